From an optimization exercise on the open Yosys and OpenROAD flow, aimed at small area, a short achievable clock period and few clock cycles per item; shortcuts taken in it are not production practice.
Where RTL was checked, it was by simulation tests only, not by an equivalence proof against the original.
Runs are listed by start time; runs that overlapped did not see each other's results, and the first one shown may already differ from the original design.
The series may have gaps, and a smaller design here may also do less where the tests do not look.
For run 1, only the layout was checked, not whether the RTL still works.

==> flow/design.v <==
module c64fc_crc8 (
    input  wire [63:0] acc_in,
    input  wire [7:0]  data_in,
    output reg  [63:0] acc_out
);
    localparam [63:0] POLY = 64'h42F0E1EBA9EA3693;
    integer i;
    always @* begin
        acc_out = acc_in ^ {data_in, 56'd0};
        for (i = 0; i < 8; i = i + 1)
            acc_out = acc_out[63] ? ({acc_out[62:0], 1'b0} ^ POLY) : {acc_out[62:0], 1'b0};
    end
endmodule
module c64fc #(
    parameter integer RECLEN    = 88,
    parameter integer NONCE_OFF = 72
) (
    input  wire        clk,
    input  wire        rst,
    input  wire        cmd_valid,
    output wire        cmd_ready,
    input  wire [31:0] cmd_word,
    output wire        rsp_valid,
    input  wire        rsp_ready,
    output wire [3:0]  rsp_code,
    output wire [63:0] rsp_data,
    output wire        out_valid,
    input  wire        out_ready,
    output wire [7:0]  out_data
);
    localparam integer FLEN = RECLEN + 8;
    localparam integer NW   = 64;
    localparam integer NFB  = 8 + NONCE_OFF;      
    localparam integer AW   = $clog2(FLEN);       
    localparam [63:0] INIT    = 64'hFFFFFFFFFFFFFFFF;
    localparam [63:0] RESIDUE = 64'hFCACBEBD5931A992;
    localparam [7:0]  CFG_NW  = NW;
    localparam [15:0] CFG_OFF = NONCE_OFF;
    localparam [15:0] CFG_LEN = RECLEN;
    localparam [63:0] CFG     = {24'd0, CFG_NW, CFG_OFF, CFG_LEN};
    localparam [1:0] M_IDLE = 2'd0, M_RUN = 2'd1, M_EMIT = 2'd2, M_FAULT = 2'd3;
    localparam [3:0] R_OK = 4'd0, R_ILLEGAL = 4'd1, R_BUSY = 4'd2,
                     R_NOVALUE = 4'd3, R_FAULT = 4'd4;
    localparam [7:0] OP_CRC_INIT = 8'h10, OP_CRC_UPDB = 8'h11, OP_CRC_UPDM = 8'h12,
                     OP_CRC_VAL  = 8'h13, OP_CRC_STB  = 8'h14, OP_CRC_RES  = 8'h15,
                     OP_CRC_BYTE = 8'h16, OP_FB_WR    = 8'h20, OP_FB_RD    = 8'h21,
                     OP_COMPOSE  = 8'h30, OP_PARSE    = 8'h31, OP_PR_RD    = 8'h32,
                     OP_STEP     = 8'h40, OP_RUN      = 8'h41, OP_CSR_RD   = 8'h50;
    localparam [1:0] C_WAIT = 2'd0, C_BUSY = 2'd1, C_RSP = 2'd2;
    localparam [2:0] E_IDLE = 3'd0, E_INC = 3'd1, E_COMP = 3'd2, E_CSTORE = 3'd3,
                     E_PARS = 3'd4, E_PCHK = 3'd5, E_UPDM = 3'd6, E_STB = 3'd7;
    localparam [1:0] J_STEP = 2'd0, J_COMPOSE = 2'd1, J_PARSE = 2'd2, J_UPDM = 2'd3;
    reg [63:0]          acc;
    reg [8*FLEN-1:0]    fb;           
    reg [8*RECLEN-1:0]  pr;           
    reg                 prv;
    reg [1:0]           mode;
    reg [AW-1:0]        ep;
    reg                 found, exh, cerr;
    reg [63:0]          iter;
    reg [1:0]   c_state;
    reg [3:0]   rsp_code_r;
    reg [63:0]  rsp_data_r;
    reg [2:0]   e_state;
    reg [1:0]   e_job;
    reg         e_from_cmd;           
    reg [11:0]  e_ptr;
    reg [11:0]  e_cnt;
    reg [63:0]  tacc;
    wire [7:0]  op    = cmd_word[31:24];
    wire [11:0] addr  = cmd_word[11:0];
    wire [11:0] len   = cmd_word[23:12];
    wire [7:0]  imm_w = cmd_word[23:16];
    wire [7:0]  imm_b = cmd_word[7:0];
    wire [2:0]  idx   = cmd_word[2:0];
    reg legal;
    always @* begin
        case (op)
            OP_CRC_INIT, OP_CRC_VAL, OP_CRC_RES, OP_COMPOSE, OP_PARSE, OP_STEP, OP_RUN:
                legal = (cmd_word[23:0] == 24'd0);
            OP_CRC_UPDB:
                legal = (cmd_word[23:8] == 16'd0);
            OP_CSR_RD:
                legal = (cmd_word[23:8] == 16'd0) && (imm_b <= 8'd2);
            OP_CRC_BYTE:
                legal = (cmd_word[23:3] == 21'd0);
            OP_CRC_STB, OP_FB_RD, OP_PR_RD:
                legal = (cmd_word[23:12] == 12'd0);
            OP_FB_WR:
                legal = (cmd_word[15:12] == 4'd0);
            OP_CRC_UPDM:
                legal = 1'b1;
            default:
                legal = 1'b0;
        endcase
    end
    wire is_csr = legal && (op == OP_CSR_RD);
    wire        resok  = (acc == RESIDUE);
    wire [63:0] status = {57'd0, cerr, exh, found, prv, resok, mode};
    reg  [63:0] csr_val;
    always @* begin
        case (imm_b[1:0])
            2'd0:    csr_val = status;
            2'd1:    csr_val = iter;
            default: csr_val = CFG;
        endcase
    end
    wire [63:0] value    = ~acc;
    wire [7:0]  val_byte = value[63 - 8*idx -: 8];
    wire [12:0] updm_end  = {1'b0, addr} + {1'b0, len};
    wire        updm_bad  = updm_end > FLEN;
    wire        stb_bad   = ({1'b0, addr} + 13'd8) > FLEN;
    wire        fb_bad    = addr >= FLEN;
    wire        pr_bad    = addr >= RECLEN;
    wire [7:0]  fb_at_addr = fb[8*addr[AW-1:0] +: 8];
    wire [7:0]  pr_at_addr = pr[8*addr[AW-1:0] +: 8];
    wire [63:0] acc_updb;
    c64fc_crc8 u_crc_updb (.acc_in(acc), .data_in(imm_b), .acc_out(acc_updb));
    wire [7:0]  e_byte = fb[8*e_ptr[AW-1:0] +: 8];
    wire [63:0] e_acc_in = (e_job == J_UPDM) ? acc : tacc;
    wire [63:0] e_acc_next;
    c64fc_crc8 u_crc_walk (.acc_in(e_acc_in), .data_in(e_byte), .acc_out(e_acc_next));
    wire [63:0] nonce      = fb[8*NFB +: 64];
    wire [63:0] nonce_next = nonce + 64'd1;
    reg [63:0] trail;
    integer k;
    always @* begin
        for (k = 0; k < 8; k = k + 1)
            trail[63 - 8*k -: 8] = fb[8*(RECLEN + k) +: 8];
    end
    wire trail_ok = (~tacc == trail);
    assign cmd_ready = (c_state == C_WAIT);
    assign rsp_valid = (c_state == C_RSP);
    assign rsp_code  = rsp_code_r;
    assign rsp_data  = rsp_data_r;
    assign out_valid = (mode == M_EMIT);
    assign out_data  = fb[8*ep +: 8];
    wire cmd_fire = cmd_valid && cmd_ready;
    integer b;
    always @(posedge clk) begin
        if (rst) begin
            acc      <= INIT;
            fb       <= {8*FLEN{1'b0}};
            prv      <= 1'b0;
            mode     <= M_IDLE;
            ep       <= {AW{1'b0}};
            found    <= 1'b0;
            exh      <= 1'b0;
            cerr     <= 1'b0;
            iter     <= 64'd0;
            c_state  <= C_WAIT;
            e_state  <= E_IDLE;
        end else begin
            case (c_state)
                C_WAIT: if (cmd_fire) begin
                    rsp_code_r <= R_OK;
                    rsp_data_r <= 64'd0;
                    c_state    <= C_RSP;
                    if (mode == M_FAULT) begin
                        if (is_csr)
                            rsp_data_r <= csr_val;
                        else
                            rsp_code_r <= R_FAULT;
                    end else if (!legal) begin
                        rsp_code_r <= R_ILLEGAL;
                        cerr       <= 1'b1;
                    end else if (is_csr) begin
                        rsp_data_r <= csr_val;
                    end else if (mode != M_IDLE) begin
                        rsp_code_r <= R_BUSY;
                        cerr       <= 1'b1;
                    end else begin
                        case (op)
                            OP_CRC_INIT: acc <= INIT;
                            OP_CRC_UPDB: acc <= acc_updb;
                            OP_CRC_UPDM:
                                if (updm_bad) begin
                                    rsp_code_r <= R_FAULT;
                                    mode       <= M_FAULT;
                                end else if (len != 12'd0) begin
                                    e_state    <= E_UPDM;
                                    e_job      <= J_UPDM;
                                    e_from_cmd <= 1'b1;
                                    e_ptr      <= addr;
                                    e_cnt      <= len;
                                    c_state    <= C_BUSY;
                                end
                            OP_CRC_VAL:  rsp_data_r <= value;
                            OP_CRC_STB:
                                if (stb_bad) begin
                                    rsp_code_r <= R_FAULT;
                                    mode       <= M_FAULT;
                                end else begin
                                    e_state    <= E_STB;
                                    e_from_cmd <= 1'b1;
                                    e_ptr      <= addr;
                                    e_cnt      <= 12'd0;
                                    c_state    <= C_BUSY;
                                end
                            OP_CRC_RES:  rsp_data_r <= {63'd0, resok};
                            OP_CRC_BYTE: rsp_data_r <= {56'd0, val_byte};
                            OP_FB_WR:
                                if (fb_bad) begin
                                    rsp_code_r <= R_FAULT;
                                    mode       <= M_FAULT;
                                end else begin
                                    fb[8*addr[AW-1:0] +: 8] <= imm_w;
                                end
                            OP_FB_RD:
                                if (fb_bad) begin
                                    rsp_code_r <= R_FAULT;
                                    mode       <= M_FAULT;
                                end else begin
                                    rsp_data_r <= {56'd0, fb_at_addr};
                                end
                            OP_COMPOSE: begin
                                e_state    <= E_COMP;
                                e_job      <= J_COMPOSE;
                                e_from_cmd <= 1'b1;
                                e_ptr      <= 12'd8;
                                tacc       <= INIT;
                                c_state    <= C_BUSY;
                            end
                            OP_PARSE: begin
                                e_state    <= E_PARS;
                                e_job      <= J_PARSE;
                                e_from_cmd <= 1'b1;
                                e_ptr      <= 12'd0;
                                tacc       <= INIT;
                                c_state    <= C_BUSY;
                            end
                            OP_PR_RD:
                                if (pr_bad) begin
                                    rsp_code_r <= R_FAULT;
                                    mode       <= M_FAULT;
                                end else if (!prv) begin
                                    rsp_code_r <= R_NOVALUE;
                                end else begin
                                    rsp_data_r <= {56'd0, pr_at_addr};
                                end
                            OP_STEP: begin
                                found      <= 1'b0;
                                exh        <= 1'b0;
                                e_state    <= E_INC;
                                e_job      <= J_STEP;
                                e_from_cmd <= 1'b1;
                                c_state    <= C_BUSY;
                            end
                            OP_RUN: begin
                                found <= 1'b0;
                                exh   <= 1'b0;
                                iter  <= 64'd0;
                                mode  <= M_RUN;
                            end
                            default: ;
                        endcase
                    end
                end
                C_RSP: if (rsp_ready) c_state <= C_WAIT;
                default: ;    
            endcase
            case (e_state)
                E_IDLE:
                    if (mode == M_RUN && c_state != C_BUSY) begin
                        e_state    <= E_INC;
                        e_job      <= J_STEP;
                        e_from_cmd <= 1'b0;
                    end
                E_INC: begin
                    fb[8*NFB +: 64] <= nonce_next;
                    if (nonce_next == 64'd0) begin
                        exh     <= 1'b1;
                        e_state <= E_IDLE;
                        if (e_from_cmd) begin
                            rsp_code_r <= R_OK;
                            rsp_data_r <= 64'd2;
                            c_state    <= C_RSP;
                        end else begin
                            mode <= M_IDLE;
                        end
                    end else begin
                        tacc    <= INIT;
                        e_ptr   <= 12'd8;
                        e_state <= E_COMP;
                    end
                end
                E_COMP: begin
                    tacc  <= e_acc_next;
                    e_ptr <= e_ptr + 12'd1;
                    if (e_ptr == FLEN - 1)
                        e_state <= E_CSTORE;
                end
                E_CSTORE: begin
                    for (b = 0; b < 8; b = b + 1)
                        fb[8*b +: 8] <= ~tacc[63 - 8*b -: 8];
                    if (e_job == J_COMPOSE) begin
                        e_state    <= E_IDLE;
                        rsp_code_r <= R_OK;
                        rsp_data_r <= 64'd0;
                        c_state    <= C_RSP;
                    end else begin
                        tacc    <= INIT;
                        e_ptr   <= 12'd0;
                        e_state <= E_PARS;
                    end
                end
                E_PARS: begin
                    tacc  <= e_acc_next;
                    e_ptr <= e_ptr + 12'd1;
                    if (e_ptr == RECLEN - 1)
                        e_state <= E_PCHK;
                end
                E_PCHK: begin
                    e_state <= E_IDLE;
                    prv     <= trail_ok;
                    if (trail_ok)
                        pr <= fb[8*RECLEN-1:0];
                    if (e_job == J_STEP) begin
                        iter <= iter + 64'd1;
                        if (trail_ok) begin
                            found <= 1'b1;
                            mode  <= M_EMIT;
                            ep    <= {AW{1'b0}};
                        end
                    end
                    if (e_from_cmd) begin
                        rsp_code_r <= R_OK;
                        rsp_data_r <= {63'd0, trail_ok};
                        c_state    <= C_RSP;
                    end
                end
                E_UPDM: begin
                    acc   <= e_acc_next;
                    e_ptr <= e_ptr + 12'd1;
                    e_cnt <= e_cnt - 12'd1;
                    if (e_cnt == 12'd1) begin
                        e_state    <= E_IDLE;
                        rsp_code_r <= R_OK;
                        rsp_data_r <= 64'd0;
                        c_state    <= C_RSP;
                    end
                end
                E_STB: begin
                    fb[8*e_ptr[AW-1:0] +: 8] <= value[63 - 8*e_cnt[2:0] -: 8];
                    e_ptr <= e_ptr + 12'd1;
                    e_cnt <= e_cnt + 12'd1;
                    if (e_cnt == 12'd7) begin
                        e_state    <= E_IDLE;
                        rsp_code_r <= R_OK;
                        rsp_data_r <= 64'd0;
                        c_state    <= C_RSP;
                    end
                end
                default: e_state <= E_IDLE;
            endcase
            if (mode == M_EMIT && out_ready) begin
                ep <= ep + 1'b1;
                if (ep == FLEN - 1)
                    mode <= M_IDLE;
            end
        end
    end
endmodule
==> flow/run.sh <==
#!/bin/bash
# synth_recipe.tcl (not shown) runs the flow's synth.tcl, then flattens the netlist and writes it again
# the make line also repeats each setting of config.mk as NAME=value (left out here)
make -C /OpenROAD-flow-scripts/flow DESIGN_CONFIG=/design/flow/config.mk WORK_HOME=/design/flow/orfs CLKGATE_MAP_FILE= SYNTH_SCRIPT=/design/flow/synth_recipe.tcl finish
==> flow/config.mk <==
export PLATFORM = sky130hd
export DESIGN_NAME = c64fc
export DESIGN_NICKNAME = c64fc
export VERILOG_FILES = /design/flow/design.v
export SDC_FILE = /design/flow/constraint.sdc
export NUM_CORES = 4
export LEC_CHECK = 0
export CAP_MARGIN = 20
export CORE_MARGIN = 2
export CORE_UTILIZATION = 30
export PLACE_DENSITY = 0.5
export SLEW_MARGIN = 20
==> flow/constraint.sdc <==
create_clock -name core_clock -period 8.0 [get_ports {clk}]
set_input_delay 1.6000 -clock core_clock [delete_from_list [all_inputs] [get_ports {clk}]]
set_output_delay 1.6000 -clock core_clock [all_outputs]
set_load 0.01 [all_outputs]
==> results of run 1 <==
## sequential cells by signal (all words and copies together) (netlist names)
signal and cells:
pr 704, rsp_data_r 64, rsp_code_r 4, fb 768, mode 2, e_from_cmd 1, e_job 2, prv 1
exh 1, acc 64, c_state 2, e_state 3, e_cnt 12, ep 7, found 1, cerr 1
tacc 64, e_ptr 12, iter 64
## per-stage QoR
step	std cells	setup TNS [ns]	setup WS [ns]	hold slack, ns
floorplan	9673	-3409.09	-4.84	0.403
global placement	13953	0	0.983	0.471
detailed placement	13957	0	0.973	0.475
CTS	14352	0	1.13	0.477
global route	14354	0	1.04	0.493
finish	14366	0	1.10	0.474
## Yosys cell counts (all sizes together), types with 27 or more instances
master | number | area [um^2]
and2 | 39 | 244
o221ai | 38 | 333
nor4 | 48 | 300
o22ai | 82 | 513
a22oi | 48 | 360
nor2 | 1176 | 4430
xor2 | 160 | 1450
a21oi | 307 | 1540
a2bb2oi | 35 | 307
a31oi | 40 | 250
buf | 178 | 893
nand2 | 1131 | 4250
o21ai | 240 | 1200
a311oi | 380 | 3330
nand3 | 213 | 1070
nand4 | 92 | 576
ha | 27 | 338
dfxtp | 914 | 18300
inv | 45 | 169
a211oi | 354 | 2660
o21a | 29 | 218
mux2 | 188 | 2120
xnor2 | 303 | 2730
and3 | 66 | 413
or3 | 37 | 231
edfxtp | 863 | 25900
clkbuf | 734 | 2760
o211ai | 64 | 480
mux4 | 914 | 20600
nor3 | 130 | 701
or2 | 41 | 257
nor2b | 35 | 219
mux2i | 416 | 4160
## cell type report
class | instances | area [um^2] | share of cell area (%)
Antenna cell | 13 | 32.5 | 0.0271
Inverter | 45 | 176 | 0.147
Clock buffer | 310 | 6100 | 5.08
Sequential cell | 1777 | 44200 | 36.8
Timing Repair Buffer | 467 | 4340 | 3.61
Multi-Input combinational cell | 6939 | 58500 | 48.7
Clock inverter | 85 | 903 | 0.751
Tap cell | 4730 | 5920 | 4.92
## path summary, 6_finish.rpt
| kind | endpoint | slack [ns] | cells after the start |
|---|---|---|---|
| setup / recovery | tacc[47] | 1.10 | 14 |
| hold / removal | pr[626] | 0.47 | 0 |
| setup reg to reg | tacc[47] | 1.10 | 14 |
| hold reg to reg | pr[626] | 0.47 | 0 |
## layer usage
layer	track usage (%)	share of wire, %	vias up
li1	-	-	36773
met1	38.1	39	47190
met2	41.7	43	6576
met3	9.06	13	1149
met4	13.5	5.6	16
met5	0	0.020	-
## logic make-up (layout without fill, tap and decap cells)
logic type	after synthesis	after routing
adders and majority gates	29	29
other	0	13
DFF	1777	1777
buffers and inverters	957	907
and+or+nand+nor	3132	3132
AOI/OAI and AO/OA	1786	1786
muxes	1518	1518
xor gates and xnor gates	474	474
## cell usage in the layout (no fill, tap or decap), types with 31 or more instances in the layout
| cell | instances |
|---|---|
| a2bb2oi_1 | 35 |
| clkbuf_1 | 63 |
| mux4_2 | 914 |
| o211ai_1 | 64 |
| o221ai_1 | 38 |
| dfxtp_1 | 909 |
| a21oi_1 | 304 |
| and3_1 | 65 |
| nand2_1 | 1127 |
| buf_12 | 40 |
| nor2_1 | 1158 |
| xnor2_1 | 292 |
| or3_1 | 37 |
| xor2_1 | 154 |
| a311oi_1 | 380 |
| mux2_2 | 188 |
| inv_1 | 42 |
| o22ai_1 | 82 |
| nand4_1 | 92 |
| clkdlybuf4s50_1 | 99 |
| a22oi_1 | 48 |
| mux2i_1 | 416 |
| nor4_1 | 44 |
| or2_2 | 40 |
| edfxtp_1 | 863 |
| nand3_1 | 212 |
| clkbuf_16 | 219 |
| and2_1 | 36 |
| nor3_1 | 101 |
| buf_4 | 318 |
| a211oi_1 | 354 |
| a31oi_1 | 39 |
| nor2b_1 | 31 |
| o21ai_0 | 230 |
==> summary.txt, run 1 <==
Synth
  • Syn Inst Count: 9673
  • Largest family of logic cells by synthesized area: multiplexers
  • Synth Area per Inst: 11.0 um^2
  • Post-synthesis adder-cell area fraction: 0.347%
  • Async SR Flop Fraction: 0%
  • Post-synth EDFFs: 863
  • Post-synthesis mux area share: 25.3%
  • Mapped Area: 106000 um^2
  • Synthesized Nets: 9738
  • Synth unique cells: 98
  • Seq/Total Area, Yosys: 41.7%
  • Synthesized-area fraction occupied by and/or/nand/nor cells: 12.9%
  • Xor and xnor fraction of the mapped netlist area: 4.17%
  • Flop and latch count out of synthesis: 1777
  • Ys Warns: 2
  • Complex-gate fraction of the synthesized area: 12.0%
  • Post-synth top flop: dfxtp_1

STA
  • Clock Skew: 0.0628 ns
  • Final Cycle Share: 86.3%
  • Tmin final: 6.90 ns
  • Fin. Hold Viols: 0
  • Max-slew violations: 0
  • RSZ-0062 raised after global routing: no
  • Slew at the pin closest to its max-slew limit: 1.35 ns
  • F_max: 145 MHz
  • Relative slew slack: 9.46%
  • Setup violators final: 0

Worst setup path
  • Worst Path Required: 8.62 ns
  • Crit. End Element: flip-flop
  • Crit path from: e_ptr[0]
  • Worst Path Buf+Inv: 3
  • CP arrival: 7.52 ns
  • Worst-path maximum fanout: 29
  • CP max stage delay: 0.98 ns
  • WS Path Type: flip-flop to flip-flop
  • Startpoint type of the worst setup path: flip-flop
  • Worst reg2reg startpoint: e_ptr[0]
  • CP Cell Sequence: buf_4 -> mux4_2 -> mux4_2 -> mux2i_1 -> o22ai_1 -> a21oi_1 -> xnor2_2 -> buf_4 -> xor3_1 -> xnor2_1 -> buf_4 -> xnor2_1 -> xnor2_1 -> a21oi_1
  • Slowest cell on the critical path: edfxtp_1
  • CP top delay family: XOR/XNOR gates

Final layout
  • Fin area: 120000 um^2
  • Final nets: 9506
  • Fin util: 34.1%
  • Ratio of cells with drive above 1 in the final layout: 20.5%
  • Fillers: 35162
  • Area Overhead vs Synth: 13.3%

Die
  • Initial Util: 30.1%
  • Total I/O pin count: 116
  • Core area: 352000 um^2
  • Die height: 599 um
  • Die width: 599 um
  • Cell row count: 218
  • Die area: 358000 um^2

GRT
  • Largest net degree at the start of global routing: 191
  • First-pass GRT wire length: 720000 um
  • Vias in the first global route: 84574
  • Remaining Overflow, GRT: 0
  • GRT Util Overall: 28.5%
  • Initial antenna violation count: 42

Clock tree
  • Clock buffer depth: 4
  • CTS tree: done
  • Post-CTS setup buffers: 0
  • Clock latency on the worst-skew pair: 0.95 ns
  • Clock-pin slew on the worst setup and hold paths: 0.06 ns
  • Hold_buf cts: 0
  • Clock sinks: 1777
  • Post-cts sizing count: 0
  • Clock Root Buffer: clkbuf_16
  • Inserted Clock Buffers: 211
  • H-tree depth: 4

Route
  • # DRC: 0
  • Vias/cell: 6.38
  • Routed Antenna Nets: 0
  • WL final: 526000 um
  • TritonRoute pass-1 iters: 9
  • Drt initial violations: 14044
  • Vias: 91704
  • Routed wire per std cell: 36.6 um

Placement
  • Placed instance area: 113000 um^2
  • Dpl hpwl: 376000 um
  • PortBufs: 115
  • Gpl congestion: 1.02

Job
  • Total of max-cap violations: 0

Run status
  • Status: finished clean

Min path
  • Hold_sp: fb[626]
  • HP Class: flip-flop to flip-flop
Power of run 1 is not shown: the default activity estimate is doubtful for this run.
==> inputs of run 2 (changes only) <==
==> flow/design.v (replaced) <==
module c64fc_crc8 (
    input  wire [63:0] acc_in,
    input  wire [7:0]  data_in,
    output reg  [63:0] acc_out
);
    localparam [63:0] POLY = 64'h42F0E1EBA9EA3693;
    integer i;
    always @* begin
        acc_out = acc_in ^ {data_in, 56'd0};
        for (i = 0; i < 8; i = i + 1)
            acc_out = acc_out[63] ? ({acc_out[62:0], 1'b0} ^ POLY) : {acc_out[62:0], 1'b0};
    end
endmodule
module c64fc #(
    parameter integer RECLEN    = 88,
    parameter integer NONCE_OFF = 72
) (
    input  wire        clk,
    input  wire        rst,
    input  wire        cmd_valid,
    output wire        cmd_ready,
    input  wire [31:0] cmd_word,
    output wire        rsp_valid,
    input  wire        rsp_ready,
    output wire [3:0]  rsp_code,
    output wire [63:0] rsp_data,
    output wire        out_valid,
    input  wire        out_ready,
    output wire [7:0]  out_data
);
    localparam integer FLEN = RECLEN + 8;
    localparam integer NW   = 64;
    localparam integer NFB  = 8 + NONCE_OFF;      
    localparam [63:0] INIT    = 64'hFFFFFFFFFFFFFFFF;
    localparam [63:0] RESIDUE = 64'hFCACBEBD5931A992;
    localparam [63:0] POLY    = 64'h42F0E1EBA9EA3693;
    localparam [7:0]  CFG_NW  = NW;
    localparam [15:0] CFG_OFF = NONCE_OFF;
    localparam [15:0] CFG_LEN = RECLEN;
    localparam [63:0] CFG     = {24'd0, CFG_NW, CFG_OFF, CFG_LEN};
    localparam [63:0] K0 = 64'h005c8800ebaab96c, C0 = 64'hfbb6b4f93972e909;
    localparam [63:0] K1 = 64'h2f52ea887635232c, C1 = 64'hbb2c2b64b110e726;
    localparam [63:0] K2 = 64'h5e404c10d0958ced, C2 = 64'h7a838bc229b6f557;
    localparam [63:0] K3 = 64'h714e2e984d0a16ad, C3 = 64'h3a19145fa1d4fb78;
    localparam [1:0] M_IDLE = 2'd0, M_RUN = 2'd1, M_EMIT = 2'd2, M_FAULT = 2'd3;
    localparam [3:0] R_OK = 4'd0, R_ILLEGAL = 4'd1, R_BUSY = 4'd2,
                     R_NOVALUE = 4'd3, R_FAULT = 4'd4;
    localparam [7:0] OP_CRC_INIT = 8'h10, OP_CRC_UPDB = 8'h11, OP_CRC_UPDM = 8'h12,
                     OP_CRC_VAL  = 8'h13, OP_CRC_STB  = 8'h14, OP_CRC_RES  = 8'h15,
                     OP_CRC_BYTE = 8'h16, OP_FB_WR    = 8'h20, OP_FB_RD    = 8'h21,
                     OP_COMPOSE  = 8'h30, OP_PARSE    = 8'h31, OP_PR_RD    = 8'h32,
                     OP_STEP     = 8'h40, OP_RUN      = 8'h41, OP_CSR_RD   = 8'h50;
    localparam [1:0] C_WAIT = 2'd0, C_BUSY = 2'd1, C_RSP = 2'd2;
    localparam [3:0] E_IDLE = 4'd0, E_UPDB = 4'd1, E_UPDM = 4'd2, E_STB = 4'd3,
                     E_FBRD = 4'd4, E_PRRD = 4'd5, E_WALK = 4'd6, E_SWAIT = 4'd7,
                     E_SINC = 4'd8, E_SBLK = 4'd9, E_FND1 = 4'd10, E_FND2 = 4'd11,
                     E_FND3 = 4'd12;
    localparam [1:0] W_COMP = 2'd0, W_PARS = 2'd1, W_CONT = 2'd2;
    reg [8*FLEN-1:0]   fb;           
    reg [8*RECLEN-1:0] pr;
    reg                prv;
    reg [1:0]          mode;
    reg                found, exh, cerr;
    reg [63:0]         iter;
    reg [63:0]         acc;
    reg [1:0]   c_state;
    reg [3:0]   rsp_code_r;
    reg [63:0]  rsp_data_r;
    reg [3:0]   e_st;
    reg [1:0]   w_job;
    reg         e_step;               
    reg         e_exh;                
    reg [1:0]   e_hit;                
    reg [6:0]   ptr;                  
    reg [6:0]   cnt;
    reg [7:0]   imm;
    reg         wv, wfirst;           
    reg [5:0]   wend;                 
    reg [63:0]  tacc;
    reg         s_ok, s_rst;
    reg [63:0]  ti;
    reg         t_ok, t_load;
    reg [3:0]   tcnt;
    reg         xv;
    reg [8:0]   xadd;
    reg         wr_en;
    reg [6:0]   wr_addr;
    reg [7:0]   wr_data;
    reg [15:0]  rword;
    reg [6:0]   ep;
    reg [15:0]  ob;
    wire [7:0]  op    = cmd_word[31:24];
    wire [11:0] addr  = cmd_word[11:0];
    wire [11:0] len   = cmd_word[23:12];
    wire [7:0]  imm_w = cmd_word[23:16];
    wire [7:0]  imm_b = cmd_word[7:0];
    wire [2:0]  idx   = cmd_word[2:0];
    reg legal;
    always @* begin
        case (op)
            OP_CRC_INIT, OP_CRC_VAL, OP_CRC_RES, OP_COMPOSE, OP_PARSE, OP_STEP, OP_RUN:
                legal = (cmd_word[23:0] == 24'd0);
            OP_CRC_UPDB:
                legal = (cmd_word[23:8] == 16'd0);
            OP_CSR_RD:
                legal = (cmd_word[23:8] == 16'd0) && (imm_b <= 8'd2);
            OP_CRC_BYTE:
                legal = (cmd_word[23:3] == 21'd0);
            OP_CRC_STB, OP_FB_RD, OP_PR_RD:
                legal = (cmd_word[23:12] == 12'd0);
            OP_FB_WR:
                legal = (cmd_word[15:12] == 4'd0);
            OP_CRC_UPDM:
                legal = 1'b1;
            default:
                legal = 1'b0;
        endcase
    end
    wire is_csr = legal && (op == OP_CSR_RD);
    wire        resok  = (acc == RESIDUE);
    wire [63:0] status = {57'd0, cerr, exh, found, prv, resok, mode};
    reg  [63:0] csr_val;
    always @* begin
        case (imm_b[1:0])
            2'd0:    csr_val = status;
            2'd1:    csr_val = iter;
            default: csr_val = CFG;
        endcase
    end
    wire [63:0] value    = ~acc;
    wire [7:0]  val_byte = value[63 - 8*idx -: 8];
    wire [7:0]  stb_byte = value[63 - 8*cnt[2:0] -: 8];
    wire [12:0] updm_end = {1'b0, addr} + {1'b0, len};
    wire        updm_bad = updm_end > FLEN;
    wire        stb_bad  = ({1'b0, addr} + 13'd8) > FLEN;
    wire        fb_bad   = addr >= FLEN;
    wire        pr_bad   = addr >= RECLEN;
    wire [5:0] ep_word = ep[6:1] + 6'd1;
    wire [5:0] raddr   = (mode == M_EMIT) ? ep_word : ptr[6:1];
    always @(posedge clk)
        rword <= {fb[16*raddr +: 8], fb[16*raddr + 8 +: 8]};
    wire        use_acc = (e_st == E_UPDB) || (e_st == E_UPDM);
    wire [63:0] crc_a   = use_acc ? acc : (wfirst ? INIT : tacc);
    wire [7:0]  updm_b  = ptr[0] ? rword[7:0] : rword[15:8];
    wire [7:0]  crc_d0  = (e_st == E_UPDB) ? imm : (e_st == E_UPDM) ? updm_b : rword[15:8];
    wire [63:0] crc_o1, crc_o2;
    c64fc_crc8 u_crc0 (.acc_in(crc_a),  .data_in(crc_d0),     .acc_out(crc_o1));
    c64fc_crc8 u_crc1 (.acc_in(crc_o1), .data_in(rword[7:0]), .acc_out(crc_o2));
    reg [63:0] T;
    integer k;
    always @* begin
        for (k = 0; k < 8; k = k + 1)
            T[63 - 8*k -: 8] = fb[8*(RECLEN + k) +: 8];
    end
    reg [63:0] ti_next;
    integer s;
    always @* begin
        ti_next = ti;
        for (s = 0; s < 4; s = s + 1)
            ti_next = ti_next[0] ? ({1'b1, ti_next[63:1] ^ POLY[63:1]}) : {1'b0, ti_next[63:1]};
    end
    wire [63:0] nonce = fb[8*NFB +: 64];            
    wire [63:0] sv    = tacc ^ ti;
    wire [63:0] vb    = {sv[7:0], sv[15:8], sv[23:16], sv[31:24],
                         sv[39:32], sv[47:40], sv[55:48], sv[63:56]};
    wire [63:0] tau0 = vb ^ K0, tau1 = vb ^ K1, tau2 = vb ^ K2, tau3 = vb ^ K3;
    wire [7:0]  js   = nonce[7:0];
    wire h0 = (tau0[63:8] == nonce[63:8]) && (e_step ? (tau0[7:0] == js) : (tau0[7:0] >= js));
    wire h1 = (tau1[63:8] == nonce[63:8]) && (e_step ? (tau1[7:0] == js) : (tau1[7:0] >= js));
    wire h2 = (tau2[63:8] == nonce[63:8]) && (e_step ? (tau2[7:0] == js) : (tau2[7:0] >= js));
    wire h3 = (tau3[63:8] == nonce[63:8]) && (e_step ? (tau3[7:0] == js) : (tau3[7:0] >= js));
    wire hit = h0 | h1 | h2 | h3;
    wire [7:0] jhit = ({8{h0}} & tau0[7:0]) | ({8{h1}} & tau1[7:0]) |
                      ({8{h2}} & tau2[7:0]) | ({8{h3}} & tau3[7:0]);
    wire [1:0] ihit = {h2 | h3, h1 | h3};
    wire [55:0] nhi_inc = nonce[63:8] + 56'd1;
    wire        last_blk = &nonce[63:8];
    wire [8:0]  x_miss = 9'd256 - {1'b0, js};
    wire [8:0]  x_hit  = {1'b0, jhit} - {1'b0, js} + 9'd1;
    wire [63:0] n_inc  = nonce + 64'd1;
    reg [63:0] chdr;
    always @* begin
        case (e_hit)
            2'd0: chdr = C0;
            2'd1: chdr = C1;
            2'd2: chdr = C2;
            default: chdr = C3;
        endcase
    end
    reg        hdr_we;   reg [63:0] hdr_data;    
    reg        nce_we;   reg [63:0] nce_data;    
    reg        pr_load;
    wire wr_u = wr_en && (wr_addr >= 7'd8) && (wr_addr < NFB);
    wire wr_t = wr_en && (wr_addr >= RECLEN);
    wire walk_last = (e_st == E_WALK) && wv && (ptr[6:1] == wend + 6'd1);
    wire bg_walk = (e_st == E_IDLE || e_st == E_SWAIT) && !s_ok && (mode != M_EMIT);
    assign cmd_ready = (c_state == C_WAIT);
    assign rsp_valid = (c_state == C_RSP);
    assign rsp_code  = rsp_code_r;
    assign rsp_data  = rsp_data_r;
    assign out_valid = (mode == M_EMIT);
    assign out_data  = ob[15:8];
    wire cmd_fire = cmd_valid && cmd_ready;
    genvar ga;
    generate
        for (ga = 0; ga < FLEN; ga = ga + 1) begin : g_fb
            wire bwe = wr_en && (wr_addr == ga);
            if (ga < 8) begin : g_hdr
                always @(posedge clk)
                    if (rst)
                        fb[8*ga +: 8] <= 8'd0;
                    else if (hdr_we)
                        fb[8*ga +: 8] <= hdr_data[63 - 8*ga -: 8];
                    else if (bwe)
                        fb[8*ga +: 8] <= wr_data;
            end else if (ga >= NFB && ga < NFB + 8) begin : g_nce
                always @(posedge clk)
                    if (rst)
                        fb[8*ga +: 8] <= 8'd0;
                    else if (nce_we)
                        fb[8*ga +: 8] <= nce_data[8*(ga - NFB) +: 8];
                    else if (bwe)
                        fb[8*ga +: 8] <= wr_data;
            end else begin : g_gen
                always @(posedge clk)
                    if (rst)
                        fb[8*ga +: 8] <= 8'd0;
                    else if (bwe)
                        fb[8*ga +: 8] <= wr_data;
            end
        end
    endgenerate
    always @(posedge clk)
        if (pr_load)
            pr <= fb[8*RECLEN-1:0];
    wire [7:0] pr_byte = pr[8*ptr +: 8];
    always @* begin
        hdr_we   = 1'b0;
        hdr_data = ~tacc;
        nce_we   = 1'b0;
        nce_data = n_inc;
        pr_load  = 1'b0;
        case (e_st)
            E_WALK: begin
                hdr_data = ~crc_o2;
                if (walk_last && (w_job != W_PARS))
                    hdr_we = 1'b1;
            end
            E_SINC: begin
                nce_we   = 1'b1;
                nce_data = n_inc;
            end
            E_SBLK: begin
                nce_we = 1'b1;
                if (hit)
                    nce_data = {nonce[63:8], jhit};
                else if (e_step)
                    nce_data = nonce;
                else if (last_blk)
                    nce_data = {nonce[63:8], 8'hFF};
                else
                    nce_data = {nhi_inc, 8'h00};
            end
            E_FND1: begin
                hdr_we   = 1'b1;
                hdr_data = chdr;
            end
            E_FND2:
                pr_load = 1'b1;
            default: ;
        endcase
        if (walk_last && w_job == W_PARS && (~crc_o2 == T))
            pr_load = 1'b1;
        if (walk_last && w_job == W_CONT && e_exh) begin
            nce_we   = 1'b1;
            nce_data = 64'd0;
        end
    end
    always @(posedge clk) begin
        if (rst) begin
            acc      <= INIT;
            prv      <= 1'b0;
            mode     <= M_IDLE;
            ep       <= 7'd0;
            found    <= 1'b0;
            exh      <= 1'b0;
            cerr     <= 1'b0;
            iter     <= 64'd0;
            c_state  <= C_WAIT;
            e_st     <= E_IDLE;
            wr_en    <= 1'b0;
            s_ok     <= 1'b0;
            s_rst    <= 1'b1;
            t_ok     <= 1'b1;
            t_load   <= 1'b0;
            ti       <= 64'd0;
            xv       <= 1'b0;
            wv       <= 1'b0;
        end else begin
            wr_en <= 1'b0;
            if (wr_t) begin
                t_ok   <= 1'b0;
                t_load <= 1'b1;
            end else if (t_load) begin
                ti     <= T;
                tcnt   <= 4'd0;
                t_load <= 1'b0;
            end else if (!t_ok) begin
                ti   <= ti_next;
                tcnt <= tcnt + 4'd1;
                if (tcnt == 4'd15)
                    t_ok <= 1'b1;
            end
            if (xv) begin
                iter <= iter + {55'd0, xadd};
                xv   <= 1'b0;
            end
            case (e_st)
                E_IDLE, E_SWAIT: begin
                    if (bg_walk) begin
                        if (s_rst) begin
                            ptr    <= 7'd8;
                            wv     <= 1'b0;
                            wfirst <= 1'b1;
                            s_rst  <= 1'b0;
                        end else begin
                            if (wv) begin
                                tacc   <= crc_o2;
                                wfirst <= 1'b0;
                            end
                            if (wv && ptr[6:1] == 6'd40) begin
                                s_ok <= 1'b1;
                                wv   <= 1'b0;
                            end else begin
                                ptr <= ptr + 7'd2;
                                wv  <= 1'b1;
                            end
                        end
                    end
                    if (e_st == E_SWAIT && s_ok && t_ok && !t_load && !wr_t)
                        e_st <= E_SINC;
                end
                E_SINC: begin
                    if (nonce == 64'hFFFFFFFFFFFFFFFF) begin
                        exh  <= 1'b1;
                        e_st <= E_IDLE;
                        if (e_step) begin
                            rsp_code_r <= R_OK;
                            rsp_data_r <= 64'd2;
                            c_state    <= C_RSP;
                        end else begin
                            mode <= M_IDLE;
                        end
                    end else begin
                        e_st <= E_SBLK;
                    end
                end
                E_SBLK: begin
                    xv <= 1'b1;
                    if (hit) begin
                        xadd  <= x_hit;
                        e_hit <= ihit;
                        e_st  <= E_FND1;
                    end else if (e_step || last_blk) begin
                        xadd   <= e_step ? 9'd1 : x_miss;
                        e_exh  <= !e_step;
                        e_st   <= E_WALK;
                        w_job  <= W_CONT;
                        ptr    <= 7'd80;
                        wend   <= 6'd47;
                        wv     <= 1'b0;
                        wfirst <= 1'b0;
                    end else begin
                        xadd <= x_miss;
                    end
                end
                E_FND1: begin
                    ptr  <= 7'd0;             
                    e_st <= E_FND2;
                end
                E_FND2: e_st <= E_FND3;
                E_FND3: begin
                    prv   <= 1'b1;
                    found <= 1'b1;
                    ob   <= rword;
                    ep   <= 7'd0;
                    mode <= M_EMIT;
                    e_st <= E_IDLE;
                    if (e_step) begin
                        rsp_code_r <= R_OK;
                        rsp_data_r <= 64'd1;
                        c_state    <= C_RSP;
                    end
                end
                E_UPDB: begin
                    acc     <= crc_o1;
                    e_st    <= E_IDLE;
                    s_rst   <= 1'b1;
                    c_state <= C_RSP;
                end
                E_UPDM: begin
                    s_rst <= 1'b1;
                    if (!wv) begin
                        wv <= 1'b1;
                    end else begin
                        wv  <= 1'b0;
                        acc <= crc_o1;
                        ptr <= ptr + 7'd1;
                        cnt <= cnt - 7'd1;
                        if (cnt == 7'd1) begin
                            e_st    <= E_IDLE;
                            c_state <= C_RSP;
                        end
                    end
                end
                E_STB: begin
                    s_rst   <= 1'b1;
                    wr_en   <= 1'b1;
                    wr_addr <= ptr;
                    wr_data <= stb_byte;
                    ptr     <= ptr + 7'd1;
                    cnt     <= cnt + 7'd1;
                    if (cnt == 7'd7) begin
                        e_st    <= E_IDLE;
                        c_state <= C_RSP;
                    end
                end
                E_FBRD: begin
                    s_rst <= 1'b1;
                    if (!wv) begin
                        wv <= 1'b1;
                    end else begin
                        wv         <= 1'b0;
                        rsp_data_r <= {56'd0, updm_b};
                        e_st       <= E_IDLE;
                        c_state    <= C_RSP;
                    end
                end
                E_PRRD: begin
                    rsp_data_r <= {56'd0, pr_byte};
                    e_st       <= E_IDLE;
                    c_state    <= C_RSP;
                end
                E_WALK: begin
                    s_rst <= 1'b1;
                    if (wv) begin
                        tacc   <= crc_o2;
                        wfirst <= 1'b0;
                    end
                    if (walk_last) begin
                        wv   <= 1'b0;
                        s_ok <= 1'b0;
                        e_st <= E_IDLE;
                        case (w_job)
                            W_COMP: c_state <= C_RSP;
                            W_PARS: begin
                                prv        <= (~crc_o2 == T);
                                rsp_data_r <= {63'd0, (~crc_o2 == T)};
                                c_state    <= C_RSP;
                            end
                            default: begin    
                                prv <= 1'b0;
                                if (e_exh) begin
                                    exh  <= 1'b1;
                                    mode <= M_IDLE;
                                end else begin
                                    rsp_code_r <= R_OK;
                                    rsp_data_r <= 64'd0;
                                    c_state    <= C_RSP;
                                end
                            end
                        endcase
                    end else begin
                        ptr <= ptr + 7'd2;
                        wv  <= 1'b1;
                    end
                end
                default: e_st <= E_IDLE;
            endcase
            if (e_st != E_IDLE && e_st != E_SWAIT)
                s_rst <= 1'b1;
            if (wr_u) begin
                s_ok  <= 1'b0;
                s_rst <= 1'b1;
            end
            case (c_state)
                C_WAIT: if (cmd_fire) begin
                    rsp_code_r <= R_OK;
                    rsp_data_r <= 64'd0;
                    c_state    <= C_RSP;
                    if (mode == M_FAULT) begin
                        if (is_csr)
                            rsp_data_r <= csr_val;
                        else
                            rsp_code_r <= R_FAULT;
                    end else if (!legal) begin
                        rsp_code_r <= R_ILLEGAL;
                        cerr       <= 1'b1;
                    end else if (is_csr) begin
                        rsp_data_r <= csr_val;
                    end else if (mode != M_IDLE) begin
                        rsp_code_r <= R_BUSY;
                        cerr       <= 1'b1;
                    end else begin
                        case (op)
                            OP_CRC_INIT: acc <= INIT;
                            OP_CRC_UPDB: begin
                                imm     <= imm_b;
                                e_st    <= E_UPDB;
                                c_state <= C_BUSY;
                            end
                            OP_CRC_UPDM:
                                if (updm_bad) begin
                                    rsp_code_r <= R_FAULT;
                                    mode       <= M_FAULT;
                                end else if (len != 12'd0) begin
                                    e_st    <= E_UPDM;
                                    ptr     <= addr[6:0];
                                    cnt     <= len[6:0];
                                    wv      <= 1'b0;
                                    c_state <= C_BUSY;
                                end
                            OP_CRC_VAL:  rsp_data_r <= value;
                            OP_CRC_STB:
                                if (stb_bad) begin
                                    rsp_code_r <= R_FAULT;
                                    mode       <= M_FAULT;
                                end else begin
                                    e_st    <= E_STB;
                                    ptr     <= addr[6:0];
                                    cnt     <= 7'd0;
                                    c_state <= C_BUSY;
                                end
                            OP_CRC_RES:  rsp_data_r <= {63'd0, resok};
                            OP_CRC_BYTE: rsp_data_r <= {56'd0, val_byte};
                            OP_FB_WR:
                                if (fb_bad) begin
                                    rsp_code_r <= R_FAULT;
                                    mode       <= M_FAULT;
                                end else begin
                                    wr_en   <= 1'b1;
                                    wr_addr <= addr[6:0];
                                    wr_data <= imm_w;
                                end
                            OP_FB_RD:
                                if (fb_bad) begin
                                    rsp_code_r <= R_FAULT;
                                    mode       <= M_FAULT;
                                end else begin
                                    e_st    <= E_FBRD;
                                    ptr     <= addr[6:0];
                                    wv      <= 1'b0;
                                    c_state <= C_BUSY;
                                end
                            OP_COMPOSE: begin
                                e_st    <= E_WALK;
                                w_job   <= W_COMP;
                                ptr     <= 7'd8;
                                wend    <= 6'd47;
                                wv      <= 1'b0;
                                wfirst  <= 1'b1;
                                s_ok    <= 1'b0;
                                c_state <= C_BUSY;
                            end
                            OP_PARSE: begin
                                e_st    <= E_WALK;
                                w_job   <= W_PARS;
                                ptr     <= 7'd0;
                                wend    <= 6'd43;
                                wv      <= 1'b0;
                                wfirst  <= 1'b1;
                                s_ok    <= 1'b0;
                                c_state <= C_BUSY;
                            end
                            OP_PR_RD:
                                if (pr_bad) begin
                                    rsp_code_r <= R_FAULT;
                                    mode       <= M_FAULT;
                                end else if (!prv) begin
                                    rsp_code_r <= R_NOVALUE;
                                end else begin
                                    e_st    <= E_PRRD;
                                    ptr     <= addr[6:0];
                                    c_state <= C_BUSY;
                                end
                            OP_STEP: begin
                                found   <= 1'b0;
                                exh     <= 1'b0;
                                e_st    <= E_SWAIT;
                                e_step  <= 1'b1;
                                c_state <= C_BUSY;
                            end
                            OP_RUN: begin
                                found  <= 1'b0;
                                exh    <= 1'b0;
                                iter   <= 64'd0;
                                mode   <= M_RUN;
                                e_st   <= E_SWAIT;
                                e_step <= 1'b0;
                            end
                            default: ;
                        endcase
                    end
                end
                C_RSP: if (rsp_ready) c_state <= C_WAIT;
                default: ;
            endcase
            if (mode == M_EMIT && out_ready) begin
                ep <= ep + 7'd1;
                ob <= ep[0] ? rword : {ob[7:0], 8'h00};
                if (ep == FLEN - 1)
                    mode <= M_IDLE;
            end
        end
    end
endmodule
==> run 2 against run 1 <==
Net effect:
- synthesized cell count is 9.1% lower
- clock skew is 0.046 ns higher
- global-route usage is 4.5 points lower
- worst setup slack worse by 0.95 ns
- count of clock-buffer cells in the layout is 5 lower
- critical path depth is 2 higher
- fmax is 12% lower
- first-iteration DRC count is 31% lower
- critical endpoint is now pr[679]
- largest cell class is now flip-flops and latches
- highest routed layer unchanged
==> summary.txt, run 2 <==
Synth
  • Syn Inst Count: 8794 (was 9673)
  • Mapped Area: 95600 um^2 (was 106000 um^2)
  • Synth area leader: edfxtp_1 (unchanged)
  • Flop and latch count out of synthesis: 1917 (was 1777)
  • Async SR Flop Fraction: 0% (unchanged)
  • Count leader, synth: dfxtp_1 (was nor2_1)
  • Post-synth EDFFs: 915 (was 863)
  • Seq/Total Area, Yosys: 49.7% (was 41.7%)
  • Ys Warns: 2 (unchanged)
  • Synth cell count leaders: dfxtp_1, edfxtp_1, nand2_1 (was nor2_1, nand2_1, dfxtp_1, mux4_2, edfxtp_1)
  • Synthesized Nets: 8902 (was 9738)
  • Ranking of synthesized cells by area: edfxtp_1, dfxtp_1, mux4_2, mux2i_1, xnor2_1 (was edfxtp_1, mux4_2, dfxtp_1, nor2_1, nand2_1)
  • Synth unique cells: 98 (unchanged)
  • Post-synth top flop: dfxtp_1 (unchanged)
  • Post-synth top area share: 28.7% (was 24.4%)
  • Synth Area per Inst: 10.9 um^2 (was 11.0 um^2)

Worst setup path
  • Startpoint type of the worst setup path: flip-flop (unchanged)
  • Worst-path maximum fanout: 46 (was 29)
  • Crit. End Element: flip-flop (unchanged)
  • CP arrival: 8.37 ns (was 7.52 ns)
  • WS Path Type: flip-flop to flip-flop (unchanged)
  • Worst Path Required: 8.52 ns (was 8.62 ns)

Final layout
  • Final nets: 8895 (was 9506)
  • Top reg by flops: fb (unchanged)
  • Commonest non-fill, non-tap cell in the layout: dfxtp_1 (was nor2_1)
  • Max reg flops: 768 (unchanged)
  • Largest registers: fb (768), pr (704) (unchanged)
  • Non-filler cells, final: 13162 (was 14366)
  • Most frequent cells in the layout: dfxtp_1, edfxtp_1, nand2_1, nor2_1, a21oi_1 (was nor2_1, nand2_1, mux4_2, dfxtp_1, edfxtp_1)
  • Ratio of cells with drive above 1 in the final layout: 13.9% (was 20.5%)
  • Area Overhead vs Synth: 14.7% (was 13.3%)

Die
  • Core area: 318000 um^2 (was 352000 um^2)
  • Cell row count: 207 (was 218)
  • Total I/O pin count: 116 (unchanged)
  • Die area: 323000 um^2 (was 358000 um^2)
  • Initial Util: 30.1% (about the same)
  • Die height: 569 um (was 599 um)
  • Die width: 569 um (was 599 um)

Route
  • WL final: 401000 um (was 526000 um)
  • Routed wire per std cell: 30.4 um (was 36.6 um)
  • Routed Antenna Nets: 0 (unchanged)
  • Drt initial violations: 9638 (was 14044)
  • Vias: 74651 (was 91704)
  • TritonRoute pass-1 iters: 8 (was 9)
  • Vias/cell: 5.67 (was 6.38)
  • # DRC: 0 (unchanged)

Clock tree
  • Clock buffer depth: 4 (unchanged)
  • Clock-pin slew on the worst setup and hold paths: 0.06 ns (about the same)
  • Inserted Clock Buffers: 215 (was 211)
  • H-tree depth: 4 (unchanged)
  • Post-CTS setup buffers: 0 (unchanged)
  • Post-cts sizing count: 0 (unchanged)
  • CTS tree: done (unchanged)
  • Hold_buf cts: 0 (unchanged)
  • Clock sinks: 1917 (was 1777)
  • Clock Root Buffer: clkbuf_16 (unchanged)
  • Clock latency on the worst-skew pair: 0.94 ns (was 0.95 ns)

GRT
  • Initial antenna violation count: 45 (was 42)
  • Met1 usage: 32.8% (was 38.1%)
  • Largest net degree at the start of global routing: 224 (was 191)
  • M3 GR Usage: 4.50% (was 9.06%)
  • GRT Util Overall: 24.0% (was 28.5%)
  • Met2 Usage GRT: 37.1% (was 41.7%)
  • GRT Max-Usage Layer: met2 (unchanged)
  • Vias in the first global route: 70444 (was 84574)
  • First-pass GRT wire length: 559000 um (was 720000 um)
  • Remaining Overflow, GRT: 0 (unchanged)

STA
  • F_max: 127 MHz (was 145 MHz)
  • Setup violators final: 0 (unchanged)
  • Tmin final: 7.85 ns (was 6.90 ns)
  • Relative slew slack: 9.69% (was 9.46%)
  • Final Cycle Share: 98.1% (was 86.3%)
  • RSZ-0062 raised after global routing: no (unchanged)
  • Fin. Hold Viols: 0 (unchanged)
  • Clock Skew: 0.109 ns (was 0.0628 ns)
  • Max-slew violations: 0 (unchanged)
  • Slew at the pin closest to its max-slew limit: 1.35 ns (about the same)

Placement
  • PortBufs: 115 (unchanged)
  • DP Cell Count: 12750 (was 13957)
  • Dpl hpwl: 287000 um (was 376000 um)
  • Gpl congestion: 1.01 (was 1.02)

Job
  • Total of max-cap violations: 0 (unchanged)

Run status
  • Status: finished clean (unchanged)

Min path
  • HP Class: flip-flop to flip-flop (unchanged)
[run 2: changes by cell type in the layout (fill, tap and decap cells not counted), sizes merged, moves of 67 or more]
| cell | change |
|---|---|
| a21oi | +346 |
| a211oi | -249 |
| nand2 | -221 |
| mux4 | -506 |
| o21ai | +275 |
| a311oi | -367 |
| mux2i | +67 |
| nor2 | -318 |
| mux2 | -165 |
| nand3 | +114 |
| xnor2 | +179 |
| dfxtp | +88 |
[run 2: worst paths after layout]
| kind | startpoint | endpoint | slack [ns] | depth (start not counted) |
|---|---|---|---|---|
| max | e_st[1] | pr[679] | 0.15 | 16 |
| min | fb[465] | pr[465] | 0.44 | 0 |
| max reg2reg | e_st[1] | pr[679] | 0.15 | 16 |
| min reg2reg | fb[465] | pr[465] | 0.44 | 0 |
[run 2: stage by stage]
stage	hold slack (ns)	cell area (um^2)	worst slack [ns]	util [%]	setup TNS (ns)
final	0.435	110000	0.149	34.5	0
after global routing	0.453	110000	0.0259	34.5	0
after CTS	0.441	110000	0.245	34.5	0
after detailed placement	0.436	102000	0.261	32.3	0
after global placement	0.429	102000	0.347	32.3	0
after floorplan	0.406	95700	-4.47	-	-3145.87
[run 2: layout make-up]
| cell class | count | area (um^2) |
|---|---|---|
| antenna | 11 | 27.5 |
| clock buffer | 305 | 6250 |
| clock inverter | 96 | 850 |
| fill | 31685 | 208000 |
| inverter | 94 | 360 |
| multi-input combinational | 6117 | 45500 |
| sequential | 1917 | 47500 |
| tap | 4180 | 5230 |
| timing repair buffer | 442 | 3910 |
[run 2: cell families after synthesis]
group	count (synthesis)	synth area share, %
AND/OR/NAND/NOR	2654	12.4
flip-flops	1917	49.7
AO/OA/AOI/OAI	1744	10.9
multiplexers	914	14.9
buffers and inverters	760	3.07
XOR/XNOR	734	8.11
adder cells (fa/ha/maj)	71	0.953
[run 2: critical path, cell delays in order, from the launching register on]
cell	delay, ns
dfxtp_1	0.61
nor4b_4	0.53
nand2_2	0.25
o221a_2	0.37
xnor2_2	0.73
xnor3_1	0.56
xnor3_1	0.34
xnor2_1	0.95
buf_4	0.28
xnor2_2	0.18
or3_1	0.41
a2111oi_0	0.49
and4_1	0.29
nand4_1	0.30
o21ai_4	0.52
buf_12	0.30
buf_12	0.29
[run 2: layer usage]
metal  vias to the layer above  share of wire (%)
met4                        22                4.9
met3                       806                9.0
met1                     37698                 42
met2                      3945                 44
li1                      32180                  -
met5                         -              0.041
Testbench counts for the RTL of run 2, summed over its fixed seeds: cycles 4,642, items 14,430.
Power of run 2 is not shown: the default activity estimate is doubtful for this run.
==> inputs of run 3 (changes only) <==
==> flow/design.v (replaced) <==
module c64fc_crc8 (
    input  wire [63:0] acc_in,
    input  wire [7:0]  data_in,
    output reg  [63:0] acc_out
);
    localparam [63:0] POLY = 64'h42F0E1EBA9EA3693;
    integer i;
    always @* begin
        acc_out = acc_in ^ {data_in, 56'd0};
        for (i = 0; i < 8; i = i + 1)
            acc_out = acc_out[63] ? ({acc_out[62:0], 1'b0} ^ POLY) : {acc_out[62:0], 1'b0};
    end
endmodule
module c64fc #(
    parameter integer RECLEN    = 88,
    parameter integer NONCE_OFF = 72
) (
    input  wire        clk,
    input  wire        rst,
    input  wire        cmd_valid,
    output wire        cmd_ready,
    input  wire [31:0] cmd_word,
    output wire        rsp_valid,
    input  wire        rsp_ready,
    output wire [3:0]  rsp_code,
    output wire [63:0] rsp_data,
    output wire        out_valid,
    input  wire        out_ready,
    output wire [7:0]  out_data
);
    localparam integer FLEN = RECLEN + 8;
    localparam integer NW   = 64;
    localparam integer NFB  = 8 + NONCE_OFF;      
    localparam [63:0] INIT    = 64'hFFFFFFFFFFFFFFFF;
    localparam [63:0] RESIDUE = 64'hFCACBEBD5931A992;
    localparam [63:0] POLY    = 64'h42F0E1EBA9EA3693;
    localparam [7:0]  CFG_NW  = NW;
    localparam [15:0] CFG_OFF = NONCE_OFF;
    localparam [15:0] CFG_LEN = RECLEN;
    localparam [63:0] CFG     = {24'd0, CFG_NW, CFG_OFF, CFG_LEN};
    localparam [63:0] K0 = 64'h005c8800ebaab96c, C0 = 64'hfbb6b4f93972e909;
    localparam [63:0] K1 = 64'h2f52ea887635232c, C1 = 64'hbb2c2b64b110e726;
    localparam [63:0] K2 = 64'h5e404c10d0958ced, C2 = 64'h7a838bc229b6f557;
    localparam [63:0] K3 = 64'h714e2e984d0a16ad, C3 = 64'h3a19145fa1d4fb78;
    localparam [1:0] M_IDLE = 2'd0, M_RUN = 2'd1, M_EMIT = 2'd2, M_FAULT = 2'd3;
    localparam [3:0] R_OK = 4'd0, R_ILLEGAL = 4'd1, R_BUSY = 4'd2,
                     R_NOVALUE = 4'd3, R_FAULT = 4'd4;
    localparam [7:0] OP_CRC_INIT = 8'h10, OP_CRC_UPDB = 8'h11, OP_CRC_UPDM = 8'h12,
                     OP_CRC_VAL  = 8'h13, OP_CRC_STB  = 8'h14, OP_CRC_RES  = 8'h15,
                     OP_CRC_BYTE = 8'h16, OP_FB_WR    = 8'h20, OP_FB_RD    = 8'h21,
                     OP_COMPOSE  = 8'h30, OP_PARSE    = 8'h31, OP_PR_RD    = 8'h32,
                     OP_STEP     = 8'h40, OP_RUN      = 8'h41, OP_CSR_RD   = 8'h50;
    localparam [1:0] C_WAIT = 2'd0, C_BUSY = 2'd1, C_RSP = 2'd2;
    localparam integer S_IDLE = 0, S_UPDB = 1, S_UPDM = 2, S_STB = 3, S_FBRD = 4,
                       S_PRRD = 5, S_WALK = 6, S_SWAIT = 7, S_SINC = 8, S_SBLK = 9,
                       S_SACT = 10, S_FND = 11, S_PCHK = 12, S_WEND = 13;
    localparam integer NS = 14;
    localparam [NS-1:0] E_IDLE  = 1 << S_IDLE,  E_UPDB = 1 << S_UPDB, E_UPDM = 1 << S_UPDM,
                        E_STB   = 1 << S_STB,   E_FBRD = 1 << S_FBRD, E_PRRD = 1 << S_PRRD,
                        E_WALK  = 1 << S_WALK,  E_SWAIT = 1 << S_SWAIT, E_SINC = 1 << S_SINC,
                        E_SBLK  = 1 << S_SBLK,  E_SACT = 1 << S_SACT, E_FND  = 1 << S_FND,
                        E_PCHK  = 1 << S_PCHK,  E_WEND = 1 << S_WEND;
    localparam [1:0] W_COMP = 2'd0, W_PARS = 2'd1, W_CONT = 2'd2;
    reg [8*FLEN-1:0]   fb;           
    reg [8*RECLEN-1:0] pr;           
    reg                prv;
    reg [1:0]          mode;
    reg                found, exh, cerr;
    reg [63:0]         iter;
    reg [63:0]         acc;
    reg [1:0]   c_state;
    reg [3:0]   rsp_code_r;
    reg [63:0]  rsp_data_r;
    reg         p_valid;              
    reg [31:0]  p_word;
    reg [NS-1:0] e_st;
    reg [1:0]   w_job;
    reg         e_step;               
    reg         e_exh;                
    reg [1:0]   e_hit;                
    reg         hq;                   
    reg [6:0]   ptr;                  
    reg [6:0]   cnt;
    reg [7:0]   imm;
    reg         wv, wfirst;           
    reg [5:0]   wend;                 
    reg [63:0]  tacc;
    reg [5:0]   prrot;                
    reg [15:0]  jsr;                  
    reg         s_ok, s_rst;
    reg [63:0]  ti;
    reg         t_ok, t_load;
    reg [3:0]   tcnt;
    reg         xv;
    reg [16:0]  xadd;
    reg         wr_en;
    reg [6:0]   wr_addr;
    reg [7:0]   wr_data;
    reg [15:0]  rword;
    reg [6:0]   ep;
    reg [15:0]  ob;
    wire [7:0]  op    = cmd_word[31:24];
    wire [11:0] addr  = cmd_word[11:0];
    wire [7:0]  imm_w = cmd_word[23:16];
    wire [7:0]  imm_b = cmd_word[7:0];
    wire [2:0]  idx   = cmd_word[2:0];
    reg legal;
    always @* begin
        case (op)
            OP_CRC_INIT, OP_CRC_VAL, OP_CRC_RES, OP_COMPOSE, OP_PARSE, OP_STEP, OP_RUN:
                legal = (cmd_word[23:0] == 24'd0);
            OP_CRC_UPDB:
                legal = (cmd_word[23:8] == 16'd0);
            OP_CSR_RD:
                legal = (cmd_word[23:8] == 16'd0) && (imm_b <= 8'd2);
            OP_CRC_BYTE:
                legal = (cmd_word[23:3] == 21'd0);
            OP_CRC_STB, OP_FB_RD, OP_PR_RD:
                legal = (cmd_word[23:12] == 12'd0);
            OP_FB_WR:
                legal = (cmd_word[15:12] == 4'd0);
            OP_CRC_UPDM:
                legal = 1'b1;
            default:
                legal = 1'b0;
        endcase
    end
    wire is_csr = legal && (op == OP_CSR_RD);
    wire fb_bad = addr >= FLEN;
    wire        resok  = (acc == RESIDUE);
    wire [63:0] status = {57'd0, cerr, exh, found, prv, resok, mode};
    reg  [63:0] csr_val;
    always @* begin
        case (imm_b[1:0])
            2'd0:    csr_val = status;
            2'd1:    csr_val = iter;
            default: csr_val = CFG;
        endcase
    end
    wire [63:0] value    = ~acc;
    wire [7:0]  val_byte = value[63 - 8*idx -: 8];
    wire [7:0]  stb_byte = value[63 - 8*cnt[2:0] -: 8];
    wire [7:0]  p_op   = p_word[31:24];
    wire [11:0] p_addr = p_word[11:0];
    wire [11:0] p_len  = p_word[23:12];
    wire [12:0] p_end  = {1'b0, p_addr} + {1'b0, p_len};
    wire        p_updm_bad = p_end > FLEN;
    wire        p_stb_bad  = ({1'b0, p_addr} + 13'd8) > FLEN;
    wire        p_fb_bad   = p_addr >= FLEN;
    wire        p_pr_bad   = p_addr >= RECLEN;
    wire        p_go       = p_valid && e_st[S_IDLE];
    wire [5:0] ep_word = ep[6:1] + 6'd1;
    wire [5:0] raddr   = (mode == M_EMIT) ? ep_word : ptr[6:1];
    always @(posedge clk)
        rword <= {fb[16*raddr +: 8], fb[16*raddr + 8 +: 8]};
    wire        use_acc = e_st[S_UPDB] || e_st[S_UPDM];
    wire [63:0] crc_a   = use_acc ? acc : (wfirst ? INIT : tacc);
    wire [7:0]  updm_b  = ptr[0] ? rword[7:0] : rword[15:8];
    wire [7:0]  crc_d0  = use_acc ? imm : rword[15:8];
    wire [63:0] crc_o1, crc_o2;
    c64fc_crc8 u_crc0 (.acc_in(crc_a),  .data_in(crc_d0),     .acc_out(crc_o1));
    c64fc_crc8 u_crc1 (.acc_in(crc_o1), .data_in(rword[7:0]), .acc_out(crc_o2));
    reg [63:0] T;
    integer k;
    always @* begin
        for (k = 0; k < 8; k = k + 1)
            T[63 - 8*k -: 8] = fb[8*(RECLEN + k) +: 8];
    end
    reg [63:0] ti_next;
    integer s;
    always @* begin
        ti_next = ti;
        for (s = 0; s < 4; s = s + 1)
            ti_next = ti_next[0] ? ({1'b1, ti_next[63:1] ^ POLY[63:1]}) : {1'b0, ti_next[63:1]};
    end
    wire [63:0] nonce = fb[8*NFB +: 64];            
    wire [63:0] sv    = tacc ^ ti;
    wire [63:0] vb    = {sv[7:0], sv[15:8], sv[23:16], sv[31:24],
                         sv[39:32], sv[47:40], sv[55:48], sv[63:56]};
    wire [63:0] tau0 = vb ^ K0, tau1 = vb ^ K1, tau2 = vb ^ K2, tau3 = vb ^ K3;
    wire [15:0] js   = nonce[15:0];
    wire h0 = (tau0[63:16] == nonce[63:16]) && (e_step ? (tau0[15:0] == js) : (tau0[15:0] >= js));
    wire h1 = (tau1[63:16] == nonce[63:16]) && (e_step ? (tau1[15:0] == js) : (tau1[15:0] >= js));
    wire h2 = (tau2[63:16] == nonce[63:16]) && (e_step ? (tau2[15:0] == js) : (tau2[15:0] >= js));
    wire h3 = (tau3[63:16] == nonce[63:16]) && (e_step ? (tau3[15:0] == js) : (tau3[15:0] >= js));
    wire hit = h0 | h1 | h2 | h3;
    wire [1:0] ihit = {h2 | h3, h1 | h3};
    wire [15:0] jhit = (e_hit == 2'd0) ? tau0[15:0] : (e_hit == 2'd1) ? tau1[15:0] :
                       (e_hit == 2'd2) ? tau2[15:0] : tau3[15:0];
    wire [47:0] nhi_inc  = nonce[63:16] + 48'd1;
    wire        last_blk = &nonce[63:16];
    wire [16:0] x_miss = 17'h10000 - {1'b0, js};
    wire [16:0] x_hit  = {1'b0, nonce[15:0]} - {1'b0, jsr} + 17'd1;
    wire [16:0] lo_inc = {1'b0, nonce[15:0]} + 17'd1;
    wire [63:0] n_inc  = {lo_inc[16] ? nhi_inc : nonce[63:16], lo_inc[15:0]};
    reg [63:0] chdr;
    always @* begin
        case (e_hit)
            2'd0: chdr = C0;
            2'd1: chdr = C1;
            2'd2: chdr = C2;
            default: chdr = C3;
        endcase
    end
    reg        hdr_we;   reg [63:0] hdr_data;    
    reg        nce_we;   reg [63:0] nce_data;    
    wire wr_u = wr_en && (wr_addr >= 7'd8) && (wr_addr < NFB);
    wire wr_t = wr_en && (wr_addr >= RECLEN);
    wire walk_last = e_st[S_WALK] && wv && (ptr[6:1] == wend + 6'd1);
    wire bg_state = e_st[S_IDLE] || e_st[S_SWAIT] || e_st[S_SINC];
    wire bg_walk  = bg_state && !s_ok && (mode != M_EMIT);
    assign cmd_ready = (c_state == C_WAIT);
    assign rsp_valid = (c_state == C_RSP);
    assign rsp_code  = rsp_code_r;
    assign rsp_data  = rsp_data_r;
    assign out_valid = (mode == M_EMIT);
    assign out_data  = ob[15:8];
    wire cmd_fire = cmd_valid && cmd_ready;
    wire [7:0]  wr_d  = rst ? 8'd0  : wr_data;
    wire        hdr_g = hdr_we & ~rst;
    wire        nce_g = nce_we & ~rst;
    wire [63:0] hdr_d = rst ? 64'd0 : hdr_data;
    wire [63:0] nce_d = rst ? 64'd0 : nce_data;
    genvar ga;
    generate
        for (ga = 0; ga < FLEN; ga = ga + 1) begin : g_fb
            wire bwe = wr_en && (wr_addr == ga);
            if (ga < 8) begin : g_hdr
                always @(posedge clk)
                    if (rst || hdr_g || bwe)
                        fb[8*ga +: 8] <= hdr_g ? hdr_d[63 - 8*ga -: 8] : wr_d;
            end else if (ga >= NFB && ga < NFB + 8) begin : g_nce
                always @(posedge clk)
                    if (rst || nce_g || bwe)
                        fb[8*ga +: 8] <= nce_g ? nce_d[8*(ga - NFB) +: 8] : wr_d;
            end else begin : g_gen
                always @(posedge clk)
                    if (rst || bwe)
                        fb[8*ga +: 8] <= wr_d;
            end
        end
    endgenerate
    wire        pr_rot   = e_st[S_PRRD];
    wire        pr_shift = (e_st[S_PRRD] && prrot != ptr[6:1]) ||
                           (e_st[S_WALK] && w_job == W_PARS && wv) ||
                           e_st[S_FND] ||
                           (mode == M_EMIT && out_ready && ep[0] && ep[6:1] < 6'd43);
    wire [15:0] pr_in = pr_rot ? pr[15:0] : e_st[S_FND] ? chdr[63:48] : rword;
    always @(posedge clk)
        if (pr_shift)
            pr <= {pr_in, pr[8*RECLEN-1:16]};
    wire [7:0] pr_byte = ptr[0] ? pr[7:0] : pr[15:8];
    always @* begin
        hdr_we   = 1'b0;
        hdr_data = ~tacc;
        nce_we   = 1'b0;
        nce_data = n_inc;
        case (1'b1)
            e_st[S_WEND]:
                hdr_we = 1'b1;
            e_st[S_SINC]:
                nce_we = 1'b1;
            e_st[S_SACT]: begin
                nce_we   = 1'b1;
                hdr_data = chdr;
                if (hq) begin
                    nce_data = {nonce[63:16], jhit};
                    hdr_we   = 1'b1;
                end else if (e_step)
                    nce_data = nonce;
                else if (last_blk)
                    nce_data = {nonce[63:16], 16'hFFFF};
                else
                    nce_data = {nhi_inc, 16'h0000};
            end
            default: ;
        endcase
        if (e_st[S_WEND] && w_job == W_CONT && e_exh) begin
            nce_we   = 1'b1;
            nce_data = 64'd0;
        end
    end
    always @(posedge clk) begin
        if (rst) begin
            acc      <= INIT;
            prv      <= 1'b0;
            mode     <= M_IDLE;
            ep       <= 7'd0;
            found    <= 1'b0;
            exh      <= 1'b0;
            cerr     <= 1'b0;
            iter     <= 64'd0;
            c_state  <= C_WAIT;
            e_st     <= E_IDLE;
            wr_en    <= 1'b0;
            s_ok     <= 1'b0;
            s_rst    <= 1'b1;
            t_ok     <= 1'b1;
            t_load   <= 1'b0;
            ti       <= 64'd0;
            xv       <= 1'b0;
            wv       <= 1'b0;
            p_valid  <= 1'b0;
        end else begin
            wr_en <= 1'b0;
            if (wr_t) begin
                t_ok   <= 1'b0;
                t_load <= 1'b1;
            end else if (t_load) begin
                ti     <= T;
                tcnt   <= 4'd0;
                t_load <= 1'b0;
            end else if (!t_ok) begin
                ti   <= ti_next;
                tcnt <= tcnt + 4'd1;
                if (tcnt == 4'd15)
                    t_ok <= 1'b1;
            end
            if (xv) begin
                iter <= iter + {47'd0, xadd};
                xv   <= 1'b0;
            end
            if (bg_walk) begin
                if (s_rst) begin
                    ptr    <= 7'd8;
                    wv     <= 1'b0;
                    wfirst <= 1'b1;
                    s_rst  <= 1'b0;
                end else begin
                    if (wv) begin
                        tacc   <= crc_o2;
                        wfirst <= 1'b0;
                    end
                    if (wv && ptr[6:1] == 6'd40) begin
                        s_ok <= 1'b1;
                        wv   <= 1'b0;
                    end else begin
                        ptr <= ptr + 7'd2;
                        wv  <= 1'b1;
                    end
                end
            end
            case (1'b1)
                e_st[S_IDLE]:
                    if (p_valid) begin
                        p_valid <= 1'b0;
                        case (p_op)
                            OP_CRC_UPDB: begin
                                imm  <= p_word[7:0];
                                e_st <= E_UPDB;
                            end
                            OP_CRC_UPDM:
                                if (p_updm_bad) begin
                                    rsp_code_r <= R_FAULT;
                                    mode       <= M_FAULT;
                                    c_state    <= C_RSP;
                                end else if (p_len == 12'd0) begin
                                    c_state <= C_RSP;
                                end else begin
                                    ptr    <= p_addr[6:0];
                                    cnt    <= p_len[6:0];
                                    wv     <= 1'b0;
                                    wfirst <= 1'b0;
                                    e_st   <= E_UPDM;
                                end
                            OP_CRC_STB:
                                if (p_stb_bad) begin
                                    rsp_code_r <= R_FAULT;
                                    mode       <= M_FAULT;
                                    c_state    <= C_RSP;
                                end else begin
                                    ptr  <= p_addr[6:0];
                                    cnt  <= 7'd0;
                                    e_st <= E_STB;
                                end
                            OP_FB_WR: begin
                                wr_en   <= 1'b1;
                                wr_addr <= p_addr[6:0];
                                wr_data <= p_word[23:16];
                                c_state <= C_RSP;
                            end
                            OP_FB_RD:
                                if (p_fb_bad) begin
                                    rsp_code_r <= R_FAULT;
                                    mode       <= M_FAULT;
                                    c_state    <= C_RSP;
                                end else begin
                                    ptr  <= p_addr[6:0];
                                    wv   <= 1'b0;
                                    e_st <= E_FBRD;
                                end
                            OP_COMPOSE: begin
                                w_job  <= W_COMP;
                                ptr    <= 7'd8;
                                wend   <= 6'd47;
                                wv     <= 1'b0;
                                wfirst <= 1'b1;
                                s_ok   <= 1'b0;
                                e_st   <= E_WALK;
                            end
                            OP_PARSE: begin
                                w_job  <= W_PARS;
                                ptr    <= 7'd0;
                                wend   <= 6'd43;
                                wv     <= 1'b0;
                                wfirst <= 1'b1;
                                s_ok   <= 1'b0;
                                e_st   <= E_WALK;
                            end
                            OP_PR_RD:
                                if (p_pr_bad) begin
                                    rsp_code_r <= R_FAULT;
                                    mode       <= M_FAULT;
                                    c_state    <= C_RSP;
                                end else if (!prv) begin
                                    rsp_code_r <= R_NOVALUE;
                                    c_state    <= C_RSP;
                                end else begin
                                    ptr  <= p_addr[6:0];
                                    e_st <= E_PRRD;
                                end
                            OP_STEP: begin
                                found  <= 1'b0;
                                exh    <= 1'b0;
                                e_step <= 1'b1;
                                e_st   <= E_SINC;
                            end
                            default: begin       
                                found   <= 1'b0;
                                exh     <= 1'b0;
                                iter    <= 64'd0;
                                mode    <= M_RUN;
                                e_step  <= 1'b0;
                                e_st    <= E_SINC;
                                c_state <= C_RSP;
                            end
                        endcase
                    end
                e_st[S_SINC]:
                    if (nonce == 64'hFFFFFFFFFFFFFFFF) begin
                        exh  <= 1'b1;
                        e_st <= E_IDLE;
                        if (e_step) begin
                            rsp_data_r <= 64'd2;
                            c_state    <= C_RSP;
                        end else begin
                            mode <= M_IDLE;
                        end
                    end else begin
                        e_st <= E_SWAIT;
                    end
                e_st[S_SWAIT]:
                    if (s_ok && t_ok && !t_load && !wr_t)
                        e_st <= E_SBLK;
                e_st[S_SBLK]: begin
                    hq    <= hit;
                    e_hit <= ihit;
                    e_st  <= E_SACT;
                end
                e_st[S_SACT]: begin
                    xv   <= !hq;
                    xadd <= x_miss;
                    jsr  <= js;
                    e_st <= E_SBLK;
                    if (hq) begin
                        e_st <= E_FND;
                    end else if (e_step || last_blk) begin
                        xadd   <= e_step ? 17'd1 : x_miss;
                        e_exh  <= !e_step;
                        if (!e_step) begin
                            prv  <= 1'b0;
                            exh  <= 1'b1;
                            mode <= M_IDLE;
                        end
                        w_job  <= W_CONT;
                        ptr    <= 7'd80;
                        wend   <= 6'd47;
                        wv     <= 1'b0;
                        wfirst <= 1'b0;
                        e_st   <= E_WALK;
                    end
                end
                e_st[S_FND]: begin
                    xv    <= 1'b1;
                    xadd  <= x_hit;
                    prrot <= 6'd0;
                    prv   <= 1'b1;
                    found <= 1'b1;
                    ob    <= chdr[63:48];
                    ep    <= 7'd0;
                    mode  <= M_EMIT;
                    e_st  <= E_IDLE;
                    if (e_step) begin
                        rsp_data_r <= 64'd1;
                        c_state    <= C_RSP;
                    end
                end
                e_st[S_UPDB]: begin
                    acc     <= crc_o1;
                    e_st    <= E_IDLE;
                    c_state <= C_RSP;
                end
                e_st[S_UPDM]:
                    if (!wv) begin
                        wv <= 1'b1;
                    end else if (!wfirst) begin
                        imm    <= updm_b;
                        wfirst <= 1'b1;
                    end else begin
                        wv     <= 1'b0;
                        wfirst <= 1'b0;
                        acc    <= crc_o1;
                        ptr <= ptr + 7'd1;
                        cnt <= cnt - 7'd1;
                        if (cnt == 7'd1) begin
                            e_st    <= E_IDLE;
                            c_state <= C_RSP;
                        end
                    end
                e_st[S_STB]: begin
                    wr_en   <= 1'b1;
                    wr_addr <= ptr;
                    wr_data <= stb_byte;
                    ptr     <= ptr + 7'd1;
                    cnt     <= cnt + 7'd1;
                    if (cnt == 7'd7) begin
                        e_st    <= E_IDLE;
                        c_state <= C_RSP;
                    end
                end
                e_st[S_FBRD]:
                    if (!wv) begin
                        wv <= 1'b1;
                    end else begin
                        wv         <= 1'b0;
                        rsp_data_r <= {56'd0, updm_b};
                        e_st       <= E_IDLE;
                        c_state    <= C_RSP;
                    end
                e_st[S_PRRD]:
                    if (prrot == ptr[6:1]) begin
                        rsp_data_r <= {56'd0, pr_byte};
                        e_st       <= E_IDLE;
                        c_state    <= C_RSP;
                    end else begin
                        prrot <= (prrot == 6'd43) ? 6'd0 : prrot + 6'd1;
                    end
                e_st[S_WALK]: begin
                    if (wv) begin
                        tacc   <= crc_o2;
                        wfirst <= 1'b0;
                    end
                    if (walk_last) begin
                        wv   <= 1'b0;
                        s_ok <= 1'b0;
                        e_st <= (w_job == W_PARS) ? E_PCHK : E_WEND;
                    end else begin
                        ptr <= ptr + 7'd2;
                        wv  <= 1'b1;
                    end
                end
                e_st[S_WEND]: begin
                    e_st <= E_IDLE;
                    if (w_job == W_COMP)
                        c_state <= C_RSP;
                    else if (!e_exh) begin     
                        prv     <= 1'b0;
                        c_state <= C_RSP;
                    end
                end
                e_st[S_PCHK]: begin
                    prrot      <= 6'd0;
                    prv        <= (~tacc == T);
                    rsp_data_r <= {63'd0, (~tacc == T)};
                    c_state    <= C_RSP;
                    e_st       <= E_IDLE;
                end
                default: e_st <= E_IDLE;
            endcase
            if (!bg_state || mode == M_EMIT)
                s_rst <= 1'b1;
            if (wr_u && (s_ok || s_rst || wr_addr[6:1] <= ptr[6:1])) begin
                s_ok  <= 1'b0;
                s_rst <= 1'b1;
            end
            case (c_state)
                C_WAIT: if (cmd_fire) begin
                    rsp_code_r <= R_OK;
                    rsp_data_r <= 64'd0;
                    c_state    <= C_RSP;
                    if (mode == M_FAULT) begin
                        if (is_csr)
                            rsp_data_r <= csr_val;
                        else
                            rsp_code_r <= R_FAULT;
                    end else if (!legal) begin
                        rsp_code_r <= R_ILLEGAL;
                        cerr       <= 1'b1;
                    end else if (is_csr) begin
                        rsp_data_r <= csr_val;
                    end else if (mode != M_IDLE) begin
                        rsp_code_r <= R_BUSY;
                        cerr       <= 1'b1;
                    end else begin
                        case (op)
                            OP_CRC_INIT: acc <= INIT;
                            OP_CRC_VAL:  rsp_data_r <= value;
                            OP_CRC_RES:  rsp_data_r <= {63'd0, resok};
                            OP_CRC_BYTE: rsp_data_r <= {56'd0, val_byte};
                            OP_FB_WR:
                                if (fb_bad) begin
                                    rsp_code_r <= R_FAULT;
                                    mode       <= M_FAULT;
                                end else if (e_st[S_IDLE]) begin
                                    wr_en   <= 1'b1;
                                    wr_addr <= addr[6:0];
                                    wr_data <= imm_w;
                                end else begin
                                    p_valid <= 1'b1;
                                    p_word  <= cmd_word;
                                    c_state <= C_BUSY;
                                end
                            OP_RUN:
                                if (e_st[S_IDLE]) begin
                                    found  <= 1'b0;
                                    exh    <= 1'b0;
                                    iter   <= 64'd0;
                                    mode   <= M_RUN;
                                    e_step <= 1'b0;
                                    e_st   <= E_SINC;
                                end else begin
                                    p_valid <= 1'b1;
                                    p_word  <= cmd_word;
                                    c_state <= C_BUSY;
                                end
                            default: begin
                                p_valid <= 1'b1;
                                p_word  <= cmd_word;
                                c_state <= C_BUSY;
                            end
                        endcase
                    end
                end
                C_RSP: if (rsp_ready) c_state <= C_WAIT;
                default: ;
            endcase
            if (mode == M_EMIT && out_ready) begin
                ep <= ep + 7'd1;
                ob <= ep[0] ? rword : {ob[7:0], 8'h00};
                if (ep == FLEN - 1)
                    mode <= M_IDLE;
            end
        end
    end
endmodule
--- a/flow/config.mk
+++ b/flow/config.mk
@@ -8,5 +8,6 @@
 export CAP_MARGIN = 20
 export CORE_MARGIN = 2
-export CORE_UTILIZATION = 30
-export PLACE_DENSITY = 0.5
+export CORE_UTILIZATION = 50
+export PLACE_DENSITY = 0.7
+export SETUP_SLACK_MARGIN = 5
 export SLEW_MARGIN = 20
==> run 3 against run 2 <==
Net effect:
- first-iteration DRC count grew 11%
- cell count shrank 22%
- sequential cell count up 69
- count of clock-buffer cells in the layout is 59 lower
- critical path depth fell by 1
- synthesized cell count is 20% lower
- design area increased by 3.8%
- die area is 43% lower
- via count is 11% lower
- critical path type unchanged
==> summary.txt, run 3 <==
Run status
  • Status: finished clean (unchanged)

Final layout
  • Fin util: 63.2% (was 34.5%)
  • Top reg by flops: fb (unchanged)
  • Final nets: 7921 (was 8895)
  • Ratio of cells with drive above 1 in the final layout: 27.3% (was 13.9%)
  • Largest registers: fb (768), pr (704) (unchanged)
  • Commonest non-fill, non-tap cell in the layout: edfxtp_1 (was dfxtp_1)
  • Area Overhead vs Synth: 25.9% (was 14.7%)
  • Fillers: 12826 (was 31685)
  • Most frequent cells in the layout: edfxtp_1, nand2_1, buf_4, nor2_1, xnor2_1 (was dfxtp_1, edfxtp_1, nand2_1, nor2_1, a21oi_1)
  • Max reg flops: 768 (unchanged)

STA
  • Clock Skew: 0.116 ns (was 0.109 ns)
  • Setup TNS: 0 ns (unchanged)
  • Max-slew violations: 0 (unchanged)
  • F_max: 259 MHz (was 127 MHz)
  • Relative slew slack: 18.2% (was 9.69%)
  • Final Cycle Share: 48.3% (was 98.1%)
  • Setup violators final: 0 (unchanged)
  • Slew at the pin closest to its max-slew limit: 1.22 ns (was 1.35 ns)
  • RSZ-0062 raised after global routing: yes (was no)
  • Worst Slack Setup Final: 4.14 ns (was 0.149 ns)
  • Fin. Hold Viols: 0 (unchanged)
  • Tmin final: 3.86 ns (was 7.85 ns)

GRT
  • GRT Util Overall: 33.1% (was 24.0%)
  • Initial antenna violation count: 19 (was 45)
  • Vias in the first global route: 63469 (was 70444)
  • Remaining Overflow, GRT: 0 (unchanged)
  • First-pass GRT wire length: 443000 um (was 559000 um)
  • Largest net degree at the start of global routing: 206 (was 224)

Synth
  • Ranking of synthesized cells by area: edfxtp_1, dfxtp_1, mux4_2, xnor2_1, nand2_1 (was edfxtp_1, dfxtp_1, mux4_2, mux2i_1, xnor2_1)
  • Post-synth top flop: edfxtp_1 (was dfxtp_1)
  • Ys Warns: 2 (unchanged)
  • Syn Inst Count: 7024 (was 8794)
  • Seq/Total Area, Yosys: 63.3% (was 49.7%)
  • Synth Area per Inst: 12.9 um^2 (was 10.9 um^2)
  • Count leader, synth: edfxtp_1 (was dfxtp_1)
  • Synth cell count leaders: edfxtp_1, nand2_1, nor2_1 (was dfxtp_1, edfxtp_1, nand2_1)
  • Synthesized Nets: 7180 (was 8902)
  • Synth area leader: edfxtp_1 (unchanged)
  • Post-synth top area share: 57.9% (was 28.7%)
  • Mapped Area: 90400 um^2 (was 95600 um^2)
  • Post-synth EDFFs: 1741 (was 915)
  • Synth unique cells: 95 (was 98)
  • Flop and latch count out of synthesis: 1986 (was 1917)
  • Async SR Flop Fraction: 0% (unchanged)

Clock tree
  • Clock latency on the worst-skew pair: 0.92 ns (was 0.94 ns)
  • Clock buffer depth: 3 (was 4)
  • H-tree depth: 4 (unchanged)
  • Clock Root Buffer: clkbuf_16 (unchanged)
  • Hold_buf cts: 0 (unchanged)
  • Clock sinks: 1986 (was 1917)
  • Inserted Clock Buffers: 199 (was 215)
  • CTS tree: done (unchanged)
  • Clock-pin slew on the worst setup and hold paths: 0.06 ns (about the same)

Worst setup path
  • Startpoint type of the worst setup path: flip-flop (unchanged)
  • WS Path Type: flip-flop to flip-flop (unchanged)
  • Worst Path Required: 8.58 ns (was 8.52 ns)
  • CP arrival: 4.44 ns (was 8.37 ns)
  • Worst-path maximum fanout: 7 (was 46)
  • Crit. End Element: flip-flop (unchanged)

Route
  • Routed wire per std cell: 30.7 um (was 30.4 um)
  • TritonRoute pass-1 iters: 9 (was 8)
  • Drt initial violations: 10700 (was 9638)
  • Vias/cell: 6.47 (was 5.67)
  • Vias: 66716 (was 74651)
  • Routed Antenna Nets: 0 (unchanged)
  • WL final: 317000 um (was 401000 um)
  • # DRC: 0 (unchanged)

Die
  • Initial Util: 50.2% (was 30.1%)
  • Total I/O pin count: 116 (unchanged)
  • Cell row count: 156 (was 207)
  • Core area: 180000 um^2 (was 318000 um^2)
  • Die width: 429 um (was 569 um)
  • Die height: 429 um (was 569 um)
  • Die area: 184000 um^2 (was 323000 um^2)

Placement
  • Dpl hpwl: 190000 um (was 287000 um)
  • Gpl congestion: 1.03 (was 1.01)
  • Pre-CTS setup slack: 1.81 ns (was 0.261 ns)
  • PortBufs: 115 (unchanged)

Job
  • Total of max-cap violations: 0 (unchanged)

Min path
  • HP Class: flip-flop to flip-flop (unchanged)
-- run 3: cells by family (layout without fill, tap and decap cells) --
family	Yosys count	in the layout	synth area share [%]
AOI/OAI and AO/OA	1281	1284	8.62
xor gates and xnor gates	734	734	7.55
adders and majority gates	119	119	1.67
buffers and inverters	514	1411	2.19
DFF	1986	1986	63.3
muxes	318	318	6.43
other	0	13	0
and+or+nand+nor	2072	2083	10.2
-- run 3: path summary, 6_finish.rpt --
path	start	to	slack, ns	cells after the start
worst max-delay path	wfirst	tacc[53]	4.14	15
worst max register to register	wfirst	tacc[53]	4.14	15
worst min register to register	pr[518]	pr[502]	0.38	0
worst min-delay path	pr[518]	pr[502]	0.38	0
-- run 3: critical path, cell delays in order, from the launching register on --
cell and delay, ns:
edfxtp_1 0.39, buf_6 0.12, buf_12 0.15, nor2_1 0.08
xnor2_1 0.49, o21ai_4 0.13, xnor3_2 0.45, xnor2_2 0.22
buf_6 0.18, xor2_4 0.22, xnor2_4 0.13, xnor2_4 0.29
xnor2_4 0.17, xnor2_4 0.28, xnor2_1 0.16, o21ai_1 0.08
-- run 3: routing by layer --
layer | track usage, % | part of all wire (%) | vias to the layer above
met5 | 0 | 0.033 | -
met4 | 19.6 | 7.3 | 16
met3 | 10.7 | 13 | 1298
met2 | 47.5 | 43 | 5033
met1 | 44.0 | 36 | 32796
li1 | - | - | 27573
-- run 3: stage by stage --
| stage | hold WS (ns) | area (um^2) | instances |
|---|---|---|---|
| CTS | 0.376 | 111000 | 10166 |
| floorplan | 0.400 | 90600 | 7024 |
| global route | 0.386 | 114000 | 10305 |
| global placement | 0.400 | 94700 | 9288 |
| finish | 0.382 | 114000 | 10318 |
| detailed placement | 0.405 | 94700 | 9288 |
-- run 3: layout make-up --
cell class	count	area (um^2)	area share [%]
sequential	1986	57200	50.3
inverter	123	498	0.438
multi-input combinational	4538	36500	32.1
timing repair buffer	917	9680	8.51
antenna	13	32.5	0.0286
clock buffer	246	5230	4.60
clock inverter	125	1620	1.42
tap	2370	2970	2.61
-- run 3: what timing repair did --
action                                   CTS  global route
gates cloned                              66             6
setup buffers                            441           132
gates resized for setup                 1352           388
endpoints found under the hold margin      0             0
pin swaps                                346           248
endpoints found under the setup margin  1680          1255
Testbench counts for the RTL of run 3, summed over its fixed seeds: cycles 4,332, items 14,430.
Power of run 3 is not shown: the default activity estimate is doubtful for this run.
==> inputs of run 4 (changes only) <==
--- a/flow/design.v
+++ b/flow/design.v
@@ -87,10 +87,9 @@
     reg [63:0]  tacc;
     reg [5:0]   prrot;                
-    reg [15:0]  jsr;                  
     reg         s_ok, s_rst;
     reg [63:0]  ti;
     reg         t_ok, t_load;
     reg [3:0]   tcnt;
-    reg         xv;
+    reg         xv, xh;
     reg [16:0]  xadd;
     reg         wr_en;
@@ -139,5 +138,5 @@
     end
     wire [63:0] value    = ~acc;
-    wire [7:0]  val_byte = value[63 - 8*idx -: 8];
+    wire [7:0]  val_byte = value[63 - 8*p_word[2:0] -: 8];
     wire [7:0]  stb_byte = value[63 - 8*cnt[2:0] -: 8];
     wire [7:0]  p_op   = p_word[31:24];
@@ -149,5 +148,9 @@
     wire        p_fb_bad   = p_addr >= FLEN;
     wire        p_pr_bad   = p_addr >= RECLEN;
-    wire        p_go       = p_valid && e_st[S_IDLE];
+    reg         p_rdy, p_bad;         
+    wire        p_bad_d    = (p_op == OP_CRC_UPDM && p_updm_bad) ||
+                             (p_op == OP_CRC_STB  && p_stb_bad)  ||
+                             (p_op == OP_FB_RD    && p_fb_bad)   ||
+                             (p_op == OP_PR_RD    && p_pr_bad);
     wire [5:0] ep_word = ep[6:1] + 6'd1;
     wire [5:0] raddr   = (mode == M_EMIT) ? ep_word : ptr[6:1];
@@ -155,5 +158,5 @@
         rword <= {fb[16*raddr +: 8], fb[16*raddr + 8 +: 8]};
     wire        use_acc = e_st[S_UPDB] || e_st[S_UPDM];
-    wire [63:0] crc_a   = use_acc ? acc : (wfirst ? INIT : tacc);
+    wire [63:0] crc_a   = use_acc ? acc : tacc;
     wire [7:0]  updm_b  = ptr[0] ? rword[7:0] : rword[15:8];
     wire [7:0]  crc_d0  = use_acc ? imm : rword[15:8];
@@ -186,10 +189,11 @@
     wire hit = h0 | h1 | h2 | h3;
     wire [1:0] ihit = {h2 | h3, h1 | h3};
-    wire [15:0] jhit = (e_hit == 2'd0) ? tau0[15:0] : (e_hit == 2'd1) ? tau1[15:0] :
-                       (e_hit == 2'd2) ? tau2[15:0] : tau3[15:0];
+    wire [15:0] jsel = ({16{h0}} & tau0[15:0]) | ({16{h1}} & tau1[15:0]) |
+                       ({16{h2}} & tau2[15:0]) | ({16{h3}} & tau3[15:0]);
+    reg  [15:0] jhit;                               
     wire [47:0] nhi_inc  = nonce[63:16] + 48'd1;
     wire        last_blk = &nonce[63:16];
     wire [16:0] x_miss = 17'h10000 - {1'b0, js};
-    wire [16:0] x_hit  = {1'b0, nonce[15:0]} - {1'b0, jsr} + 17'd1;
+    wire [16:0] x_hitn = {1'b0, nonce[15:0]} - {1'b0, jhit} + 17'd1;
     wire [16:0] lo_inc = {1'b0, nonce[15:0]} + 17'd1;
     wire [63:0] n_inc  = {lo_inc[16] ? nhi_inc : nonce[63:16], lo_inc[15:0]};
@@ -244,7 +248,7 @@
     wire        pr_shift = (e_st[S_PRRD] && prrot != ptr[6:1]) ||
                            (e_st[S_WALK] && w_job == W_PARS && wv) ||
-                           e_st[S_FND] ||
+                           (e_st[S_SACT] && hq) ||
                            (mode == M_EMIT && out_ready && ep[0] && ep[6:1] < 6'd43);
-    wire [15:0] pr_in = pr_rot ? pr[15:0] : e_st[S_FND] ? chdr[63:48] : rword;
+    wire [15:0] pr_in = pr_rot ? pr[15:0] : e_st[S_SACT] ? chdr[63:48] : rword;
     always @(posedge clk)
         if (pr_shift)
@@ -300,6 +304,8 @@
             ti       <= 64'd0;
             xv       <= 1'b0;
+            xh       <= 1'b0;
             wv       <= 1'b0;
             p_valid  <= 1'b0;
+            p_rdy    <= 1'b0;
         end else begin
             wr_en <= 1'b0;
@@ -321,9 +327,20 @@
                 xv   <= 1'b0;
             end
+            xh <= 1'b0;
+            if (xh) begin
+                xv   <= 1'b1;
+                xadd <= x_hitn;
+                if (e_step) begin
+                    rsp_data_r <= 64'd1;
+                    c_state    <= C_RSP;
+                end
+            end
+            p_rdy <= p_valid && !(p_rdy && e_st[S_IDLE]);
+            p_bad <= p_bad_d;
             if (bg_walk) begin
                 if (s_rst) begin
                     ptr    <= 7'd8;
                     wv     <= 1'b0;
-                    wfirst <= 1'b1;
+                    tacc   <= INIT;
                     s_rst  <= 1'b0;
                 end else begin
@@ -343,5 +360,10 @@
             case (1'b1)
                 e_st[S_IDLE]:
-                    if (p_valid) begin
+                    if (p_valid && p_rdy && p_bad) begin
+                        p_valid    <= 1'b0;
+                        rsp_code_r <= R_FAULT;
+                        mode       <= M_FAULT;
+                        c_state    <= C_RSP;
+                    end else if (p_valid && p_rdy) begin
                         p_valid <= 1'b0;
                         case (p_op)
@@ -351,9 +373,5 @@
                             end
                             OP_CRC_UPDM:
-                                if (p_updm_bad) begin
-                                    rsp_code_r <= R_FAULT;
-                                    mode       <= M_FAULT;
-                                    c_state    <= C_RSP;
-                                end else if (p_len == 12'd0) begin
+                                if (p_len == 12'd0) begin
                                     c_state <= C_RSP;
                                 end else begin
@@ -364,14 +382,9 @@
                                     e_st   <= E_UPDM;
                                 end
-                            OP_CRC_STB:
-                                if (p_stb_bad) begin
-                                    rsp_code_r <= R_FAULT;
-                                    mode       <= M_FAULT;
-                                    c_state    <= C_RSP;
-                                end else begin
-                                    ptr  <= p_addr[6:0];
-                                    cnt  <= 7'd0;
-                                    e_st <= E_STB;
-                                end
+                            OP_CRC_STB: begin
+                                ptr  <= p_addr[6:0];
+                                cnt  <= 7'd0;
+                                e_st <= E_STB;
+                            end
                             OP_FB_WR: begin
                                 wr_en   <= 1'b1;
@@ -380,14 +393,9 @@
                                 c_state <= C_RSP;
                             end
-                            OP_FB_RD:
-                                if (p_fb_bad) begin
-                                    rsp_code_r <= R_FAULT;
-                                    mode       <= M_FAULT;
-                                    c_state    <= C_RSP;
-                                end else begin
-                                    ptr  <= p_addr[6:0];
-                                    wv   <= 1'b0;
-                                    e_st <= E_FBRD;
-                                end
+                            OP_FB_RD: begin
+                                ptr  <= p_addr[6:0];
+                                wv   <= 1'b0;
+                                e_st <= E_FBRD;
+                            end
                             OP_COMPOSE: begin
                                 w_job  <= W_COMP;
@@ -395,5 +403,5 @@
                                 wend   <= 6'd47;
                                 wv     <= 1'b0;
-                                wfirst <= 1'b1;
+                                tacc   <= INIT;
                                 s_ok   <= 1'b0;
                                 e_st   <= E_WALK;
@@ -404,14 +412,10 @@
                                 wend   <= 6'd43;
                                 wv     <= 1'b0;
-                                wfirst <= 1'b1;
+                                tacc   <= INIT;
                                 s_ok   <= 1'b0;
                                 e_st   <= E_WALK;
                             end
                             OP_PR_RD:
-                                if (p_pr_bad) begin
-                                    rsp_code_r <= R_FAULT;
-                                    mode       <= M_FAULT;
-                                    c_state    <= C_RSP;
-                                end else if (!prv) begin
+                                if (!prv) begin
                                     rsp_code_r <= R_NOVALUE;
                                     c_state    <= C_RSP;
@@ -426,16 +430,34 @@
                                 e_st   <= E_SINC;
                             end
-                            default: begin       
-                                found   <= 1'b0;
-                                exh     <= 1'b0;
-                                iter    <= 64'd0;
-                                mode    <= M_RUN;
+                            OP_RUN: begin
                                 e_step  <= 1'b0;
                                 e_st    <= E_SINC;
                                 c_state <= C_RSP;
                             end
+                            OP_CRC_INIT: begin
+                                acc     <= INIT;
+                                c_state <= C_RSP;
+                            end
+                            OP_CRC_VAL: begin
+                                rsp_data_r <= value;
+                                c_state    <= C_RSP;
+                            end
+                            OP_CRC_RES: begin
+                                rsp_data_r <= {63'd0, resok};
+                                c_state    <= C_RSP;
+                            end
+                            default: begin       
+                                rsp_data_r <= {56'd0, val_byte};
+                                c_state    <= C_RSP;
+                            end
                         endcase
                     end
-                e_st[S_SINC]:
+                e_st[S_SINC]: begin
+                    if (!e_step) begin
+                        found <= 1'b0;
+                        exh   <= 1'b0;
+                        iter  <= 64'd0;
+                        mode  <= M_RUN;
+                    end
                     if (nonce == 64'hFFFFFFFFFFFFFFFF) begin
                         exh  <= 1'b1;
@@ -448,6 +470,7 @@
                         end
                     end else begin
-                        e_st <= E_SWAIT;
+                        e_st <= (s_ok && t_ok && !t_load && !wr_t) ? E_SBLK : E_SWAIT;
                     end
+                end
                 e_st[S_SWAIT]:
                     if (s_ok && t_ok && !t_load && !wr_t)
@@ -455,4 +478,5 @@
                 e_st[S_SBLK]: begin
                     hq    <= hit;
+                    jhit  <= jsel;
                     e_hit <= ihit;
                     e_st  <= E_SACT;
@@ -461,8 +485,15 @@
                     xv   <= !hq;
                     xadd <= x_miss;
-                    jsr  <= js;
                     e_st <= E_SBLK;
                     if (hq) begin
-                        e_st <= E_FND;
+                        xh    <= 1'b1;
+                        jhit  <= js;
+                        prrot <= 6'd0;
+                        prv   <= 1'b1;
+                        found <= 1'b1;
+                        ob    <= chdr[63:48];
+                        ep    <= 7'd0;
+                        mode  <= M_EMIT;
+                        e_st  <= E_IDLE;
                     end else if (e_step || last_blk) begin
                         xadd   <= e_step ? 17'd1 : x_miss;
@@ -481,19 +512,4 @@
                     end
                 end
-                e_st[S_FND]: begin
-                    xv    <= 1'b1;
-                    xadd  <= x_hit;
-                    prrot <= 6'd0;
-                    prv   <= 1'b1;
-                    found <= 1'b1;
-                    ob    <= chdr[63:48];
-                    ep    <= 7'd0;
-                    mode  <= M_EMIT;
-                    e_st  <= E_IDLE;
-                    if (e_step) begin
-                        rsp_data_r <= 64'd1;
-                        c_state    <= C_RSP;
-                    end
-                end
                 e_st[S_UPDB]: begin
                     acc     <= crc_o1;
@@ -586,4 +602,7 @@
             case (c_state)
                 C_WAIT: if (cmd_fire) begin
+                    p_word     <= cmd_word;
+                    wr_addr    <= addr[6:0];
+                    wr_data    <= imm_w;
                     rsp_code_r <= R_OK;
                     rsp_data_r <= 64'd0;
@@ -604,8 +623,4 @@
                     end else begin
                         case (op)
-                            OP_CRC_INIT: acc <= INIT;
-                            OP_CRC_VAL:  rsp_data_r <= value;
-                            OP_CRC_RES:  rsp_data_r <= {63'd0, resok};
-                            OP_CRC_BYTE: rsp_data_r <= {56'd0, val_byte};
                             OP_FB_WR:
                                 if (fb_bad) begin
@@ -614,27 +629,18 @@
                                 end else if (e_st[S_IDLE]) begin
                                     wr_en   <= 1'b1;
-                                    wr_addr <= addr[6:0];
-                                    wr_data <= imm_w;
                                 end else begin
                                     p_valid <= 1'b1;
-                                    p_word  <= cmd_word;
                                     c_state <= C_BUSY;
                                 end
                             OP_RUN:
                                 if (e_st[S_IDLE]) begin
-                                    found  <= 1'b0;
-                                    exh    <= 1'b0;
-                                    iter   <= 64'd0;
-                                    mode   <= M_RUN;
                                     e_step <= 1'b0;
                                     e_st   <= E_SINC;
                                 end else begin
                                     p_valid <= 1'b1;
-                                    p_word  <= cmd_word;
                                     c_state <= C_BUSY;
                                 end
                             default: begin
                                 p_valid <= 1'b1;
-                                p_word  <= cmd_word;
                                 c_state <= C_BUSY;
                             end
--- a/flow/config.mk
+++ b/flow/config.mk
@@ -6,4 +6,5 @@
 export NUM_CORES = 4
 export LEC_CHECK = 0
+export ABC_AREA = 1
 export CAP_MARGIN = 20
 export CORE_MARGIN = 2
==> run 4 against run 3 <==
Net effect:
- still clean on timing, DRC and antenna
- via count up 22%
- synthesized cell count up 32%
- worst hold slack worse by 0.018 ns
- design area up 5.4%
- wire length up 20%
- first-iteration DRC count up 15%
- register-to-register slack better by 0.36 ns
- fmax up 10%
- synthesized area up 5.1%
- worst setup slack better by 0.36 ns
- critical endpoint is now tacc[15]
- largest cell class unchanged
- highest routed layer unchanged
==> summary.txt, run 4 <==
Synth
  • Synth area leader: edfxtp_1 (unchanged)
  • Ranking of synthesized cells by area: edfxtp_1, nand2_1, o21ai_0, dfxtp_1, nor2_1 (was edfxtp_1, dfxtp_1, mux4_2, xnor2_1, nand2_1)
  • Syn Inst Count: 9288 (was 7024)
  • Synth unique cells: 70 (was 95)
  • Complex-gate fraction of the synthesized area: 14.2% (was 8.62%)
  • Mapped Area: 95000 um^2 (was 90400 um^2)
  • Post-synth EDFFs: 1742 (was 1741)
  • Largest family of logic cells by synthesized area: simple AND/OR/NAND/NOR gates (unchanged)
  • Post-synthesis adder-cell area fraction: 1.56% (was 1.67%)
  • Synth cell count leaders: edfxtp_1, nand2_1, o21ai_0 (was edfxtp_1, nand2_1, nor2_1)
  • Ys Warns: 2 (unchanged)
  • Synth Area per Inst: 10.2 um^2 (was 12.9 um^2)
  • Async SR Flop Fraction: 0% (unchanged)
  • Synthesized Nets: 9442 (was 7180)
  • Flop and latch count out of synthesis: 1988 (was 1986)
  • Count leader, synth: edfxtp_1 (unchanged)
  • Seq/Total Area, Yosys: 60.2% (was 63.3%)
  • Post-synth top area share: 55.1% (was 57.9%)
  • Post-synth top flop: edfxtp_1 (unchanged)
  • Synthesized-area fraction occupied by and/or/nand/nor cells: 14.3% (was 10.2%)
  • Post-synthesis mux area share: 0.0738% (was 6.43%)
  • Xor and xnor fraction of the mapped netlist area: 4.65% (was 7.55%)

Die
  • Total I/O pin count: 116 (unchanged)
  • Die width: 440 um (was 429 um)
  • Die height: 440 um (was 429 um)
  • Core area: 188000 um^2 (was 180000 um^2)
  • Die area: 193000 um^2 (was 184000 um^2)
  • Initial Util: 50.5% (was 50.2%)
  • Cell row count: 159 (was 156)

Worst setup path
  • WS Path Type: flip-flop to flip-flop (unchanged)
  • CP max stage delay: 0.56 ns (was 0.49 ns)
  • RR Endpoint: tacc[15] (was tacc[53])
  • CP Cell Sequence: inv_4 -> nand2_2 -> nand2_4 -> nand2_8 -> nand2_8 -> inv_8 -> nand2_8 -> nand2_8 -> nand2_8 -> nand3_4 -> nand2_8 -> nand2_4 -> nand2_4 -> nand2_4 -> nand2_4 -> nand2_4 -> nand2_4 -> buf_6 -> clkinvlp_4 -> buf_4 -> a21oi_2 -> nand3b_1 (was buf_6 -> buf_12 -> nor2_1 -> xnor2_1 -> o21ai_4 -> xnor3_2 -> xnor2_2 -> buf_6 -> xor2_4 -> xnor2_4 -> xnor2_4 -> xnor2_4 -> xnor2_4 -> xnor2_1 -> o21ai_1)
  • Worst Path Required: 8.81 ns (was 8.58 ns)
  • Slack of the worst reg-to-reg path: 4.50 ns (was 4.14 ns)
  • Slowest cell on the critical path: edfxtp_1 (was xnor2_1)
  • Worst-path maximum fanout: 7 (unchanged)
  • Worst Reg2Reg Path Length in Cells: 22 (was 15)
  • Startpoint type of the worst setup path: flip-flop (unchanged)
  • Worst reg2reg startpoint: tacc[61] (was wfirst)
  • Cell repeated most along the worst path: nand2_4 (was xnor2_4)
  • Crit. End Element: flip-flop (unchanged)
  • CP arrival: 4.31 ns (was 4.44 ns)

Clock tree
  • Clock latency on the worst-skew pair: 0.94 ns (was 0.92 ns)
  • Clock buffer depth: 3 (unchanged)
  • CTS tree: done (unchanged)
  • Inserted Clock Buffers: 204 (was 199)
  • Clock sinks: 1988 (was 1986)
  • Clock-pin slew on the worst setup and hold paths: 0.07 ns (was 0.06 ns)
  • H-tree depth: 4 (unchanged)
  • Clock Root Buffer: clkbuf_16 (unchanged)

Final layout
  • Non-filler cells, final: 12720 (was 10318)
  • Final nets: 10201 (was 7921)
  • Most frequent cells in the layout: edfxtp_1, nand2_1, o21ai_0, nor2_1, buf_4 (was edfxtp_1, nand2_1, buf_4, nor2_1, xnor2_1)
  • Commonest non-fill, non-tap cell in the layout: edfxtp_1 (unchanged)
  • Area Overhead vs Synth: 26.3% (was 25.9%)
  • Largest registers: fb (768), pr (704) (unchanged)
  • Ratio of cells with drive above 1 in the final layout: 23.1% (was 27.3%)
  • Max reg flops: 768 (unchanged)
  • Fin util: 63.7% (was 63.2%)
  • Top reg by flops: fb (unchanged)

Run status
  • Status: finished clean (unchanged)

STA
  • F_max: 285 MHz (was 259 MHz)
  • Setup TNS: 0 ns (unchanged)
  • Fin. Hold Viols: 0 (unchanged)
  • Max-slew violations: 0 (unchanged)
  • Tmin final: 3.50 ns (was 3.86 ns)
  • Relative slew slack: 21.4% (was 18.2%)
  • Setup violators final: 0 (unchanged)
  • Slew at the pin closest to its max-slew limit: 1.17 ns (was 1.22 ns)
  • RSZ-0062 raised after global routing: yes (unchanged)
  • Worst hold margin: 0.364 ns (was 0.382 ns)
  • Clock Skew: 0.108 ns (was 0.116 ns)
  • Final Cycle Share: 43.8% (was 48.3%)

Min path
  • Hold path cells: 0 (unchanged)
  • Min-Delay Endpoint: pr[590] (was pr[502])
  • Hold_sp: pr[606] (was pr[518])
  • HP Class: flip-flop to flip-flop (unchanged)

Route
  • # DRC: 0 (unchanged)
  • TritonRoute pass-1 iters: 8 (was 9)
  • Vias/cell: 6.42 (was 6.47)
  • Vias: 81599 (was 66716)
  • Routed Antenna Nets: 0 (unchanged)
  • Routed wire per std cell: 29.9 um (was 30.7 um)
  • WL final: 380000 um (was 317000 um)
  • Drt initial violations: 12358 (was 10700)

Placement
  • Dpl hpwl: 239000 um (was 190000 um)
  • PortBufs: 115 (unchanged)
  • DP Cell Count: 11636 (was 9288)
  • Gpl congestion: 1.06 (was 1.03)

GRT
  • GRT Util Overall: 37.1% (was 33.1%)
  • Vias in the first global route: 73596 (was 63469)
  • Initial antenna violation count: 21 (was 19)
  • Largest net degree at the start of global routing: 184 (was 206)
  • Remaining Overflow, GRT: 0 (unchanged)
  • First-pass GRT wire length: 521000 um (was 443000 um)

Job
  • Total of max-cap violations: 0 (unchanged)
[run 4: changes by cell type after synthesis, sizes merged, moves of 79 or more]
cell	delta
nand3	+344
nand2	+564
xnor2	-303
nor2	+351
a21oi	+230
a211oi	-82
o22ai	+79
mux2i	-89
xor2	+79
inv	+636
mux4	-208
o221ai	+123
o21ai	+539
[run 4: how the worst max path moves through the flow]
stage                      start             end  slack [ns]  cells past startpoint
global placement     cmd_word[1]   rsp_data_r[7]        2.57                     14
detailed placement  cmd_word[13]  rsp_data_r[21]        2.66                     13
CTS                      mode[0]       out_valid        4.74                      4
global route             e_st[2]        tacc[15]        4.47                     23
finish                  tacc[61]        tacc[15]        4.50                     22
floorplan              out_ready           pr[0]      -20.77                      4
[run 4: cell families (layout without fill, tap and decap cells)]
| logic type | after synthesis | count (layout) |
|---|---|---|
| compound gates | 2284 | 2284 |
| xor+xnor | 501 | 501 |
| fa+ha+maj | 117 | 117 |
| buf+inv | 1234 | 2152 |
| flops | 1988 | 1988 |
| mux | 7 | 7 |
| other cells | 0 | 10 |
| simple gates | 3157 | 3166 |
[run 4: area by class of cell]
cell class | count | area, um^2
Sequential cell | 1988 | 57300
Fill cell | 14654 | 68200
Inverter | 775 | 3260
Clock inverter | 118 | 1510
Tap cell | 2495 | 3120
Timing Repair inverter | 10 | 77.6
Clock buffer | 256 | 5460
Timing Repair Buffer | 993 | 9690
Antenna cell | 10 | 25.0
Multi-Input combinational cell | 6075 | 39500
[run 4: metal layers]
layer  share of wire [%]  GRT usage [%]  vias to the layer above
li1                    -              -                    34730
met1                  37           50.1                    39594
met2                  42           53.8                     5949
met3                  12           9.28                     1310
met4                 8.2           23.2                       16
met5               0.029              0                        -
[run 4: timing repair]
item	4_1_cts	5_1_grt
pin swaps	269	275
hold buffers	0	0
resized for setup	1509	659
endpoints found under the setup margin	1917	1073
cloned	33	20
setup buffers	435	212
[run 4: worst max-delay path: cells and delay by family (launching register included)]
family | cells | cell delay [ns]
simple gates | 16 | 1.68
buf+inv | 5 | 0.64
flops | 1 | 0.56
compound gates | 1 | 0.45
[run 4: through the flow]
stage | area (um^2) | worst slack [ns]
2_1_floorplan | 95200 | -20.77
3_3_place_gp | 99300 | 2.57
3_5_place_dp | 99300 | 2.66
4_1_cts | 115000 | 4.74
5_1_grt | 120000 | 4.47
6_report | 120000 | 4.50
Testbench counts for the RTL of run 4, summed over its fixed seeds: cycles 4,308, items 14,430.
Power of run 4 is not shown: the default activity estimate is doubtful for this run.
==> inputs of run 5 (changes only) <==
--- a/flow/config.mk
+++ b/flow/config.mk
@@ -9,6 +9,6 @@
 export CAP_MARGIN = 20
 export CORE_MARGIN = 2
-export CORE_UTILIZATION = 50
-export PLACE_DENSITY = 0.7
+export CORE_UTILIZATION = 65
+export PLACE_DENSITY = 0.8
 export SETUP_SLACK_MARGIN = 5
 export SLEW_MARGIN = 20
==> run 5 against run 4 <==
Net effect:
- synthesized cell count is the same
- the flow now stops in 5_1_grt
- synthesized area is the same
==> summary.txt, run 5 <==
GRT
  • Remaining Overflow, GRT: 3
  • Largest net degree at the start of global routing: 109
  • First-pass GRT wire length: 712000 um
  • Vias in the first global route: 95052
  • GRT Util Overall: 68.0%

Die
  • Die width: 386 um (was 440 um)
  • Total I/O pin count: 116 (unchanged)
  • Die height: 386 um (was 440 um)
  • Cell row count: 140 (was 159)
  • Initial Util: 65.3% (was 50.5%)

Synth
  • Synth cell count leaders: edfxtp_1, nand2_1, o21ai_0 (unchanged)
  • Mapped Area: 95000 um^2 (unchanged)
  • Syn Inst Count: 9288 (unchanged)
  • Post-synth top flop: edfxtp_1 (unchanged)
  • Post-synth EDFFs: 1742 (unchanged)
  • Post-synth top area share: 55.1% (unchanged)
  • Synth Area per Inst: 10.2 um^2 (unchanged)
  • Post-synthesis mux area share: 0.0738% (unchanged)
  • Async SR Flop Fraction: 0% (unchanged)
  • Synthesized Nets: 9442 (unchanged)
  • Flop and latch count out of synthesis: 1988 (unchanged)
  • Ys Warns: 2 (unchanged)
  • Complex-gate fraction of the synthesized area: 14.2% (unchanged)
  • Synth unique cells: 70 (unchanged)
  • Synth area leader: edfxtp_1 (unchanged)
  • Count leader, synth: edfxtp_1 (unchanged)
  • Xor and xnor fraction of the mapped netlist area: 4.65% (unchanged)
  • Ranking of synthesized cells by area: edfxtp_1, nand2_1, o21ai_0, dfxtp_1, nor2_1 (unchanged)
  • Post-synthesis adder-cell area fraction: 1.56% (unchanged)
  • Seq/Total Area, Yosys: 60.2% (unchanged)
  • Largest family of logic cells by synthesized area: simple AND/OR/NAND/NOR gates (unchanged)
  • Synthesized-area fraction occupied by and/or/nand/nor cells: 14.3% (unchanged)

Placement
  • Gpl congestion: 1.08 (was 1.06)
  • Dpl hpwl: 254000 um (was 239000 um)
  • PortBufs: 115 (unchanged)
  • Pre-CTS setup slack: 2.79 ns (was 2.66 ns)

Clock tree
  • Inserted Clock Buffers: 190 (was 204)
  • Clock buffer depth: 3 (unchanged)
  • H-tree depth: 4 (unchanged)
  • Clock Root Buffer: clkbuf_16 (unchanged)
  • Clock sinks: 1988 (unchanged)

Run status
  • Error: [ERROR GRT-0116] Global routing finished with congestion. Check the congestion regions in the DRC Viewer.
  • Failing step: 5_1_grt
  • Status: aborted with a tool error (was finished clean)
## run 5: cell counts after synthesis
No cell type changed its count.
## run 5: cell families after synthesis
logic type      Yosys count
flops                  1988
compound gates         2284
simple gates           3157
buf+inv                1234
xor+xnor                501
mux                       7
fa+ha+maj               117
## run 5: stage by stage
step	instances	area, um^2	util, %	hold WS, ns
after floorplan	9288	95200	-	0.400
after global placement	11045	98400	67.7	0.401
after detailed placement	11048	98400	67.7	0.405
after CTS	11883	114000	78.7	0.383
## run 5: how the worst max path moves through the flow
stage               cells past startpoint        endpoint  slack (ns)
CTS                                    24        tacc[48]        4.69
floorplan                               4           pr[0]      -20.77
global placement                       15   rsp_data_r[7]        2.76
detailed placement                     13  rsp_data_r[17]        2.79
## run 5: repair_timing
item,in CTS
pin swaps,254
setup buffers,440
endpoints found under the setup margin,1875
hold buffers,0
resized for setup,1553
hold endpoints to repair,0
gates cloned,41
## run 5: layer usage
layer | GRT usage, % | overflow
met1 | 70.8 | 0
met4 | 61.9 | 2
met3 | 51.9 | 0
met5 | 34.0 | 0
met2 | 83.4 | 1
==> inputs of run 6 (changes only) <==
--- a/flow/config.mk
+++ b/flow/config.mk
@@ -9,6 +9,6 @@
 export CAP_MARGIN = 20
 export CORE_MARGIN = 2
-export CORE_UTILIZATION = 65
-export PLACE_DENSITY = 0.8
+export CORE_UTILIZATION = 57
+export PLACE_DENSITY = 0.72
 export SETUP_SLACK_MARGIN = 5
 export SLEW_MARGIN = 20
==> run 6 against run 5 <==
Net effect:
- now clean on timing, DRC and antenna
- synthesized area is the same
- synthesized cell count is the same
==> summary.txt, run 6 <==
Route
  • Vias/cell: 6.79
  • Drt initial violations: 14677
  • Routed wire per std cell: 32.4 um
  • # DRC: 0
  • Routed Antenna Nets: 0
  • WL final: 403000 um
  • Vias: 84396
  • TritonRoute pass-1 iters: 9

STA
  • Clock Skew: 0.117 ns
  • F_max: 289 MHz
  • Max-slew violations: 0
  • Tmin final: 3.46 ns
  • Worst Slack Setup Final: 4.54 ns
  • Setup TNS: 0 ns
  • Slew at the pin closest to its max-slew limit: 1.26 ns
  • Final Cycle Share: 43.2%
  • Relative slew slack: 14.9%
  • RSZ-0062 raised after global routing: yes
  • Fin. Hold Viols: 0
  • Setup violators final: 0

Die
  • Die area: 170000 um^2
  • Die height: 412 um (was 386 um)
  • Initial Util: 57.5% (was 65.3%)
  • Total I/O pin count: 116 (unchanged)
  • Die width: 412 um (was 386 um)
  • Core area: 165000 um^2
  • Cell row count: 149 (was 140)

Clock tree
  • H-tree depth: 4 (unchanged)
  • Clock latency on the worst-skew pair: 0.92 ns
  • Clock-pin slew on the worst setup and hold paths: 0.08 ns
  • Inserted Clock Buffers: 199 (was 190)
  • CTS tree: done
  • Clock sinks: 1988 (unchanged)
  • Clock buffer depth: 3 (unchanged)
  • Clock Root Buffer: clkbuf_16 (unchanged)

Synth
  • Synth unique cells: 70 (unchanged)
  • Post-synthesis adder-cell area fraction: 1.56% (unchanged)
  • Seq/Total Area, Yosys: 60.2% (unchanged)
  • Xor and xnor fraction of the mapped netlist area: 4.65% (unchanged)
  • Complex-gate fraction of the synthesized area: 14.2% (unchanged)
  • Ranking of synthesized cells by area: edfxtp_1, nand2_1, o21ai_0, dfxtp_1, nor2_1 (unchanged)
  • Syn Inst Count: 9288 (unchanged)
  • Synthesized Nets: 9442 (unchanged)
  • Synth cell count leaders: edfxtp_1, nand2_1, o21ai_0 (unchanged)
  • Async SR Flop Fraction: 0% (unchanged)
  • Post-synth top flop: edfxtp_1 (unchanged)
  • Ys Warns: 2 (unchanged)
  • Count leader, synth: edfxtp_1 (unchanged)
  • Synth Area per Inst: 10.2 um^2 (unchanged)
  • Synthesized-area fraction occupied by and/or/nand/nor cells: 14.3% (unchanged)
  • Largest family of logic cells by synthesized area: simple AND/OR/NAND/NOR gates (unchanged)
  • Post-synth EDFFs: 1742 (unchanged)
  • Flop and latch count out of synthesis: 1988 (unchanged)
  • Post-synthesis mux area share: 0.0738% (unchanged)
  • Post-synth top area share: 55.1% (unchanged)
  • Synth area leader: edfxtp_1 (unchanged)
  • Mapped Area: 95000 um^2 (unchanged)

Worst setup path
  • Crit. End Element: flip-flop
  • Slowest cell on the critical path: edfxtp_1
  • CP max stage delay: 0.50 ns
  • Worst-path maximum fanout: 8
  • Worst Path Required: 8.68 ns
  • WS Path Type: flip-flop to flip-flop
  • Startpoint type of the worst setup path: flip-flop
  • Cell repeated most along the worst path: nand2_8
  • CP arrival: 4.13 ns

GRT
  • Initial antenna violation count: 28
  • First-pass GRT wire length: 553000 um
  • Vias in the first global route: 77181
  • Largest net degree at the start of global routing: 118
  • Remaining Overflow, GRT: 0
  • GRT Util Overall: 45.4%

Final layout
  • Most frequent cells in the layout: edfxtp_1, nand2_1, o21ai_0, nor2_1, buf_4
  • Max reg flops: 768
  • Final nets: 10193
  • Commonest non-fill, non-tap cell in the layout: edfxtp_1
  • Area Overhead vs Synth: 25.6%
  • Top reg by flops: fb
  • Fin util: 72.3%
  • Largest registers: fb (768), pr (704)
  • Fillers: 11262
  • Ratio of cells with drive above 1 in the final layout: 23.4%

Placement
  • Dpl hpwl: 242000 um (was 254000 um)
  • PortBufs: 115 (unchanged)
  • Pre-CTS setup slack: 2.60 ns (was 2.79 ns)
  • Gpl congestion: 1.05 (was 1.08)

Min path
  • HP Class: flip-flop to flip-flop

Job
  • Total of max-cap violations: 0

Run status
  • Status: finished clean (was aborted with a tool error)
[run 6: through the flow]
step	instance area, um^2	cells	hold WS (ns)
2_1_floorplan	95200	9288	0.400
3_3_place_gp	98800	11323	0.400
3_5_place_dp	98900	11325	0.405
4_1_cts	115000	12177	0.319
5_1_grt	119000	12404	0.310
6_report	119000	12423	0.315
[run 6: cells by family (layout without fill, tap and decap cells)]
| logic type | Yosys count | in the layout |
|---|---|---|
| other | 0 | 21 |
| buffers and inverters | 1234 | 2152 |
| multiplexers | 7 | 7 |
| adder cells (fa/ha/maj) | 117 | 117 |
| AND/OR/NAND/NOR | 3157 | 3164 |
| flip-flops | 1988 | 1988 |
| AO/OA/AOI/OAI | 2284 | 2284 |
| XOR/XNOR | 501 | 501 |
[run 6: area by class of cell]
class | count | area (um^2) | share of cell area (%)
repair buffers | 994 | 9670 | 8.10
well taps | 2189 | 2740 | 2.29
inverters | 775 | 3260 | 2.73
clock inverters | 122 | 1410 | 1.18
repair inverters | 8 | 57.6 | 0.0482
clock buffers | 253 | 5310 | 4.45
flip-flops and latches | 1988 | 57300 | 48.0
diodes | 21 | 52.6 | 0.0440
multi-input cells | 6073 | 39500 | 33.1
[run 6: path summary, 6_finish.rpt]
check / startpoint / to / slack, ns / cells after the start
max reg2reg: tacc[61] / tacc[41] / 4.54 / 26
min reg2reg: pr[446] / pr[430] / 0.32 / 0
min: pr[446] / pr[430] / 0.32 / 0
max: tacc[61] / tacc[41] / 4.54 / 26
[run 6: timing repair]
item                       in CTS  in global routing
gates resized for setup      1512                658
setup buffers                 438                218
hold buffers                    0                  0
setup endpoints to repair    2206                612
gates cloned                   39                  6
pin swaps                     251                260
[run 6: critical path: cells and delay by family (launching register included)]
kind | cells | cell delay (ns)
buffers and inverters | 3 | 0.41
flip-flops | 1 | 0.50
AND/OR/NAND/NOR | 23 | 2.29
[run 6: per-layer routing]
layer / wire length (um) / up-vias / part of all wire [%] / global-route usage [%]
met3: 57200 / 1991 / 14 / 13.2
li1: - / 34715 / - / -
met5: 130 / - / 0.032 / 0
met1: 137000 / 39988 / 34 / 58.1
met2: 170000 / 7684 / 42 / 66.6
met4: 38100 / 18 / 9.5 / 31.8
Power of run 6 is not shown: the default activity estimate is doubtful for this run.
==> inputs of run 7 (changes only) <==
--- a/flow/config.mk
+++ b/flow/config.mk
@@ -9,6 +9,8 @@
 export CAP_MARGIN = 20
 export CORE_MARGIN = 2
-export CORE_UTILIZATION = 57
-export PLACE_DENSITY = 0.72
+export CORE_UTILIZATION = 50
+export CTS_BUF_LIST = sky130_fd_sc_hd__clkbuf_8
+export CTS_CLUSTER_SIZE = 20
+export PLACE_DENSITY = 0.7
 export SETUP_SLACK_MARGIN = 5
 export SLEW_MARGIN = 20
==> run 7 against run 6 <==
Net effect:
- non-clock buffer count shrank 29
- synthesized area unchanged
- fmax down 3.4%
- cell count grew 4.0%
- worst hold slack worse by 0.0025 ns
- still clean
- first-iteration DRC count decreased by 15%
- synthesized cell count is the same
==> summary.txt, run 7 <==
Placement
  • Gpl congestion: 1.06 (was 1.05)
  • Dpl hpwl: 239000 um (was 242000 um)
  • Placed instance area: 99300 um^2 (was 98900 um^2)
  • DP Cell Count: 11636 (was 11325)
  • PortBufs: 115 (unchanged)

Worst setup path
  • CP Cell Sequence: buf_6 -> buf_4 -> inv_1 -> nand2_1 -> o21ai_2 -> inv_1 -> nand3_1 -> nand2_4 -> nand2_4 -> nand2_4 -> nand2_4 -> nand2_8 -> nand2_8 -> nand2_8 -> buf_4 -> buf_6 -> nand3_1 -> nand2_2 -> inv_1 -> nand2_4 -> nand3_2 -> nand2_1
  • Crit. End Element: flip-flop (unchanged)
  • Worst Path Required: 8.86 ns (was 8.68 ns)
  • Startpoint type of the worst setup path: flip-flop (unchanged)
  • WS Path Type: flip-flop to flip-flop (unchanged)
  • Crit path from: tacc[50] (was tacc[61])
  • Cell repeated most along the worst path: nand2_4 (was nand2_8)
  • RR Endpoint: tacc[55] (was tacc[41])
  • Slowest cell on the critical path: edfxtp_1 (unchanged)
  • Slack of the worst reg-to-reg path: 4.42 ns (was 4.54 ns)
  • Critical Path Sink: tacc[55] (was tacc[41])
  • Worst-path maximum fanout: 6 (was 8)
  • CP arrival: 4.44 ns (was 4.13 ns)
  • CP max stage delay: 0.40 ns (was 0.50 ns)
  • Worst reg2reg startpoint: tacc[50] (was tacc[61])
  • Worst Reg2Reg Path Length in Cells: 22 (was 26)

Die
  • Initial Util: 50.5% (was 57.5%)
  • Die width: 440 um (was 412 um)
  • Total I/O pin count: 116 (unchanged)
  • Die height: 440 um (was 412 um)
  • Cell row count: 159 (was 149)
  • Core area: 188000 um^2 (was 165000 um^2)
  • Die area: 193000 um^2 (was 170000 um^2)

Route
  • TritonRoute pass-1 iters: 9 (unchanged)
  • WL final: 379000 um (was 403000 um)
  • Vias/cell: 6.35 (was 6.79)
  • Routed Antenna Nets: 0 (unchanged)
  • Routed wire per std cell: 29.3 um (was 32.4 um)
  • # DRC: 0 (unchanged)
  • Vias: 82002 (was 84396)
  • Drt initial violations: 12511 (was 14677)

Final layout
  • Top reg by flops: fb (unchanged)
  • Largest registers: fb (768), pr (704) (unchanged)
  • Final nets: 10307 (was 10193)
  • Max reg flops: 768 (unchanged)
  • Area Overhead vs Synth: 25.2% (was 25.6%)
  • Fin area: 119000 um^2 (about the same)
  • Fillers: 14814 (was 11262)
  • Non-filler cells, final: 12917 (was 12423)
  • Commonest non-fill, non-tap cell in the layout: edfxtp_1 (unchanged)
  • Most frequent cells in the layout: edfxtp_1, nand2_1, o21ai_0, inv_1, nor2_1 (was edfxtp_1, nand2_1, o21ai_0, nor2_1, buf_4)
  • Ratio of cells with drive above 1 in the final layout: 23.0% (was 23.4%)

GRT
  • Largest net degree at the start of global routing: 101 (was 118)
  • Initial antenna violation count: 21 (was 28)
  • Remaining Overflow, GRT: 0 (unchanged)
  • First-pass GRT wire length: 517000 um (was 553000 um)
  • Vias in the first global route: 74095 (was 77181)
  • GRT Util Overall: 36.8% (was 45.4%)

Clock tree
  • H-tree depth: 5 (was 4)
  • Clock latency on the worst-skew pair: 1.14 ns (was 0.92 ns)
  • Clock-pin slew on the worst setup and hold paths: 0.06 ns (was 0.08 ns)
  • Hold_buf cts: 0 (unchanged)
  • Clock buffer depth: 4 (was 3)
  • Clock sinks: 1988 (unchanged)
  • Clock Root Buffer: clkbuf_8 (was clkbuf_16)
  • CTS tree: done (unchanged)
  • Inserted Clock Buffers: 342 (was 199)

STA
  • RSZ-0062 raised after global routing: yes (unchanged)
  • Worst hold margin: 0.313 ns (was 0.315 ns)
  • Tmin final: 3.58 ns (was 3.46 ns)
  • Fin. Hold Viols: 0 (unchanged)
  • F_max: 280 MHz (was 289 MHz)
  • Clock Skew: 0.138 ns (was 0.117 ns)
  • Relative slew slack: 21.2% (was 14.9%)
  • Setup violators final: 0 (unchanged)
  • Final Cycle Share: 44.7% (was 43.2%)
  • Max-slew violations: 0 (unchanged)
  • Slew at the pin closest to its max-slew limit: 1.18 ns (was 1.26 ns)
  • Setup TNS: 0 ns (unchanged)

Synth
  • Post-synth top flop: edfxtp_1 (unchanged)
  • Ys Warns: 2 (unchanged)
  • Seq/Total Area, Yosys: 60.2% (unchanged)
  • Synth unique cells: 70 (unchanged)
  • Synth cell count leaders: edfxtp_1, nand2_1, o21ai_0 (unchanged)
  • Post-synth EDFFs: 1742 (unchanged)
  • Synth Area per Inst: 10.2 um^2 (unchanged)
  • Mapped Area: 95000 um^2 (unchanged)
  • Syn Inst Count: 9288 (unchanged)
  • Synthesized Nets: 9442 (unchanged)
  • Post-synth top area share: 55.1% (unchanged)
  • Async SR Flop Fraction: 0% (unchanged)
  • Synth area leader: edfxtp_1 (unchanged)
  • Count leader, synth: edfxtp_1 (unchanged)
  • Ranking of synthesized cells by area: edfxtp_1, nand2_1, o21ai_0, dfxtp_1, nor2_1 (unchanged)
  • Flop and latch count out of synthesis: 1988 (unchanged)

Run status
  • Status: finished clean (unchanged)

Job
  • Total of max-cap violations: 0 (unchanged)

Min path
  • HP Class: flip-flop to flip-flop (unchanged)
run 7: cell types whose count changed in the layout (fill, tap and decap cells not counted), moves of 17 or more:
cell / previous run / this run
clkbuf_8: 13 / 368
clkbuf_16: 205 / 17
buf_4: 661 / 621
o21ai_2: 66 / 49
clkinv_1: 45 / 71
clkbuf_1: 41 / 0
inv_1: 637 / 756
dlymetal6s2s_1: 0 / 19
buf_6: 127 / 154
nand3_2: 99 / 65
nand3_1: 373 / 399
buf_2: 53 / 36
run 7: routing by layer:
layer  track usage, %  routed length, um
met5                0                118
met4             24.1              31900
met3             9.73              48600
met2             52.4             157000
met1             49.5             141000
run 7: worst min path at each step:
stage / from / to / slack (ns) / cells past startpoint
floorplan: pr[16] / pr[0] / 0.40 / 0
CTS: pr[378] / pr[362] / 0.31 / 0
detailed placement: pr[133] / pr[117] / 0.40 / 0
global route: pr[378] / pr[362] / 0.30 / 0
global placement: pr[412] / pr[396] / 0.40 / 0
finish: pr[378] / pr[362] / 0.31 / 0
run 7: timing repair:
| item | in CTS | in global routing |
|---|---|---|
| endpoints found under the hold margin | 0 | 0 |
| setup buffers | 367 | 249 |
| setup endpoints to repair | 1867 | 1066 |
| resized for setup | 1295 | 761 |
| pin swaps | 170 | 287 |
| gates cloned | 29 | 23 |
run 7: final cells by class:
type / count / area (um^2) / area share, %
repair buffers: 965 / 9610 / 8.08
repair inverters: 9 / 72.6 / 0.0610
diodes: 10 / 25.0 / 0.0210
flip-flops and latches: 1988 / 57300 / 48.2
clock buffers: 368 / 5060 / 4.26
multi-input cells: 6072 / 39200 / 33.0
inverters: 775 / 3270 / 2.75
clock inverters: 235 / 1250 / 1.05
well taps: 2495 / 3120 / 2.62
run 7: per-stage QoR:
step                util (%)  setup slack [ns]
finish                  63.2              4.42
global route            63.2              4.43
CTS                     60.2              4.56
detailed placement      52.7              2.66
global placement        52.7              2.57
floorplan                  -            -20.77
run 7: cells by family (layout without fill, tap and decap cells):
group | after synthesis | count (layout) | share of synthesized area (%)
simple gates | 3157 | 3163 | 14.3
other cells | 0 | 10 | 0
buf+inv | 1234 | 2352 | 5.02
flops | 1988 | 1988 | 60.2
mux | 7 | 7 | 0.0738
fa+ha+maj | 117 | 117 | 1.56
xor+xnor | 501 | 501 | 4.65
compound gates | 2284 | 2284 | 14.2
run 7: critical path, delay by kind of cell, from the launching register on:
kind,cells,cell delay [ns]
AND/OR/NAND/NOR,14,1.56
buffers and inverters,7,1.09
flip-flops,1,0.40
AO/OA/AOI/OAI,1,0.26
Power of run 7 is not shown: the default activity estimate is doubtful for this run.
==> inputs of run 8 (changes only) <==
--- a/flow/config.mk
+++ b/flow/config.mk
@@ -9,8 +9,6 @@
 export CAP_MARGIN = 20
 export CORE_MARGIN = 2
-export CORE_UTILIZATION = 50
-export CTS_BUF_LIST = sky130_fd_sc_hd__clkbuf_8
-export CTS_CLUSTER_SIZE = 20
-export PLACE_DENSITY = 0.7
-export SETUP_SLACK_MARGIN = 5
+export CORE_UTILIZATION = 57
+export PLACE_DENSITY = 0.72
+export SETUP_SLACK_MARGIN = 4.6
 export SLEW_MARGIN = 20
==> run 8 against run 7 <==
Net effect:
- sequential share of layout area up 2.3 points
- non-clock buffer count down 277
- fmax down 3.1%
- sequential cell count unchanged
- design area down 4.6%
- register-to-register slack worse by 0.12 ns
- critical path type unchanged
- synthesized cell count unchanged
- worst hold slack better by 0.016 ns
- highest routed layer unchanged
- die area down 12%
- still clean on timing, DRC and antenna
==> summary.txt, run 8 <==
Clock tree
  • Inserted Clock Buffers: 199 (was 342)
  • Clock sinks: 1988 (unchanged)
  • Clock-pin slew on the worst setup and hold paths: 0.07 ns (was 0.06 ns)
  • Clock Root Buffer: clkbuf_16 (was clkbuf_8)
  • CTS tree: done (unchanged)
  • H-tree depth: 4 (was 5)
  • Clock latency on the worst-skew pair: 0.91 ns (was 1.14 ns)
  • Clock buffer depth: 3 (was 4)

Synth
  • Async SR Flop Fraction: 0% (unchanged)
  • Synthesized Nets: 9442 (unchanged)
  • Synth cell count leaders: edfxtp_1, nand2_1, o21ai_0 (unchanged)
  • Count leader, synth: edfxtp_1 (unchanged)
  • Post-synth top flop: edfxtp_1 (unchanged)
  • Synth unique cells: 70 (unchanged)
  • Synth area leader: edfxtp_1 (unchanged)
  • Synth Area per Inst: 10.2 um^2 (unchanged)
  • Post-synth top area share: 55.1% (unchanged)
  • Syn Inst Count: 9288 (unchanged)
  • Mapped Area: 95000 um^2 (unchanged)
  • Ys Warns: 2 (unchanged)
  • Seq/Total Area, Yosys: 60.2% (unchanged)
  • Post-synth EDFFs: 1742 (unchanged)
  • Flop and latch count out of synthesis: 1988 (unchanged)
  • Ranking of synthesized cells by area: edfxtp_1, nand2_1, o21ai_0, dfxtp_1, nor2_1 (unchanged)

STA
  • Final Cycle Share: 46.2% (was 44.7%)
  • Tmin final: 3.69 ns (was 3.58 ns)
  • Setup violators final: 0 (unchanged)
  • Clock Skew: 0.110 ns (was 0.138 ns)
  • Relative slew slack: 17.6% (was 21.2%)
  • RSZ-0062 raised after global routing: yes (unchanged)
  • Fin. Hold Viols: 0 (unchanged)
  • Worst Slack Setup Final: 4.31 ns (was 4.42 ns)
  • Setup TNS: 0 ns (unchanged)
  • F_max: 271 MHz (was 280 MHz)
  • Max-slew violations: 0 (unchanged)
  • Slew at the pin closest to its max-slew limit: 1.23 ns (was 1.18 ns)

GRT
  • Remaining Overflow, GRT: 0 (unchanged)
  • Largest net degree at the start of global routing: 196 (was 101)
  • Vias in the first global route: 73962 (was 74095)
  • Initial antenna violation count: 21 (unchanged)
  • First-pass GRT wire length: 522000 um (was 517000 um)
  • GRT Util Overall: 42.6% (was 36.8%)

Job
  • Total of max-cap violations: 0 (unchanged)

Route
  • # DRC: 0 (unchanged)
  • Drt initial violations: 14695 (was 12511)
  • Vias/cell: 6.69 (was 6.35)
  • Routed wire per std cell: 31.1 um (was 29.3 um)
  • Routed Antenna Nets: 0 (unchanged)
  • TritonRoute pass-1 iters: 7 (was 9)
  • WL final: 376000 um (was 379000 um)
  • Vias: 80918 (was 82002)

Final layout
  • Commonest non-fill, non-tap cell in the layout: edfxtp_1 (unchanged)
  • Max reg flops: 768 (unchanged)
  • Final nets: 9882 (was 10307)
  • Ratio of cells with drive above 1 in the final layout: 15.7% (was 23.0%)
  • Area Overhead vs Synth: 19.4% (was 25.2%)
  • Top reg by flops: fb (unchanged)
  • Most frequent cells in the layout: edfxtp_1, nand2_1, o21ai_0, nor2_1, inv_1 (was edfxtp_1, nand2_1, o21ai_0, inv_1, nor2_1)
  • Fillers: 12117 (was 14814)
  • Largest registers: fb (768), pr (704) (unchanged)

Worst setup path
  • Worst Path Required: 8.66 ns (was 8.86 ns)
  • Slack of the worst reg-to-reg path: 4.31 ns (was 4.42 ns)
  • Worst Reg2Reg Path Length in Cells: 23 (was 22)
  • RR Endpoint: tacc[24] (was tacc[55])
  • Startpoint type of the worst setup path: flip-flop (unchanged)
  • CP arrival: 4.35 ns (was 4.44 ns)
  • WS Path Type: flip-flop to flip-flop (unchanged)
  • Worst-path maximum fanout: 5 (was 6)
  • Crit. End Element: flip-flop (unchanged)
  • Worst reg2reg startpoint: tacc[62] (was tacc[50])

Placement
  • Dpl hpwl: 243000 um (was 239000 um)
  • Gpl congestion: 1.08 (was 1.06)
  • Pre-CTS setup slack: 2.65 ns (was 2.66 ns)
  • PortBufs: 115 (unchanged)

Die
  • Total I/O pin count: 116 (unchanged)
  • Die height: 412 um (was 440 um)
  • Core area: 165000 um^2 (was 188000 um^2)
  • Die area: 170000 um^2 (was 193000 um^2)
  • Die width: 412 um (was 440 um)
  • Initial Util: 57.5% (was 50.5%)
  • Cell row count: 149 (was 159)

Min path
  • Hold path cells: 0 (unchanged)
  • Min-Delay Endpoint: pr[74] (was pr[362])
  • HP Class: flip-flop to flip-flop (unchanged)
  • Hold_sp: pr[90] (was pr[378])

Run status
  • Status: finished clean (unchanged)
run 8: cell counts after synthesis:
No cell type changed its count.
run 8: final cells by class:
type	instances	area [um^2]	area share [%]
sequential	1988	57300	50.5
multi-input combinational	6073	36800	32.5
timing repair buffer	688	6720	5.92
clock buffer	234	5150	4.54
inverter	775	3120	2.75
tap	2189	2740	2.41
clock inverter	139	1590	1.40
antenna	11	27.5	0.0243
timing repair inverter	3	22.5	0.0198
run 8: timing repair:
item	in CTS	in global routing
gates resized for setup	505	537
pin swaps	83	148
cloned	13	9
setup buffers	228	137
endpoints found under the setup margin	1293	599
hold buffers	0	0
endpoints found under the hold margin	0	0
run 8: metal layers:
| metal | routed length, um | global-route usage [%] |
|---|---|---|
| met2 | 159000 | 62.1 |
| met1 | 134000 | 55.5 |
| met4 | 32600 | 28.4 |
| met5 | 43 | 0 |
| met3 | 50500 | 12.1 |
run 8: critical path: stages, from the launching register on:
cell	delay, ns
edfxtp_1	0.38
buf_4	0.20
clkinvlp_4	0.09
nand2_1	0.09
nand2_4	0.18
nand2_1	0.12
nand2_4	0.12
buf_4	0.17
xor2_4	0.36
inv_1	0.08
nand2_1	0.07
nand2_1	0.21
xor2_2	0.35
nand2_1	0.13
nand2_1	0.09
nand2_1	0.06
nand3_1	0.17
nand2_1	0.11
nand2_1	0.09
nand2_1	0.07
inv_1	0.07
nand2_1	0.07
nand3_1	0.10
nand2_1	0.05
run 8: worst max-delay path by stage:
| stage | depth (start not counted) | to | slack [ns] | start |
|---|---|---|---|---|
| 6_report | 23 | tacc[24] | 4.31 | tacc[62] |
| 5_1_grt | 23 | tacc[53] | 4.32 | tacc[62] |
| 2_1_floorplan | 4 | pr[0] | -20.77 | out_ready |
| 3_3_place_gp | 24 | tacc[56] | 2.69 | e_st[2] |
| 4_1_cts | 23 | tacc[38] | 4.49 | tacc[63] |
| 3_5_place_dp | 24 | tacc[56] | 2.65 | e_st[2] |
run 8: cells by family (layout without fill, tap and decap cells):
| group | count (synthesis) | count (layout) | share of synthesized area (%) |
|---|---|---|---|
| other cells | 0 | 11 | 0 |
| compound gates | 2284 | 2285 | 14.2 |
| buf+inv | 1234 | 1839 | 5.02 |
| flops | 1988 | 1988 | 60.2 |
| fa+ha+maj | 117 | 117 | 1.56 |
| xor+xnor | 501 | 501 | 4.65 |
| mux | 7 | 7 | 0.0738 |
| simple gates | 3157 | 3163 | 14.3 |
run 8: stage by stage:
step	area (um^2)	instances	util, %	hold WS (ns)
floorplan	95100	9288	-	0.400
global placement	98800	11323	59.8	0.400
detailed placement	98800	11326	59.8	0.405
CTS	110000	11940	66.3	0.332
global route	113000	12091	68.7	0.320
finish	113000	12100	68.7	0.329
Power of run 8 is not shown: the default activity estimate is doubtful for this run.

-- static timing again, ports no longer ideal --
Ports are ideal in the flow. The routed layouts listed here were re-timed in OpenROAD.
Step 1 (the two cells are an assumption about what drives the block):
set clk [get_ports {clk}]
set_driving_cell -lib_cell sky130_fd_sc_hd__clkbuf_16 $clk
set_driving_cell -lib_cell sky130_fd_sc_hd__buf_2 [delete_from_list [all_inputs] $clk]
Step 2 moves the port delays by t, midway between the first and last clock arrival at a register: inputs arrive t later, outputs are due t later. That takes back most of the time a late clock gives input paths.
a / b / c = no drivers / after step 1 / after step 2; a / b = the first two.
run | t, ns | setup slack, ns | worst setup path after step 2
run 1 | 1.028 | 1.098 / 1.098 / 0.639 | input to register
run 2 | 0.985 | 0.149 / 0.149 / 0.149 | register to register
run 3 | 0.947 | 4.140 / 4.140 / 3.338 | input to register
run 4 | 0.988 | 4.497 / 4.497 / 4.055 | input to register
run 6 | 0.953 | 4.544 / 4.544 / 4.056 | input to register
run 7 | 1.174 | 4.423 / 4.409 / 3.837 | input to register
run 8 | 0.939 | 4.307 / 4.307 / 3.727 | input to register
After both steps every run listed still meets setup and hold. The setup slack of run 3, which loses most, moves by 0.000 ns with the drivers and by -0.802 ns with both steps.
